Background: an optimization exercise with open tools, aiming at small area, a short achievable clock period and few clock cycles. Do not read the settings as production practice. Only simulation tests tie the RTL to the original design; equivalence was not proved. The runs stand in the order in which they began. Some may have run side by side, so a run need not build on the results above it, and the first need not be the original design. The series may have gaps, and a smaller design here may also do less where the tests do not look. Power is estimated from default activity; no workload was simulated.

$ cat flow/config.mk
export PLATFORM = sky130hd
export DESIGN_NAME = tcam_ib8
export DESIGN_NICKNAME = tcam_ib8
export VERILOG_FILES = /design/flow/design.v
export SDC_FILE = /design/flow/constraint.sdc
export NUM_CORES = 4
export LEC_CHECK = 0
export CAP_MARGIN = 20
export CORE_MARGIN = 2
export CORE_UTILIZATION = 35
export PLACE_DENSITY = 0.45
export SLEW_MARGIN = 20
$ cat flow/constraint.sdc
create_clock -name core_clock -period 10.0 [get_ports {clk}]
set_input_delay 2.0000 -clock core_clock [delete_from_list [all_inputs] [get_ports {clk}]]
set_output_delay 2.0000 -clock core_clock [all_outputs]
set_load 0.01 [all_outputs]
$ cat flow/design.v
module tcam_ib8 (
    input              clk,
    input              rst,             
    input              req_valid,
    output             req_ready,
    input      [2:0]   req_op,
    input      [2:0]   req_addr,
    input      [143:0] req_data,        
    input      [143:0] req_mask,        
    input      [31:0]  req_ad,          
    output reg         resp_valid,
    output reg         resp_hit,
    output reg [2:0]   resp_index,
    output reg [31:0]  resp_ad,
    output reg [143:0] resp_data,
    output reg [143:0] resp_mask,
    output reg         resp_entry_valid
);
    localparam OP_WRITE      = 3'd0;
    localparam OP_WRITE_KEEP = 3'd1;
    localparam OP_READ       = 3'd2;
    localparam OP_SET_VALID  = 3'd3;
    localparam OP_CLR_VALID  = 3'd4;
    localparam OP_LOOKUP     = 3'd5;
    localparam OP_GMR_WRITE  = 3'd6;
    localparam OP_FLUSH      = 3'd7;
    localparam N = 8;
    reg [143:0] ent_data [0:N-1];
    reg [143:0] ent_mask [0:N-1];
    reg [31:0]  ent_ad   [0:N-1];
    reg [N-1:0] ent_valid;
    reg [143:0] gmr;
    assign req_ready = 1'b1;
    wire fire = req_valid && !rst;
    wire [143:0] key = req_data & gmr;
    reg  [N-1:0] match;
    integer i;
    always @* begin
        for (i = 0; i < N; i = i + 1)
            match[i] = ent_valid[i] && (((key ^ ent_data[i]) & ~ent_mask[i]) == 144'd0);
    end
    reg        hit;
    reg [2:0]  hit_index;
    integer j;
    always @* begin
        hit = 1'b0;
        hit_index = 3'd0;
        for (j = N - 1; j >= 0; j = j - 1)
            if (match[j]) begin
                hit = 1'b1;
                hit_index = j[2:0];
            end
    end
    always @(posedge clk) begin
        if (rst) begin
            ent_valid <= {N{1'b0}};
            gmr       <= {144{1'b1}};
        end else if (fire) begin
            case (req_op)
                OP_WRITE:      ent_valid[req_addr] <= 1'b1;
                OP_SET_VALID:  ent_valid[req_addr] <= 1'b1;
                OP_CLR_VALID:  ent_valid[req_addr] <= 1'b0;
                OP_GMR_WRITE:  gmr <= req_data;
                OP_FLUSH:      ent_valid <= {N{1'b0}};
                default: ;
            endcase
        end
    end
    always @(posedge clk) begin
        if (fire && (req_op == OP_WRITE || req_op == OP_WRITE_KEEP)) begin
            ent_data[req_addr] <= req_data;
            ent_mask[req_addr] <= req_mask;
            ent_ad[req_addr]   <= req_ad;
        end
    end
    always @(posedge clk) begin
        if (rst)
            resp_valid <= 1'b0;
        else
            resp_valid <= req_valid;
    end
    always @(posedge clk) begin
        if (fire) begin
            if (req_op == OP_LOOKUP) begin
                resp_hit   <= hit;
                resp_index <= hit_index;
                resp_ad    <= hit ? ent_ad[hit_index] : 32'd0;
            end else begin
                resp_hit   <= 1'b0;
                resp_index <= req_addr;
                resp_ad    <= ent_ad[req_addr];
            end
            resp_data        <= ent_data[req_addr];
            resp_mask        <= ent_mask[req_addr];
            resp_entry_valid <= ent_valid[req_addr];
        end
    end
endmodule
$ cat flow/run.sh
#!/bin/bash
# synth_recipe.tcl (not shown) runs the flow's synth.tcl, then flattens the netlist and writes it again
# the make line also repeats each setting of config.mk as NAME=value (left out here)
make -C /OpenROAD-flow-scripts/flow DESIGN_CONFIG=/design/flow/config.mk WORK_HOME=/design/flow/orfs CLKGATE_MAP_FILE= SYNTH_SCRIPT=/design/flow/synth_recipe.tcl finish
==> results.cfg, run 1 <==
[yosys]
synth_compound_gate_area_share_pct = 15.5
yosysMostFrequentCell = edfxtp_1
synth.area.mux_share_pct = 2.19
synth_xor_xnor_area_share_pct = 3.21
synthAdderAreaFrac_pct = 0.0653
yosysWarningCount = 1
synth_area_leader_cell = edfxtp_1
postSynthAreaPerCell_sq_um = 14.0
synth_comb_area_leader = compound AO/OA/AOI/OAI gates
synth-edff-count = 2885
netlist_instances = 9577
netlist_top_cells_count = edfxtp_1, a22oi_1, nand3b_1
ys_seq_area_share_pct = 66.9
synth_flop_cell = edfxtp_1
synth-simple-area-share_pct = 10.2
synth_top_area_share_pct = 64.6
syn-cell-area_sq_um = 134000
ys_types = 83
post_synth_main_area_contributors = edfxtp_1, a22oi_1, nand3b_1, a21bo_2, xor2_1
syn_nets = 9913
yosys_register_bits = 3038
async_flop_share_pct = 0

[critical_path]
reg2reg_depth = 13
cp.arrival_ns = 7.86
cp_max_fo = 25
cp.required_ns = 10.72
rr_endpoint = resp_ad[8]$_DFFE_PP_
crit_start = req_data[113]
slowest_stage = o21bai_2
rr_startpoint = gmr[113]$_SDFFE_PP1P_
crit_path_start_kind = input pin
path_cells = clkdlybuf4s50_1 -> a21boi_0 -> o21bai_2 -> o2111ai_1 -> or4_1 -> or4_1 -> or4_4 -> nand2b_4 -> o211ai_4 -> buf_12 -> buf_12 -> mux2_2 -> o21ai_0 -> a2bb2oi_2
cp.buffers_inverters = 3
path_class = input pin to register
max_stage_delay_ns = 1.00
r2r_slack_ns = 4.27
crit_family = simple AND/OR/NAND/NOR gates
cp-end-kind = register

[die]
core-area_sq_um = 382000
initial_utilization_pct = 35.1
num_rows = 227
die_height_microns = 623
die_area_sq_um = 388000
die_w_microns = 623
boundaryPins = 656

[global_route]
grt_max_degree = 117
antenna_found_initial = 195
grt_pass1_vias = 94100
gr-total-overflow = 0
grt_pass1_wl_mm = 1040
grt.total_usage_pct = 41.2

[sta]
finalCritPeriodShare_pct = 71.4
holdWs_ns = 0.472
finalHoldViolations = 0
min_period_ns = 7.14
finalSetupViolCount = 0
relSlewSlack_pct = 7.20
worstMarginPinSlew_ns = 1.39
slew_violations = 0
fmax_mhz = 140
rsz0062_at_grt = false
fin_skew_ns = 0.0801

[detailed_routing]
drc = 0
post_drt_wl_per_cell_microns = 51.5
vias_per_cell = 6.43
drtAntennaViolNets = 0
drt_iter0_drc = 15800
routed_wl_mm = 822
vias = 102000
drt_pass1_iterations = 6

[cells_and_area]
nets = 10800
layout-drive-gt1-share_pct = 15.6
final_core_util_pct = 42.4
final_area_sq_um = 162000
syn_to_final_growth_pct = 20.9

[worst_hold_path]
hold_start = gmr[89]$_SDFFE_PP1P_
hold_path_end = gmr[89]$_SDFFE_PP1P_
hold_path_class = register to register
hold_depth = 2

[power_and_ir_drop]
finalPower_mw = 30.3
leakage_nw = 53.2
power_density_nw_per_um2 = 187
ir_drop_uv = 196

[placed_design]
dpl_cell_area_sq_um = 150000
gp_congestion = 1.11
dp_hpwl_mm = 624
numPortBuffers = 654

[cts]
post_cts_buffers = 0
cts_buffers = 351
cts_tree = done
insertion_delay_ns = 1.03
path_clk_slew_ns = 0.06
cts_hold_buf = 0
htree_levels = 5
cts-root-buf = clkbuf_16
cts_resized = 0
cts.path.max_buffers = 4
clkSinkCount = 3038

[run]
cap_violations = 0

[run_status]
outcome = no timing/DRC/antenna violations
metrics by stage:
stage | setup TNS, ns | setup slack [ns] | instances
6_report | 0 | 2.86 | 16000
5_1_grt | 0 | 2.88 | 15800
4_1_cts | 0 | 3.06 | 15800
3_5_place_dp | 0 | 2.02 | 15100
3_3_place_gp | 0 | 1.81 | 15100
2_1_floorplan | -2939.54 | -1.67 | 9577
where the power goes:
part | internal, mW | leakage (nW) | switching (mW) | total [mW]
registers | 14.1 | 27.4 | 0.114 | 14.2
logic | 0.692 | 20.0 | 1.88 | 2.57
clock network | 7.86 | 5.76 | 5.64 | 13.5
total | 22.6 | 53.2 | 7.63 | 30.3
placed cells by master, fill, tap and decap left out, types with 69 or more instances in the layout:
cell / Yosys / routed
nand4_1: 366 / 366
inv_1: 96 / 96
edfxtp_1: 2885 / 2885
o2111ai_1: 76 / 73
clkdlybuf4s50_1: 0 / 653
buf_4: 6 / 356
clkbuf_16: 0 / 358
and3b_1: 79 / 79
mux2i_1: 254 / 211
o22ai_1: 130 / 125
nor2b_1: 197 / 196
xnor2_1: 95 / 95
xor2_1: 397 / 382
nor4_1: 168 / 165
a21oi_2: 0 / 94
nor2_1: 362 / 351
nand2_1: 465 / 464
a21boi_0: 69 / 69
a22oi_1: 1286 / 1286
dfxtp_1: 153 / 153
nand3b_1: 545 / 545
clkbuf_1: 479 / 86
a21oi_1: 439 / 335
a21bo_2: 399 / 399
diode_2: 0 / 160
worst max path at each step:
| stage | end | slack [ns] | cells after the start |
|---|---|---|---|
| 3_5_place_dp | resp_ad[8]$_DFFE_PP_ | 2.02 | 15 |
| 3_3_place_gp | resp_ad[14]$_DFFE_PP_ | 1.81 | 14 |
| 2_1_floorplan | ent_ad[1][0]$_DFFE_PP_ | -1.67 | 6 |
| 5_1_grt | resp_ad[22]$_DFFE_PP_ | 2.88 | 14 |
| 6_report | resp_ad[8]$_DFFE_PP_ | 2.86 | 14 |
| 4_1_cts | resp_ad[13]$_DFFE_PP_ | 3.06 | 15 |
registers in the layout, summed over array words and instances (netlist names):
signal	flops
resp_ad	32
resp_hit	1
resp_mask	144
ent_valid	8
resp_entry_valid	1
ent_ad	256
resp_index	3
gmr	144
resp_valid	1
ent_data	1152
ent_mask	1152
resp_data	144
kinds of logic (layout without fill, tap and decap cells):
kind of cell	after synthesis	in the layout
DFF	3038	3038
AOI/OAI and AO/OA	2747	2747
and+or+nand+nor	2350	2350
buffers and inverters	653	1828
xor gates and xnor gates	492	492
muxes	289	289
adders and majority gates	7	7
other	1	161
routing by layer:
metal,track usage (%),routed length [microns],vias up
met1,52.3,318000,54100
met3,11.1,81200,1355
met2,61.3,357000,6706
met4,28.1,65400,64
li1,-,-,40300
met5,0,413,-
area by class of cell:
cell class / instances / area, sq um
Antenna cell: 160 / 400
Inverter: 98 / 368
Clock buffer: 467 / 9600
Clock inverter: 187 / 2200
Sequential cell: 3038 / 89700
Fill cell: 34900 / 220000
Tap cell: 5038 / 6300
Timing Repair Buffer: 1076 / 10500
Multi-Input combinational cell: 5886 / 43100
worst min-delay path, delay by kind of cell, from the launching register on:
family	cells	cell delay, ns
DFF	1	0.32
and+or+nand+nor	2	0.12
Testbench counts, summed over its fixed seeds: cycles 16,008.
==> inputs of run 2 (changes only) <==
==> flow/design.v (replaced) <==
module tcam_ib8 (
    input              clk,
    input              rst,             
    input              req_valid,
    output             req_ready,
    input      [2:0]   req_op,
    input      [2:0]   req_addr,
    input      [143:0] req_data,        
    input      [143:0] req_mask,        
    input      [31:0]  req_ad,          
    output reg         resp_valid,
    output reg         resp_hit,
    output reg [2:0]   resp_index,
    output reg [31:0]  resp_ad,
    output reg [143:0] resp_data,
    output reg [143:0] resp_mask,
    output reg         resp_entry_valid
);
    localparam OP_WRITE      = 3'd0;
    localparam OP_WRITE_KEEP = 3'd1;
    localparam OP_READ       = 3'd2;
    localparam OP_SET_VALID  = 3'd3;
    localparam OP_CLR_VALID  = 3'd4;
    localparam OP_LOOKUP     = 3'd5;
    localparam OP_GMR_WRITE  = 3'd6;
    localparam OP_FLUSH      = 3'd7;
    localparam N = 8;
    reg [143:0] ent_data [0:N-1];
    reg [143:0] ent_mask [0:N-1];
    reg [31:0]  ent_ad   [0:N-1];
    reg [N-1:0] ent_valid;
    reg [143:0] gmr;
    reg         gmr_ones;        
    wire [143:0] gmr_eff = gmr | {144{gmr_ones}};
    assign req_ready = 1'b1;
    wire fire = req_valid && !rst;
    always @(posedge clk) begin
        if (rst) begin
            ent_valid <= {N{1'b0}};
            gmr_ones  <= 1'b1;
        end else if (fire) begin
            case (req_op)
                OP_WRITE:      ent_valid[req_addr] <= 1'b1;
                OP_SET_VALID:  ent_valid[req_addr] <= 1'b1;
                OP_CLR_VALID:  ent_valid[req_addr] <= 1'b0;
                OP_GMR_WRITE:  gmr_ones <= 1'b0;
                OP_FLUSH:      ent_valid <= {N{1'b0}};
                default: ;
            endcase
        end
    end
    always @(posedge clk) begin
        if (fire && req_op == OP_GMR_WRITE)
            gmr <= req_data;
    end
    always @(posedge clk) begin
        if (req_valid && (req_op == OP_WRITE || req_op == OP_WRITE_KEEP)) begin
            ent_data[req_addr] <= req_data;
            ent_mask[req_addr] <= req_mask;
            ent_ad[req_addr]   <= req_ad;
        end
    end
    reg         r_v;
    reg         r_lookup;
    reg [2:0]   r_addr;
    reg [143:0] r_key;
    always @(posedge clk) begin
        if (rst)
            r_v <= 1'b0;
        else
            r_v <= req_valid;
    end
    always @(posedge clk) begin
        r_lookup <= (req_op == OP_LOOKUP);
        r_addr   <= req_addr;
        r_key    <= req_data & gmr_eff;    
    end
    reg [N-1:0] sel;             
    integer s;
    always @* begin
        for (s = 0; s < N; s = s + 1)
            sel[s] = (r_addr == s);
    end
    reg  [N-1:0] match;
    integer i;
    always @* begin
        for (i = 0; i < N; i = i + 1)
            match[i] = ent_valid[i] && (((r_key ^ ent_data[i]) & ~ent_mask[i]) == 144'd0);
    end
    reg [N-1:0] win;
    reg         hit;
    reg [2:0]   hit_index;
    integer j;
    always @* begin
        hit = 1'b0;
        hit_index = 3'd0;
        win = {N{1'b0}};
        for (j = 0; j < N; j = j + 1)
            if (match[j] && !hit) begin
                hit = 1'b1;
                hit_index = j[2:0];
                win[j] = 1'b1;
            end
    end
    wire [N-1:0] ad_sel = r_lookup ? win : sel;
    reg [143:0] rd_data, rd_mask;
    reg [31:0]  rd_ad;
    integer k;
    always @* begin
        rd_data = 144'd0;
        rd_mask = 144'd0;
        rd_ad   = 32'd0;
        for (k = 0; k < N; k = k + 1) begin
            rd_data = rd_data | (ent_data[k] & {144{sel[k]}});
            rd_mask = rd_mask | (ent_mask[k] & {144{sel[k]}});
            rd_ad   = rd_ad   | (ent_ad[k]   & {32{ad_sel[k]}});
        end
    end
    always @(posedge clk) begin
        if (rst)
            resp_valid <= 1'b0;
        else
            resp_valid <= r_v;
    end
    always @(posedge clk) begin
        resp_hit         <= r_lookup & hit;
        resp_index       <= r_lookup ? hit_index : r_addr;
        resp_ad          <= rd_ad;
        resp_data        <= rd_data;
        resp_mask        <= rd_mask;
        resp_entry_valid <= |(ent_valid & sel);
    end
endmodule
==> flow/flow/run.sh (new file) <==
#!/bin/bash
# Layout flow: the standard ORFS flow (standard.sh, unchanged synthesis,
# floorplan, power grid, placement, CTS and routing), with
#  - small buffers on the ports instead of the delay cells buffer_ports picks.
# The SDC, clock period and I/O constraints are the standard flow's, unchanged.
set -euo pipefail
cd "$(dirname "$0")/.."
export SETUP_SLACK_MARGIN=6.4
export BUFFER_PORTS_ARGS="-buffer_cell sky130_fd_sc_hd__buf_2"
bash standard.sh finish > standard_flow.log 2>&1
==> flow/standard.sh (new file) <==
#!/bin/bash
# synth_recipe.tcl (not shown) runs the flow's synth.tcl, then flattens the netlist and writes it again
# the make line also repeats each setting of config.mk as NAME=value (left out here)
make -C /OpenROAD-flow-scripts/flow DESIGN_CONFIG=/design/flow/config.mk WORK_HOME=/design/flow/orfs CLKGATE_MAP_FILE= SYNTH_SCRIPT=/design/flow/synth_recipe.tcl "${@:-finish}"
--- a/flow/config.mk
+++ b/flow/config.mk
@@ -5,8 +5,11 @@
 export SDC_FILE = /design/flow/constraint.sdc
 export NUM_CORES = 4
 export LEC_CHECK = 0
+export ABC_CLOCK_PERIOD_IN_PS = 3000
 export CAP_MARGIN = 20
 export CORE_MARGIN = 2
-export CORE_UTILIZATION = 35
-export PLACE_DENSITY = 0.45
+export CORE_UTILIZATION = 45
+export CTS_CLUSTER_DIAMETER = 100
+export CTS_CLUSTER_SIZE = 22
+export PLACE_DENSITY = 0.55
 export SLEW_MARGIN = 20
removed: flow/run.sh
==> run 2 against run 1 <==
  * Still clean
  * Clock power shrank about 40%
  * Area after synthesis shrank 7.3%
  * Hold slack lost 0.054 ns
  * Via count shrank 12%
  * Critical path depth shrank 4
  * Core utilization grew 10 points
  * Sequential share of layout area grew 7.9 points
  * Setup slack gained 3.2 ns
  * Die area shrank 28%
  * Routed wire length shrank 12%
  * Fmax grew 82%
  * Synthesized cell count shrank 17%
==> results.cfg, run 2 <==
[yosys]
post_synth_main_area_contributors = edfxtp_1, xnor2_1, dfxtp_1, a22oi_1, o22ai_1
synth-edff-count = 2704
synth_area_leader_cell = edfxtp_1
synth_compound_gate_area_share_pct = 13.1
syn-cell-area_sq_um = 124000
synth_top_area_share_pct = 65.3
ys_seq_area_share_pct = 73.1
synth-simple-area-share_pct = 3.24
yosysMostFrequentCell = edfxtp_1
yosysWarningCount = 1
synth.area.mux_share_pct = 0
synth_xor_xnor_area_share_pct = 8.16
postSynthAreaPerCell_sq_um = 15.7
ys_types = 61
synth_comb_area_leader = compound AO/OA/AOI/OAI gates
synth_flop_cell = edfxtp_1
synthAdderAreaFrac_pct = 0.0805
netlist_top_cells_count = edfxtp_1, a22oi_1, xnor2_1
async_flop_share_pct = 0
yosys_register_bits = 3188
netlist_instances = 7903
syn_nets = 8240

[global_route]
grt.total_usage_pct = 50.2
gr-usage-met3_pct = 21.4
grt_use_met2_pct = 67.9
grt_pass1_vias = 80200
gr-total-overflow = 0
grt_pass1_wl_mm = 892
antenna_found_initial = 191
top_usage_layer = met2
grt_max_degree = 113
grtUsageMet1_pct = 63.8

[critical_path]
cp.arrival_ns = 4.77
crit_path_start_kind = register
cp_max_fo = 16
path_cells = xnor2_1 -> o22ai_1 -> nor4_1 -> nand4_1 -> nand3b_1 -> buf_4 -> nor2_1 -> nand2_8 -> clkbuf_16 -> o221ai_1
cp-end-kind = register
max_stage_delay_ns = 0.99
cp.required_ns = 10.86
path_class = register to register
slowest_stage = xnor2_1

[run_status]
outcome = no timing/DRC/antenna violations

[detailed_routing]
post_drt_wl_per_cell_microns = 58.0
drc = 0
routed_wl_mm = 723
drt_iter0_drc = 20500
drtAntennaViolNets = 0
drt_pass1_iterations = 7
vias = 90700
vias_per_cell = 7.28

[sta]
finalSetupViolCount = 0
fmax_mhz = 256
rsz0062_at_grt = true
relSlewSlack_pct = 7.29
fin_setup_tns_ns = 0
finalCritPeriodShare_pct = 39.1
min_period_ns = 3.91
fin_skew_ns = 0.0635
finalHoldViolations = 0
slew_violations = 0
worstMarginPinSlew_ns = 1.39
holdWs_ns = 0.417

[cts]
cts.path.max_buffers = 4
cts-root-buf = clkbuf_16
path_clk_slew_ns = 0.10
cts_tree = done
cts_hold_buf = 0
htree_levels = 4
cts_buffers = 173
clkSinkCount = 3188
insertion_delay_ns = 0.99

[die]
boundaryPins = 656
die_area_sq_um = 280000
die_height_microns = 530
initial_utilization_pct = 45.3
die_w_microns = 530
core-area_sq_um = 274000
num_rows = 192

[cells_and_area]
reg.largest.list = ent_data x1152, ent_mask x1152, ent_ad x256
layout_commonest_cell = edfxtp_1
final_core_util_pct = 52.6
fin_cells = 12500
fillCellCount = 22500
final_cell_mix = edfxtp_1, a22oi_1, xnor2_1
seqCellArea_sq_um = 91100
nets = 8871
syn_to_final_growth_pct = 15.9
layout-drive-gt1-share_pct = 21.6
multi_input_area_sq_um = 35900

[power_and_ir_drop]
leakage_nw = 45.9
finalPower_mw = 26.1
power_density_nw_per_um2 = 181
ir_drop_uv = 147

[worst_hold_path]
hold_path_class = register to register

[placed_design]
numPortBuffers = 654
dp_hpwl_mm = 536
gp_congestion = 1.19
placedCellCount = 12000

[run]
cap_violations = 0
run 2: worst max-delay path, delay by kind of cell, from the launching register on:
| family | cells | cell delay, ns |
|---|---|---|
| AO/OA/AOI/OAI | 2 | 0.40 |
| XOR/XNOR | 1 | 0.99 |
| buffers and inverters | 2 | 0.42 |
| flip-flops | 1 | 0.42 |
| AND/OR/NAND/NOR | 5 | 1.54 |
run 2: final timing paths:
path              slack, ns                 end  cells past startpoint                 startpoint
setup / recovery       6.09  resp_ad[9]$_DFF_P_                     10  ent_data[6][57]$_DFFE_PP_
hold / removal         0.42   r_key[83]$_DFF_P_                      1          gmr[83]$_DFFE_PP_
setup reg to reg       6.09  resp_ad[9]$_DFF_P_                     10  ent_data[6][57]$_DFFE_PP_
hold reg to reg        0.42   r_key[83]$_DFF_P_                      1          gmr[83]$_DFFE_PP_
run 2: what timing repair did:
item                       4_1_cts  5_1_grt
gates cloned                    10       13
resized for setup              450      410
pin swaps                       22       42
hold endpoints to repair         0        0
setup endpoints to repair     2022      603
setup buffers                   17       27
run 2: where the power goes:
group / internal (mW) / switching [mW] / total [mW]
Sequential: 14.7 / 0.389 / 15.1
Combinational: 0.795 / 2.09 / 2.88
Clock: 3.40 / 4.68 / 8.08
run 2: per-layer routing:
metal	part of all wire, %	up-vias
met1	34	46800
met3	16	1792
li1	-	32800
met2	40	9206
met4	9.5	84
met5	0.11	-
run 2: kinds of logic after synthesis:
group                    count (synthesis)
flip-flops                            3188
AND/OR/NAND/NOR                        687
buffers and inverters                  630
XOR/XNOR                              1154
AO/OA/AOI/OAI                         2235
adder cells (fa/ha/maj)                  8
other                                    1
run 2: through the flow:
| step | instance area (sq um) | worst slack, ns |
|---|---|---|
| after floorplan | 124000 | -0.593 |
| after global placement | 132000 | 4.31 |
| after detailed placement | 132000 | 4.31 |
| after CTS | 141000 | 5.99 |
| after global routing | 144000 | 6.25 |
| final | 144000 | 6.09 |
run 2: area by class of cell:
type | instances | area share, %
flip-flops and latches | 3188 | 63.2
multi-input cells | 4088 | 24.9
repair buffers | 946 | 4.61
clock buffers | 291 | 3.34
well taps | 3686 | 3.20
inverters | 137 | 0.362
clock inverters | 21 | 0.219
diodes | 94 | 0.163
Testbench counts for the RTL of run 2, summed over its fixed seeds: cycles 16,016.
==> inputs of run 3 (changes only) <==
--- a/flow/config.mk
+++ b/flow/config.mk
@@ -8,8 +8,8 @@
 export ABC_CLOCK_PERIOD_IN_PS = 3000
 export CAP_MARGIN = 20
 export CORE_MARGIN = 2
-export CORE_UTILIZATION = 45
+export CORE_UTILIZATION = 40
 export CTS_CLUSTER_DIAMETER = 100
 export CTS_CLUSTER_SIZE = 22
-export PLACE_DENSITY = 0.55
+export PLACE_DENSITY = 0.5
 export SLEW_MARGIN = 20
==> run 3 against run 2 <==
  * Critical endpoint is now resp_ad[18]$_DFF_P_
  * Via count is 1.8% lower
  * Power is 0.62% lower
  * Combinational power hardly changed
  * Critical path depth is 2 higher
  * Largest cell class unchanged
  * Clock power is 2% lower
  * Sequential share of layout area is 0.23 points higher
  * Count of clock-buffer cells in the layout is 6 lower
==> results.cfg, run 3 <==
[power_and_ir_drop]
swShare_pct = 27.3
power_density_nw_per_um2 = 180
pwr-share-clk_pct = 30.7
ir_drop_uv = 119
leakage_nw = 45.6
finalPower_mw = 25.9
p_sw_mw = 7.08
combPwrFrac_pct = 11.1
intPower_mw = 18.8
seqPwrFrac_pct = 58.2

[critical_path]
cp.required_ns = 10.80
crit_path_start_kind = register
rr_endpoint = resp_ad[18]$_DFF_P_
cp-end-kind = register
path_cells = xnor2_1 -> o22ai_1 -> nor4_2 -> nand4_1 -> nor3_4 -> buf_12 -> a221oi_4 -> and3_1 -> buf_8 -> a21o_1 -> a211oi_2 -> o221ai_1
slowest_stage = xnor2_1
path_class = register to register
cp.buffers_inverters = 2
r2r_slack_ns = 6.04
max_stage_delay_ns = 0.66
cp.arrival_ns = 4.76
reg2reg_depth = 12
cp_max_fo = 32
rr_startpoint = r_key[0]$_DFF_P_
crit_family = simple AND/OR/NAND/NOR gates

[cells_and_area]
final_area_sq_um = 144000
nets = 8839
fillCellCount = 27000
seqCellArea_sq_um = 91100
layout-drive-gt1-share_pct = 21.1
layout_commonest_cell = edfxtp_1
multi_input_area_sq_um = 35300
final_cell_mix = edfxtp_1, a22oi_1, xnor2_1
reg.largest.list = ent_data x1152, ent_mask x1152, ent_ad x256
syn_to_final_growth_pct = 15.5

[yosys]
syn_nets = 8240
syn-cell-area_sq_um = 124000
ys_seq_area_share_pct = 73.1
yosysMostFrequentCell = edfxtp_1
yosys_register_bits = 3188
yosysWarningCount = 1
synth_flop_cell = edfxtp_1
async_flop_share_pct = 0
netlist_instances = 7903
postSynthAreaPerCell_sq_um = 15.7
synth_area_leader_cell = edfxtp_1
post_synth_main_area_contributors = edfxtp_1, xnor2_1, dfxtp_1, a22oi_1, o22ai_1
netlist_top_cells_count = edfxtp_1, a22oi_1, xnor2_1
synth_top_area_share_pct = 65.3
ys_types = 61
synth-edff-count = 2704

[worst_hold_path]
hold_start = gmr[32]$_DFFE_PP_
hold_path_end = r_key[32]$_DFF_P_
hold_path_class = register to register
hold_depth = 1

[die]
boundaryPins = 656
initial_utilization_pct = 40.2
die_height_microns = 561
core-area_sq_um = 309000
die_area_sq_um = 315000
die_w_microns = 561
num_rows = 204

[cts]
cts_buffers = 170
path_clk_slew_ns = 0.10
insertion_delay_ns = 0.97
htree_levels = 4
cts_tree = done
cts.path.max_buffers = 4
clkSinkCount = 3188
cts-root-buf = clkbuf_16
cts_hold_buf = 0

[global_route]
grt.total_usage_pct = 45.9
grt_max_degree = 114
grt_pass1_vias = 79400
antenna_found_initial = 214
gr-total-overflow = 0
grt_pass1_wl_mm = 919

[sta]
fmax_mhz = 253
slew_violations = 0
finalSetupViolCount = 0
finalCritPeriodShare_pct = 39.6
setup_slack_ns = 6.04
fin_setup_tns_ns = 0
worstMarginPinSlew_ns = 1.34
fin_skew_ns = 0.0534
finalHoldViolations = 0
holdWs_ns = 0.436
relSlewSlack_pct = 10.7
min_period_ns = 3.96
rsz0062_at_grt = true

[placed_design]
dpl_cell_area_sq_um = 133000
gp_congestion = 1.15
numPortBuffers = 654
dp_slack_ns = 4.45
dp_hpwl_mm = 553

[detailed_routing]
drc = 0
vias_per_cell = 6.93
drtAntennaViolNets = 0
drt_iter0_drc = 18600
vias = 89100
routed_wl_mm = 743
drt_pass1_iterations = 6
post_drt_wl_per_cell_microns = 57.8

[run]
cap_violations = 0

[run_status]
outcome = no timing/DRC/antenna violations
## run 3: cell counts after synthesis
Identical to the previous run, type by type.
## run 3: layout make-up
class / instances / area share [%]
clock inverters: 19 / 0.160
flip-flops and latches: 3188 / 63.4
repair buffers: 918 / 4.34
well taps: 4120 / 3.59
diodes: 106 / 0.185
inverters: 137 / 0.361
multi-input cells: 4087 / 24.6
clock buffers: 285 / 3.31
## run 3: layer usage
layer  vias up  share of wire [%]  track usage, %
met5         -              0.068               0
met4        80                8.3            31.0
met2      7941                 41            63.5
met1     46900                 37            60.0
met3      1372                 14            17.0
li1      32800                  -               -
## run 3: power groups by stage
stage	registers, mW	clock network (mW)	logic [mW]
global placement	15.3	0	2.58
CTS	15.1	7.91	2.69
finish	15.1	7.94	2.87
floorplan	15.2	0	0.937
global route	15.1	8.34	2.79
detailed placement	15.3	0	2.58
## run 3: logic make-up after synthesis
group | share of synthesized area [%]
other | 0.00302
XOR/XNOR | 8.16
AO/OA/AOI/OAI | 13.1
adder cells (fa/ha/maj) | 0.0805
flip-flops | 73.1
AND/OR/NAND/NOR | 3.24
buffers and inverters | 2.34
## run 3: how the worst max path moves through the flow
stage,from,endpoint,cells after the start
detailed placement,r_key[116]$_DFF_P_,resp_ad[16]$_DFF_P_,11
global placement,r_key[5]$_DFF_P_,resp_ad[12]$_DFF_P_,12
global route,ent_data[0][54]$_DFFE_PP_,resp_ad[26]$_DFF_P_,12
CTS,r_key[64]$_DFF_P_,resp_ad[5]$_DFF_P_,13
finish,r_key[0]$_DFF_P_,resp_ad[18]$_DFF_P_,12
floorplan,req_op[1],ent_ad[1][0]$_DFFE_PP_,4
## run 3: what timing repair did
| action | CTS | global route |
|---|---|---|
| setup buffers | 20 | 8 |
| pin swaps | 20 | 48 |
| endpoints found under the setup margin | 1696 | 367 |
| gates resized for setup | 584 | 169 |
| cloned | 7 | 4 |
## run 3: metrics by stage
step	utilization [%]	cells
detailed placement	43.1	12400
floorplan	-	7903
global placement	43.0	12400
CTS	46.0	12700
finish	46.4	12900
global route	46.4	12800
==> inputs of run 4 (changes only) <==
==> flow/design.v (replaced) <==
module tcam_ib8 (
    input              clk,
    input              rst,             
    input              req_valid,
    output             req_ready,
    input      [2:0]   req_op,
    input      [2:0]   req_addr,
    input      [143:0] req_data,        
    input      [143:0] req_mask,        
    input      [31:0]  req_ad,          
    output reg         resp_valid,
    output reg         resp_hit,
    output reg [2:0]   resp_index,
    output reg [31:0]  resp_ad,
    output reg [143:0] resp_data,
    output reg [143:0] resp_mask,
    output reg         resp_entry_valid
);
    localparam OP_WRITE      = 3'd0;
    localparam OP_WRITE_KEEP = 3'd1;
    localparam OP_READ       = 3'd2;
    localparam OP_SET_VALID  = 3'd3;
    localparam OP_CLR_VALID  = 3'd4;
    localparam OP_LOOKUP     = 3'd5;
    localparam OP_GMR_WRITE  = 3'd6;
    localparam OP_FLUSH      = 3'd7;
    localparam N = 8;
    reg [143:0] ent_data [0:N-1];
    reg [143:0] ent_mask [0:N-1];
    reg [31:0]  ent_ad   [0:N-1];
    reg [N-1:0] ent_valid;
    reg [143:0] gmr;
    reg         gmr_ones;        
    wire [143:0] gmr_eff = gmr | {144{gmr_ones}};
    assign req_ready = 1'b1;
    reg         r_v;
    reg [2:0]   r_op;
    reg [2:0]   r_addr;
    reg [143:0] r_data;
    reg [143:0] r_mask;
    reg [31:0]  r_ad;
    always @(posedge clk) begin
        if (rst)
            r_v <= 1'b0;
        else
            r_v <= req_valid;
    end
    always @(posedge clk) begin
        r_op   <= req_op;
        r_addr <= req_addr;
        r_data <= req_data;
        r_mask <= req_mask;
        r_ad   <= req_ad;
    end
    reg [N-1:0] r_sel;           
    integer s;
    always @* begin
        for (s = 0; s < N; s = s + 1)
            r_sel[s] = (r_addr == s);
    end
    wire [143:0] key = r_data & gmr_eff;
    reg  [N-1:0] match;
    integer i;
    always @* begin
        for (i = 0; i < N; i = i + 1)
            match[i] = ent_valid[i] && (((key ^ ent_data[i]) & ~ent_mask[i]) == 144'd0);
    end
    always @(posedge clk) begin
        if (rst) begin
            ent_valid <= {N{1'b0}};
            gmr_ones  <= 1'b1;
        end else if (r_v) begin
            case (r_op)
                OP_WRITE:      ent_valid <= ent_valid | r_sel;
                OP_SET_VALID:  ent_valid <= ent_valid | r_sel;
                OP_CLR_VALID:  ent_valid <= ent_valid & ~r_sel;
                OP_GMR_WRITE:  gmr_ones  <= 1'b0;
                OP_FLUSH:      ent_valid <= {N{1'b0}};
                default: ;
            endcase
        end
    end
    always @(posedge clk) begin
        if (r_v && r_op == OP_GMR_WRITE)
            gmr <= r_data;
    end
    wire [N-1:0] wr_ent = r_sel & {N{r_v && (r_op == OP_WRITE || r_op == OP_WRITE_KEEP)}};
    genvar g;
    generate
        for (g = 0; g < N; g = g + 1) begin : ent
            always @(posedge clk) begin
                if (wr_ent[g]) begin
                    ent_data[g] <= r_data;
                    ent_mask[g] <= r_mask;
                    ent_ad[g]   <= r_ad;
                end
            end
        end
    endgenerate
    reg         q_v;
    reg         q_lookup;
    reg [2:0]   q_addr;
    reg [N-1:0] q_match;
    always @(posedge clk) begin
        if (rst)
            q_v <= 1'b0;
        else
            q_v <= r_v;
    end
    always @(posedge clk) begin
        q_lookup <= (r_op == OP_LOOKUP);
        q_addr   <= r_addr;
        q_match  <= match;
    end
    reg [N-1:0] sel;             
    integer t;
    always @* begin
        for (t = 0; t < N; t = t + 1)
            sel[t] = (q_addr == t);
    end
    reg [N-1:0] win;
    reg         hit;
    reg [2:0]   hit_index;
    integer j;
    always @* begin
        hit = 1'b0;
        hit_index = 3'd0;
        win = {N{1'b0}};
        for (j = 0; j < N; j = j + 1)
            if (q_match[j] && !hit) begin
                hit = 1'b1;
                hit_index = j[2:0];
                win[j] = 1'b1;
            end
    end
    wire [N-1:0] ad_sel = q_lookup ? win : sel;
    reg [143:0] rd_data, rd_mask;
    reg [31:0]  rd_ad;
    integer k;
    always @* begin
        rd_data = 144'd0;
        rd_mask = 144'd0;
        rd_ad   = 32'd0;
        for (k = 0; k < N; k = k + 1) begin
            rd_data = rd_data | (ent_data[k] & {144{sel[k]}});
            rd_mask = rd_mask | (ent_mask[k] & {144{sel[k]}});
            rd_ad   = rd_ad   | (ent_ad[k]   & {32{ad_sel[k]}});
        end
    end
    always @(posedge clk) begin
        if (rst)
            resp_valid <= 1'b0;
        else
            resp_valid <= q_v;
    end
    always @(posedge clk) begin
        resp_hit         <= q_lookup & hit;
        resp_index       <= q_lookup ? hit_index : q_addr;
        resp_ad          <= rd_ad;
        resp_data        <= rd_data;
        resp_mask        <= rd_mask;
        resp_entry_valid <= |(ent_valid & sel);
    end
endmodule
--- a/flow/config.mk
+++ b/flow/config.mk
@@ -8,8 +8,8 @@
 export ABC_CLOCK_PERIOD_IN_PS = 3000
 export CAP_MARGIN = 20
 export CORE_MARGIN = 2
-export CORE_UTILIZATION = 40
+export CORE_UTILIZATION = 45
 export CTS_CLUSTER_DIAMETER = 100
 export CTS_CLUSTER_SIZE = 22
-export PLACE_DENSITY = 0.5
+export PLACE_DENSITY = 0.55
 export SLEW_MARGIN = 20
==> run 4 against run 3 <==
  * Still clean on timing, DRC and antenna
  * Clock skew is 0.013 ns lower
  * First-iteration DRC count is 29% lower
  * Core utilization is 3.9 points higher
  * Sequential power is 5% higher
  * Non-clock buffer count is 135 lower
  * Register-to-register slack better by 0.23 ns
  * Critical path type unchanged
==> results.cfg, run 4 <==
[detailed_routing]
wl_met1_mm = 193
vias_per_cell = 6.48
wl_met3_mm = 50.2
drtAntennaViolNets = 0
drc = 0
routed_wl_mm = 486
wl_met2_mm = 216
drt_pass1_iterations = 6
top_layer_used = met5
post_drt_wl_per_cell_microns = 40.2
vias = 78300
drt_iter0_drc = 13200

[critical_path]
cp-end-kind = register
path_cells = buf_8 -> buf_8 -> o21ai_2 -> xor2_1 -> o22a_1 -> o221ai_1 -> nor3_1 -> nand4_1 -> nor4_2
cp.buffers_inverters = 2
r2r_slack_ns = 6.27
max_stage_delay_ns = 0.55
cp.required_ns = 10.82
cp.arrival_ns = 4.54
cp_common_cell = buf_8
rr_startpoint = gmr_ones$_SDFFE_PP1P_
slowest_stage = dfxtp_4
rr_endpoint = q_match[3]$_DFF_P_
crit_path_start_kind = register
path_class = register to register
cp_max_fo = 22
reg2reg_depth = 9
crit_family = simple AND/OR/NAND/NOR gates

[cts]
cts_buffers = 176
clkSinkCount = 3379
path_clk_slew_ns = 0.10
cts_tree = done
htree_levels = 4
insertion_delay_ns = 0.92
cts-root-buf = clkbuf_16
cts.path.max_buffers = 4

[sta]
relSlewSlack_pct = 15.0
fmax_mhz = 268
min_period_ns = 3.73
rsz0062_at_grt = true
finalSetupViolCount = 0
setup_slack_ns = 6.27
worstMarginPinSlew_ns = 1.28
fin_skew_ns = 0.0401
slew_violations = 0
finalCritPeriodShare_pct = 37.3
finalHoldViolations = 0
fin_setup_tns_ns = 0

[placed_design]
gp_congestion = 0.999
dp_slack_ns = 5.19
numPortBuffers = 654
dp_hpwl_mm = 330
dpl_cell_area_sq_um = 134000

[yosys]
async_flop_share_pct = 0
synth-edff-count = 2704
syn-cell-area_sq_um = 125000
syn_nets = 7880
ys_seq_area_share_pct = 75.5
synth_top_area_share_pct = 64.7
synth_flop_cell = edfxtp_1
yosysMostFrequentCell = edfxtp_1
post_synth_main_area_contributors = edfxtp_1, dfxtp_1, xor2_1, a22oi_1, o22ai_1
netlist_top_cells_count = edfxtp_1, a22oi_1, xor2_1
ys_types = 44
postSynthAreaPerCell_sq_um = 16.6
netlist_instances = 7551
yosys_register_bits = 3379
yosysWarningCount = 4
synth_area_leader_cell = edfxtp_1

[cells_and_area]
reg.largest.list = ent_data x1152, ent_mask x1152, ent_ad x256
layout_commonest_cell = edfxtp_1
syn_to_final_growth_pct = 11.0
layout-drive-gt1-share_pct = 14.8
final_cell_mix = edfxtp_1, a22oi_1, xor2_1
final_area_sq_um = 139000
nets = 8539

[die]
initial_utilization_pct = 45.3
num_rows = 193
core-area_sq_um = 277000
die_area_sq_um = 283000
die_w_microns = 532
die_height_microns = 532
boundaryPins = 656

[power_and_ir_drop]
combPwrFrac_pct = 6.8
pwr-share-clk_pct = 31.5
power_density_nw_per_um2 = 183
swShare_pct = 24.0
intPower_mw = 19.4
seqPwrFrac_pct = 61.7
p_sw_mw = 6.14
ir_drop_uv = 145
leakage_nw = 45.4

[global_route]
grt_max_degree = 131
grt.total_usage_pct = 33.0
antenna_found_initial = 61
grt_pass1_wl_mm = 646
grt_pass1_vias = 74000
gr-total-overflow = 0

[worst_hold_path]
hold_path_end = resp_valid$_SDFF_PP0_
hold_depth = 1
hold_path_class = register to register
hold_start = q_v$_SDFF_PP0_

[run_status]
outcome = no timing/DRC/antenna violations

[run]
cap_violations = 0
==> run 4: cell count changes after synthesis, sizes merged, moves of 110 or more <==
cell / before / now
xnor2: 1153 / 1
o21a: 175 / 0
dfxtp: 484 / 675
buf: 182 / 33
xor2: 1 / 1152
inv: 137 / 2
o21ai: 51 / 161
==> run 4: power groups by stage <==
stage	registers (mW)	clock network (mW)	logic, mW
after global placement	16.1	0	1.69
after floorplan	16.0	0	0.695
after CTS	15.8	8.14	1.70
after detailed placement	16.1	0	1.68
final	15.8	8.04	1.74
after global routing	15.8	8.60	1.77
==> run 4: worst max-delay path by stage <==
stage                             end  cells after the start  slack, ns             startpoint
6_report           q_match[3]$_DFF_P_                      9       6.27  gmr_ones$_SDFFE_PP1P_
4_1_cts            q_match[5]$_DFF_P_                      9       6.40  gmr_ones$_SDFFE_PP1P_
3_3_place_gp       q_match[2]$_DFF_P_                      9       4.85  gmr_ones$_SDFFE_PP1P_
5_1_grt            q_match[6]$_DFF_P_                      7       6.30  gmr_ones$_SDFFE_PP1P_
2_1_floorplan  ent_ad[1][0]$_DFFE_PP_                      3       4.93        r_op[2]$_DFF_P_
3_5_place_dp       q_match[5]$_DFF_P_                      9       5.19  gmr_ones$_SDFFE_PP1P_
==> run 4: per-layer routing <==
metal | global-route usage, % | up-vias
li1 | - | 31600
met1 | 46.2 | 41000
met2 | 49.6 | 5044
met3 | 6.69 | 711
met4 | 14.9 | 24
met5 | 0 | -
==> run 4: cell families after synthesis <==
group / count (synthesis) / share of synthesized area, %
and+or+nand+nor: 667 / 3.05
muxes: 1 / 0.00897
buffers and inverters: 309 / 1.06
DFF: 3379 / 75.5
other: 1 / 0.00299
xor gates and xnor gates: 1153 / 8.05
AOI/OAI and AO/OA: 2041 / 12.4
==> run 4: cell type report <==
cell class,count,area (sq um)
multi-input cells,3868,30000
repair buffers,783,4720
clock inverters,12,148
flip-flops and latches,3379,94700
fillers,23300,138000
inverters,2,7.51
well taps,3705,4640
diodes,23,57.6
clock buffers,308,5010
==> run 4: stage by stage <==
stage / power (mW) / hold WS (ns) / std cells / util (%)
after global placement: 17.8 / 0.429 / 11700 / 48.2
final: 25.5 / 0.456 / 12100 / 50.3
after global routing: 26.2 / 0.468 / 12100 / 50.3
after CTS: 25.6 / 0.460 / 12100 / 50.2
after floorplan: 16.7 / 0.407 / 7551 / -
after detailed placement: 17.8 / 0.437 / 11700 / 48.2
==> run 4: timing repair <==
item                                    in CTS  in global routing
pin swaps                                    0                  5
endpoints found under the setup margin     733                485
cloned                                       1                  6
hold buffers                                 0                  0
setup buffers                                3                  0
resized for setup                           70                 30
Testbench counts for the RTL of run 4, summed over its fixed seeds: cycles 16,024.
==> inputs of run 5 (changes only) <==
--- a/flow/design.v
+++ b/flow/design.v
@@ -31,8 +31,19 @@
     reg [N-1:0] ent_valid;
     reg [143:0] gmr;
     reg         gmr_ones;        
-    wire [143:0] gmr_eff = gmr | {144{gmr_ones}};
     assign req_ready = 1'b1;
+    wire fire = req_valid && !rst;
+    always @(posedge clk) begin
+        if (fire && req_op == OP_GMR_WRITE)
+            gmr <= req_data;
+    end
+    always @(posedge clk) begin
+        if (rst)
+            gmr_ones <= 1'b1;
+        else if (fire && req_op == OP_GMR_WRITE)
+            gmr_ones <= 1'b0;
+    end
+    wire keep_all = gmr_ones || (req_op != OP_LOOKUP);
     reg         r_v;
     reg [2:0]   r_op;
     reg [2:0]   r_addr;
@@ -48,7 +59,7 @@
     always @(posedge clk) begin
         r_op   <= req_op;
         r_addr <= req_addr;
-        r_data <= req_data;
+        r_data <= req_data & (gmr | {144{keep_all}});
         r_mask <= req_mask;
         r_ad   <= req_ad;
     end
@@ -58,7 +69,7 @@
         for (s = 0; s < N; s = s + 1)
             r_sel[s] = (r_addr == s);
     end
-    wire [143:0] key = r_data & gmr_eff;
+    wire [143:0] key = r_data;
     reg  [N-1:0] match;
     integer i;
     always @* begin
@@ -68,21 +79,15 @@
     always @(posedge clk) begin
         if (rst) begin
             ent_valid <= {N{1'b0}};
-            gmr_ones  <= 1'b1;
         end else if (r_v) begin
             case (r_op)
                 OP_WRITE:      ent_valid <= ent_valid | r_sel;
                 OP_SET_VALID:  ent_valid <= ent_valid | r_sel;
                 OP_CLR_VALID:  ent_valid <= ent_valid & ~r_sel;
-                OP_GMR_WRITE:  gmr_ones  <= 1'b0;
                 OP_FLUSH:      ent_valid <= {N{1'b0}};
                 default: ;
             endcase
         end
-    end
-    always @(posedge clk) begin
-        if (r_v && r_op == OP_GMR_WRITE)
-            gmr <= r_data;
     end
     wire [N-1:0] wr_ent = r_sel & {N{r_v && (r_op == OP_WRITE || r_op == OP_WRITE_KEEP)}};
     genvar g;
@@ -100,6 +105,7 @@
     reg         q_v;
     reg         q_lookup;
     reg [2:0]   q_addr;
+    reg [N-1:0] sel;             
     reg [N-1:0] q_match;
     always @(posedge clk) begin
         if (rst)
@@ -110,13 +116,8 @@
     always @(posedge clk) begin
         q_lookup <= (r_op == OP_LOOKUP);
         q_addr   <= r_addr;
+        sel      <= r_sel;
         q_match  <= match;
-    end
-    reg [N-1:0] sel;             
-    integer t;
-    always @* begin
-        for (t = 0; t < N; t = t + 1)
-            sel[t] = (q_addr == t);
     end
     reg [N-1:0] win;
     reg         hit;
==> run 5 against run 4 <==
  * Still clean on timing, DRC and antenna
  * Routed wire length grew 0.11%
  * Register-to-register slack improved by 0.09 ns
  * Fmax rose by 2.5%
  * Power rose by 0.24%
  * Non-clock buffer count shrank 31
==> results.cfg, run 5 <==
[placed_design]
dpl_cell_area_sq_um = 133000
dp_slack_ns = 5.83
gp_congestion = 1.02
numPortBuffers = 654
dp_hpwl_mm = 341
placedCellCount = 11800

[sta]
fin_setup_tns_ns = 0
fmax_mhz = 275
relSlewSlack_pct = 12.8
worstMarginPinSlew_ns = 1.30
setup_slack_ns = 6.36
holdWs_ns = 0.440
rsz0062_at_grt = false
finalSetupViolCount = 0
slew_violations = 0
min_period_ns = 3.64
fin_skew_ns = 0.0551
finalCritPeriodShare_pct = 36.4
finalHoldViolations = 0

[yosys]
netlist_top_cells_count = edfxtp_1, a22oi_1, xnor2_1
syn-cell-area_sq_um = 126000
synth_area_leader_cell = edfxtp_1
yosysWarningCount = 4
netlist_instances = 7726
synth_top_area_share_pct = 64.6
post_synth_main_area_contributors = edfxtp_1, dfxtp_1, xnor2_1, a22oi_1, o22ai_1
yosys_register_bits = 3387
yosysMostFrequentCell = edfxtp_1
synth_flop_cell = edfxtp_1
synth-edff-count = 2704
async_flop_share_pct = 0
ys_types = 44
ys_seq_area_share_pct = 75.5
postSynthAreaPerCell_sq_um = 16.3
syn_nets = 8055

[critical_path]
path_class = register to register
cp_max_fo = 62
cp.required_ns = 10.84
cp-end-kind = register
crit_path_start_kind = register
cp.arrival_ns = 4.48

[die]
initial_utilization_pct = 45.1
die_w_microns = 533
boundaryPins = 656
die_area_sq_um = 284000
die_height_microns = 533
core-area_sq_um = 279000
num_rows = 194

[cts]
path_clk_slew_ns = 0.10
cts-root-buf = clkbuf_16
clkSinkCount = 3387
cts_tree = done
post_cts_buffers = 0
cts_buffers = 178
htree_levels = 4
insertion_delay_ns = 0.94
cts.path.max_buffers = 4
cts_hold_buf = 0

[detailed_routing]
routed_wl_mm = 486
vias_per_cell = 6.46
drtAntennaViolNets = 0
drc = 0
drt_iter0_drc = 13800
vias = 78200
drt_pass1_iterations = 6
post_drt_wl_per_cell_microns = 40.2

[global_route]
gr-total-overflow = 0
grt.total_usage_pct = 33.2
grt_max_degree = 143
grt_pass1_vias = 74300
antenna_found_initial = 64
grt_pass1_wl_mm = 649

[run_status]
outcome = no timing/DRC/antenna violations

[power_and_ir_drop]
leakage_nw = 42.6
power_density_nw_per_um2 = 185
ir_drop_uv = 131

[cells_and_area]
final_area_sq_um = 138000
final_cell_mix = edfxtp_1, a22oi_1, xnor2_1
layout-drive-gt1-share_pct = 12.7
fillCellCount = 23800
reg.largest.list = ent_data x1152, ent_mask x1152, ent_ad x256
fin_cells = 12100
nets = 8543
layout_commonest_cell = edfxtp_1
syn_to_final_growth_pct = 9.91

[worst_hold_path]
hold_path_class = register to register

[run]
cap_violations = 0
## run 5: per-stage QoR
step           power [mW]  utilization [%]
5_1_grt              26.2             49.6
4_1_cts              25.7             49.5
3_3_place_gp         17.8             47.6
2_1_floorplan        16.8                -
6_report             25.6             49.6
3_5_place_dp         17.8             47.6
## run 5: routing by layer
| layer | GRT usage, % | vias up | part of all wire [%] |
|---|---|---|---|
| met5 | 0 | - | 0.036 |
| met4 | 17.0 | 28 | 6.3 |
| met3 | 6.98 | 798 | 11 |
| met2 | 48.7 | 5350 | 43 |
| met1 | 46.8 | 40400 | 39 |
| li1 | - | 31600 | - |
## run 5: what timing repair did
action                     in CTS  in global routing
hold endpoints to repair        0                  0
setup endpoints to repair     480                535
resized for setup              82                  6
cloned                          3                  1
pin swaps                       3                  0
## run 5: layout make-up
type                            count  area (sq um)  share of cell area, %
Tap cell                         3724          4660                   3.37
Clock buffer                      307          5020                   3.64
Antenna cell                       28          70.1                 0.0507
Sequential cell                  3387         95000                   68.7
Clock inverter                     11           163                  0.118
Multi-Input combinational cell   3888         28900                   20.9
Inverter                            7          26.3                 0.0190
Timing Repair Buffer              752          4310                   3.12
## run 5: logic make-up (layout without fill, tap and decap cells)
group	count (synthesis)	count (layout)	share of synthesized area (%)
other	1	29	0.00298
AO/OA/AOI/OAI	2020	2020	11.7
multiplexers	2	2	0.0179
AND/OR/NAND/NOR	710	713	3.10
flip-flops	3387	3387	75.5
buffers and inverters	454	1077	1.67
XOR/XNOR	1152	1152	8.02
## run 5: critical path, cell delays in order (launching register included)
cell     delay, ns
dfxtp_4       0.87
buf_4         0.97
buf_4         0.95
a22oi_1       0.23
nand4_1       0.27
## run 5: worst paths after layout
path | from | cells past startpoint | to | slack (ns)
max reg2reg | sel[0]$_DFF_P_ | 4 | resp_mask[24]$_DFF_P_ | 6.36
max | sel[0]$_DFF_P_ | 4 | resp_mask[24]$_DFF_P_ | 6.36
min reg2reg | gmr[132]$_DFFE_PP_ | 1 | r_data[132]$_DFF_P_ | 0.44
min | gmr[132]$_DFFE_PP_ | 1 | r_data[132]$_DFF_P_ | 0.44
## run 5: power by group
part | switching, mW | internal (mW)
sequential | 0.504 | 15.5
clock | 4.61 | 3.50
combinational | 1.01 | 0.529
Testbench counts for the RTL of run 5, summed over its fixed seeds: cycles 16,024.
==> inputs of run 6 (changes only) <==
--- a/flow/config.mk
+++ b/flow/config.mk
@@ -8,8 +8,8 @@
 export ABC_CLOCK_PERIOD_IN_PS = 3000
 export CAP_MARGIN = 20
 export CORE_MARGIN = 2
-export CORE_UTILIZATION = 45
+export CORE_UTILIZATION = 40
 export CTS_CLUSTER_DIAMETER = 100
 export CTS_CLUSTER_SIZE = 22
-export PLACE_DENSITY = 0.55
+export PLACE_DENSITY = 0.5
 export SLEW_MARGIN = 20
==> run 6 against run 5 <==
  * Count of clock-buffer cells in the layout increased by 6
  * Still clean on timing, DRC and antenna
  * Global-route usage decreased by 2.5 points
  * Sequential cell count unchanged
  * Cell count increased by 3.7%
  * Critical path type unchanged
  * Routed wire length increased by 4.0%
  * Core utilization decreased by 5.1 points
  * Fmax decreased by 1.1%
  * First-iteration DRC count decreased by 5.0%
  * Highest routed layer unchanged
  * Synthesized cell count unchanged
  * Clock skew increased by 0.0095 ns
==> results.cfg, run 6 <==
[worst_hold_path]
hold_depth = 1
hold_path_class = register to register

[cells_and_area]
nets = 8571
layout_commonest_cell = edfxtp_1
reg.largest.list = ent_data x1152, ent_mask x1152, ent_ad x256
final_area_sq_um = 139000
layout-drive-gt1-share_pct = 13.3
final_core_util_pct = 44.5
final_cell_mix = edfxtp_1, a22oi_1, xnor2_1
fillCellCount = 27800
syn_to_final_growth_pct = 10.6

[detailed_routing]
drtAntennaViolNets = 0
vias = 78700
vias_per_cell = 6.27
drt_iter0_drc = 13100
top_layer_used = met5
drt_pass1_iterations = 8
wl_met3_mm = 52.4
wl_met1_mm = 207
wl_met2_mm = 221
routed_wl_mm = 505
drc = 0
post_drt_wl_per_cell_microns = 40.3

[critical_path]
reg2reg_depth = 4
cp_common_cell = buf_4
path_cells = buf_4 -> buf_4 -> a22oi_1 -> nand4_1
cp.buffers_inverters = 2
slowest_stage = buf_4
max_stage_delay_ns = 0.96
cp_max_fo = 62
crit_path_start_kind = register
cp.arrival_ns = 4.50
crit_family = buffers and inverters
worst-path-stages = 4
cp.required_ns = 10.82
path_class = register to register
cp-end-kind = register

[sta]
worstMarginPinSlew_ns = 1.45
finalCritPeriodShare_pct = 36.8
fin_setup_tns_ns = 0
relSlewSlack_pct = 3.06
min_period_ns = 3.68
rsz0062_at_grt = false
slew_violations = 0
fmax_mhz = 272
finalSetupViolCount = 0
fin_skew_ns = 0.0646
setup_slack_ns = 6.32
finalHoldViolations = 0

[die]
die_w_microns = 565
die_area_sq_um = 319000
boundaryPins = 656
num_rows = 205
die_height_microns = 565
core-area_sq_um = 312000
initial_utilization_pct = 40.2

[placed_design]
numPortBuffers = 654
dp_slack_ns = 5.77
gp_congestion = 0.977
dpl_cell_area_sq_um = 133000
dp_hpwl_mm = 357

[power_and_ir_drop]
ir_drop_uv = 150
leakage_nw = 42.8
power_density_nw_per_um2 = 186

[yosys]
ys_types = 44
yosysWarningCount = 4
netlist_instances = 7726
async_flop_share_pct = 0
yosysMostFrequentCell = edfxtp_1
synth_flop_cell = edfxtp_1
netlist_top_cells_count = edfxtp_1, a22oi_1, xnor2_1
syn-cell-area_sq_um = 126000
synth_top_area_share_pct = 64.6
ys_seq_area_share_pct = 75.5
postSynthAreaPerCell_sq_um = 16.3
post_synth_main_area_contributors = edfxtp_1, dfxtp_1, xnor2_1, a22oi_1, o22ai_1
synth-edff-count = 2704
yosys_register_bits = 3387
synth_area_leader_cell = edfxtp_1
syn_nets = 8055

[run_status]
outcome = no timing/DRC/antenna violations

[cts]
cts_tree = done
cts.path.max_buffers = 4
clkSinkCount = 3387
post_cts_buffers = 0
cts-root-buf = clkbuf_16
cts_buffers = 179
insertion_delay_ns = 0.94
path_clk_slew_ns = 0.09
htree_levels = 4

[global_route]
grt_pass1_vias = 74000
grt_pass1_wl_mm = 667
grt_max_degree = 147
grt.total_usage_pct = 30.7
antenna_found_initial = 71
gr-total-overflow = 0

[run]
cap_violations = 0
-- run 6: cell counts after synthesis --
Identical to the previous run, type by type.
-- run 6: per-stage QoR --
stage / std cells / power [mW] / hold WS, ns
global placement: 12200 / 17.8 / 0.434
finish: 12500 / 25.8 / 0.443
detailed placement: 12200 / 17.8 / 0.439
global route: 12500 / 26.4 / 0.469
floorplan: 7726 / 16.8 / 0.407
CTS: 12500 / 25.9 / 0.457
-- run 6: power by group --
group | switching (mW) | internal [mW]
clock | 4.71 | 3.54
sequential | 0.533 | 15.5
combinational | 1.02 | 0.534
-- run 6: layout make-up --
type	instances	area (sq um)	share of cell area (%)
clock inverter	11	158	0.113
multi-input combinational	3890	28900	20.8
timing repair buffer	777	4480	3.22
tap	4140	5180	3.73
sequential	3387	95000	68.4
antenna	21	52.6	0.0378
clock buffer	313	5120	3.68
inverter	7	26.3	0.0189
-- run 6: path summary, 6_finish.rpt --
check	start	to	slack, ns
worst max-delay path	sel[7]$_DFF_P_	resp_mask[115]$_DFF_P_	6.32
worst min-delay path	gmr[109]$_DFFE_PP_	r_data[109]$_DFF_P_	0.44
worst max register to register	sel[7]$_DFF_P_	resp_mask[115]$_DFF_P_	6.32
worst min register to register	gmr[109]$_DFFE_PP_	r_data[109]$_DFF_P_	0.44
-- run 6: cell families (layout without fill, tap and decap cells) --
group	Yosys count	after routing	share of synthesized area, %
flip-flops	3387	3387	75.5
AND/OR/NAND/NOR	710	715	3.10
XOR/XNOR	1152	1152	8.02
other	1	22	0.00298
buffers and inverters	454	1108	1.67
AO/OA/AOI/OAI	2020	2020	11.7
multiplexers	2	2	0.0179
-- run 6: worst reg2reg max path, stage by stage (launching register included) --
cell and delay [ns]:
dfxtp_4 0.81, buf_4 0.88, buf_4 1.14, a22oi_1 0.55, nand4_1 0.20
-- run 6: metal layers --
metal / vias up / global-route usage, %
li1: 31600 / -
met1: 41300 / 44.2
met2: 5108 / 45.7
met3: 648 / 5.69
met4: 20 / 12.8
met5: - / 0
-- run 6: what timing repair did --
action                     in CTS  in global routing
hold buffers                    0                  0
resized for setup             117                  7
pin swaps                       3                  3
setup endpoints to repair     861                673
gates cloned                    3                  2
==> inputs of run 7 (changes only) <==
--- a/flow/flow/run.sh
+++ b/flow/flow/run.sh
@@ -5,6 +5,6 @@
 # The SDC, clock period and I/O constraints are the standard flow's, unchanged.
 set -euo pipefail
 cd "$(dirname "$0")/.."
-export SETUP_SLACK_MARGIN=6.4
+export SETUP_SLACK_MARGIN=6.6
 export BUFFER_PORTS_ARGS="-buffer_cell sky130_fd_sc_hd__buf_2"
 bash standard.sh finish > standard_flow.log 2>&1
--- a/flow/config.mk
+++ b/flow/config.mk
@@ -8,8 +8,8 @@
 export ABC_CLOCK_PERIOD_IN_PS = 3000
 export CAP_MARGIN = 20
 export CORE_MARGIN = 2
-export CORE_UTILIZATION = 40
+export CORE_UTILIZATION = 45
 export CTS_CLUSTER_DIAMETER = 100
 export CTS_CLUSTER_SIZE = 22
-export PLACE_DENSITY = 0.5
+export PLACE_DENSITY = 0.55
 export SLEW_MARGIN = 20
==> run 7 against run 6 <==
  * Still clean on timing, DRC and antenna
  * Setup slack better by 0.18 ns
  * Cell count fell by 3.5%
  * Synthesized cell count did not move
  * Global-route usage increased by 2.2 points
  * Register-to-register slack better by 0.24 ns
  * Critical path depth fell by 3
  * Hold slack lost 0.0044 ns
  * Largest power group unchanged
==> results.cfg, run 7 <==
[critical_path]
cp-endpoint = resp_mask[87]
cp.arrival_ns = 1.50
worst-path-stages = 1
cp.buffers_inverters = 1
path_class = register to primary output
path_cells = buf_6
cp.required_ns = 8.00
crit_family = flip-flops
max_stage_delay_ns = 0.46
cp-end-kind = primary output
reg2reg_depth = 4
rr_startpoint = sel[4]$_DFF_P_
crit_path_start_kind = register
slowest_stage = dfxtp_4
cp_max_fo = 1
crit_start = resp_mask[87]$_DFF_P_
rr_endpoint = resp_data[66]$_DFF_P_
r2r_slack_ns = 6.56

[cts]
post_cts_buffers = 0
cts.path.max_buffers = 4
cts_hold_buf = 0
clkSinkCount = 3387
insertion_delay_ns = 0.92
cts-root-buf = clkbuf_16
cts_buffers = 178
cts_tree = done
htree_levels = 4
path_clk_slew_ns = 0.10

[sta]
fin_skew_ns = 0.0535
fmax_mhz = 286
worstMarginPinSlew_ns = 1.29
finalCritPeriodShare_pct = 35.0
slew_violations = 0
finalHoldViolations = 0
min_period_ns = 3.50
finalSetupViolCount = 0
rsz0062_at_grt = true
relSlewSlack_pct = 14.0
fin_setup_tns_ns = 0

[yosys]
synth_area_leader_cell = edfxtp_1
post_synth_main_area_contributors = edfxtp_1, dfxtp_1, xnor2_1, a22oi_1, o22ai_1
netlist_top_cells_count = edfxtp_1, a22oi_1, xnor2_1
syn_nets = 8055
yosysWarningCount = 4
syn-cell-area_sq_um = 126000
async_flop_share_pct = 0
synth_flop_cell = edfxtp_1
yosys_register_bits = 3387
ys_types = 44
netlist_instances = 7726
ys_seq_area_share_pct = 75.5
synth-edff-count = 2704
synth_top_area_share_pct = 64.6
yosysMostFrequentCell = edfxtp_1
postSynthAreaPerCell_sq_um = 16.3

[detailed_routing]
vias_per_cell = 6.48
drtAntennaViolNets = 0
post_drt_wl_per_cell_microns = 39.8
drt_pass1_iterations = 9
drt_iter0_drc = 14000
drc = 0
routed_wl_mm = 483
vias = 78500

[power_and_ir_drop]
leakage_nw = 43.0
ir_drop_uv = 163
power_density_nw_per_um2 = 184

[worst_hold_path]
hold_path_class = register to register
hold_depth = 0

[cells_and_area]
fillCellCount = 23600
final_cell_mix = edfxtp_1, a22oi_1, xnor2_1
nets = 8550
reg.largest.list = ent_data x1152, ent_mask x1152, ent_ad x256
syn_to_final_growth_pct = 11.0
layout_commonest_cell = edfxtp_1
layout-drive-gt1-share_pct = 14.2
final_area_sq_um = 140000
final_core_util_pct = 50.1

[run_status]
outcome = no timing/DRC/antenna violations

[die]
boundaryPins = 656
die_w_microns = 533
num_rows = 194
initial_utilization_pct = 45.1
die_height_microns = 533
core-area_sq_um = 279000
die_area_sq_um = 284000

[global_route]
grt_pass1_vias = 73400
grt_max_degree = 129
gr-total-overflow = 0
grt_pass1_wl_mm = 642
grt.total_usage_pct = 32.9
antenna_found_initial = 48

[placed_design]
numPortBuffers = 654
dpl_cell_area_sq_um = 133000
dp_hpwl_mm = 340
gp_congestion = 0.989

[run]
cap_violations = 0
-- run 7: cell counts after synthesis --
Identical to the previous run, type by type.
-- run 7: how the worst min path moves through the flow --
| stage | start | to | slack, ns |
|---|---|---|---|
| after detailed placement | r_addr[2]$_DFF_P_ | q_addr[2]$_DFF_P_ | 0.43 |
| after global routing | r_addr[2]$_DFF_P_ | q_addr[2]$_DFF_P_ | 0.45 |
| after global placement | r_addr[1]$_DFF_P_ | q_addr[1]$_DFF_P_ | 0.43 |
| final | r_addr[2]$_DFF_P_ | q_addr[2]$_DFF_P_ | 0.44 |
| after CTS | r_addr[2]$_DFF_P_ | q_addr[2]$_DFF_P_ | 0.44 |
| after floorplan | q_v$_SDFF_PP0_ | resp_valid$_SDFF_PP0_ | 0.41 |
-- run 7: metal layers --
metal | part of all wire (%) | wire [microns] | vias to the layer above | GRT usage, %
met4 | 6.4 | 31100 | 16 | 17.7
met1 | 39 | 189000 | 40600 | 46.8
li1 | - | - | 31600 | -
met3 | 12 | 56800 | 783 | 7.27
met2 | 43 | 205000 | 5522 | 47.2
met5 | 0.022 | 107 | - | 0
-- run 7: power breakdown --
group	internal [mW]	total [mW]	leakage [nW]	switching, mW
clock	3.50	8.14	2.49	4.63
combinational	0.605	1.63	10.4	1.02
sequential	15.5	16.0	30.1	0.503
total	19.6	25.7	43.0	6.16
-- run 7: cell type report --
| type | instances | area [sq um] | area share [%] |
|---|---|---|---|
| antenna | 20 | 50.0 | 0.0358 |
| clock buffer | 313 | 5060 | 3.62 |
| tap | 3724 | 4660 | 3.34 |
| inverter | 7 | 26.3 | 0.0188 |
| timing repair buffer | 760 | 5330 | 3.81 |
| sequential | 3387 | 95400 | 68.3 |
| multi-input combinational | 3887 | 29000 | 20.7 |
| clock inverter | 12 | 188 | 0.134 |
-- run 7: cell families (layout without fill, tap and decap cells) --
family / count (synthesis) / in the layout / synth area share, %
AND/OR/NAND/NOR: 710 / 712 / 3.10
multiplexers: 2 / 2 / 0.0179
flip-flops: 3387 / 3387 / 75.5
XOR/XNOR: 1152 / 1152 / 8.02
other: 1 / 21 / 0.00298
buffers and inverters: 454 / 1092 / 1.67
AO/OA/AOI/OAI: 2020 / 2020 / 11.7
-- run 7: through the flow --
| step | instances | hold WS (ns) | worst slack (ns) | power [mW] |
|---|---|---|---|---|
| 2_1_floorplan | 7726 | 0.414 | 5.22 | 16.8 |
| 3_3_place_gp | 11800 | 0.428 | 5.77 | 17.8 |
| 3_5_place_dp | 11800 | 0.434 | 5.75 | 17.8 |
| 4_1_cts | 12100 | 0.437 | 6.44 | 25.8 |
| 5_1_grt | 12100 | 0.452 | 6.49 | 26.4 |
| 6_report | 12100 | 0.438 | 6.50 | 25.7 |
-- run 7: repair_timing --
| item | CTS | global route |
|---|---|---|
| gates resized for setup | 434 | 20 |
| setup endpoints to repair | 677 | 416 |
| cloned | 2 | 0 |
| pin swaps | 1 | 1 |
==> inputs of run 8 (changes only) <==
--- a/flow/design.v
+++ b/flow/design.v
@@ -106,6 +106,8 @@
     reg         q_lookup;
     reg [2:0]   q_addr;
     reg [N-1:0] sel;             
+    reg [N-1:0] sel_d;           
+    reg [N-1:0] sel_m;           
     reg [N-1:0] q_match;
     always @(posedge clk) begin
         if (rst)
@@ -117,6 +119,8 @@
         q_lookup <= (r_op == OP_LOOKUP);
         q_addr   <= r_addr;
         sel      <= r_sel;
+        sel_d    <= r_sel & {N{r_op != OP_LOOKUP}};
+        sel_m    <= r_sel & {N{r_op == OP_READ}};
         q_match  <= match;
     end
     reg [N-1:0] win;
@@ -143,8 +147,8 @@
         rd_mask = 144'd0;
         rd_ad   = 32'd0;
         for (k = 0; k < N; k = k + 1) begin
-            rd_data = rd_data | (ent_data[k] & {144{sel[k]}});
-            rd_mask = rd_mask | (ent_mask[k] & {144{sel[k]}});
+            rd_data = rd_data | (ent_data[k] & {144{sel_d[k]}});
+            rd_mask = rd_mask | (ent_mask[k] & {144{sel_m[k]}});
             rd_ad   = rd_ad   | (ent_ad[k]   & {32{ad_sel[k]}});
         end
     end
--- a/flow/flow/run.sh
+++ b/flow/flow/run.sh
@@ -5,6 +5,6 @@
 # The SDC, clock period and I/O constraints are the standard flow's, unchanged.
 set -euo pipefail
 cd "$(dirname "$0")/.."
-export SETUP_SLACK_MARGIN=6.6
+export SETUP_SLACK_MARGIN=6.5
 export BUFFER_PORTS_ARGS="-buffer_cell sky130_fd_sc_hd__buf_2"
 bash standard.sh finish > standard_flow.log 2>&1
==> run 8 against run 7 <==
  * Core utilization shrank 0.30 points
  * Final area down 0.42%
  * Global-route usage down 0.64 points
  * Combinational power decreased by 18%
  * Routed wire length shrank 1.6%
==> results.cfg, run 8 <==
[critical_path]
path_cells = buf_6
crit_start = resp_data[52]$_DFF_P_
reg2reg_depth = 5
rr_endpoint = ent_mask[7][138]$_DFFE_PP_
cp-end-kind = primary output
cp.buffers_inverters = 1
cp_max_fo = 1
cp.required_ns = 8.00
crit_path_start_kind = register
rr_startpoint = r_op[2]$_DFF_P_
crit_family = flip-flops
slowest_stage = dfxtp_4
max_stage_delay_ns = 0.47
cp.arrival_ns = 1.52
r2r_slack_ns = 6.58
path_class = register to primary output

[cts]
cts_tree = done
cts_buffers = 179
cts-root-buf = clkbuf_16
cts.path.max_buffers = 4
cts_hold_buf = 0
insertion_delay_ns = 0.94
htree_levels = 4
clkSinkCount = 3403
path_clk_slew_ns = 0.09

[cells_and_area]
final_cell_mix = edfxtp_1, a22oi_1, xnor2_1
nets = 8595
layout_commonest_cell = edfxtp_1
final_core_util_pct = 49.8
layout-drive-gt1-share_pct = 12.7
fillCellCount = 23800
syn_to_final_growth_pct = 10.1
reg.largest.list = ent_data x1152, ent_mask x1152, ent_ad x256

[power_and_ir_drop]
p_sw_mw = 5.95
ir_drop_uv = 137
swShare_pct = 23.4
seqPwrFrac_pct = 62.5
intPower_mw = 19.5
power_density_nw_per_um2 = 183
pwr-share-clk_pct = 32.2
finalPower_mw = 25.5
leakage_nw = 43.1
combPwrFrac_pct = 5.3

[yosys]
yosysWarningCount = 4
yosysMostFrequentCell = edfxtp_1
postSynthAreaPerCell_sq_um = 16.2
netlist_instances = 7771
syn_nets = 8100
synth_top_area_share_pct = 64.3
synth_area_leader_cell = edfxtp_1
netlist_top_cells_count = edfxtp_1, a22oi_1, xnor2_1
synth-edff-count = 2704
syn-cell-area_sq_um = 126000
ys_seq_area_share_pct = 75.4
post_synth_main_area_contributors = edfxtp_1, dfxtp_1, xnor2_1, a22oi_1, o22ai_1
synth_flop_cell = edfxtp_1
ys_types = 45
async_flop_share_pct = 0
yosys_register_bits = 3403

[detailed_routing]
drt_iter0_drc = 12500
drt_pass1_iterations = 7
drtAntennaViolNets = 0
drc = 0
vias = 78400
post_drt_wl_per_cell_microns = 39.0
vias_per_cell = 6.44
routed_wl_mm = 475

[die]
die_w_microns = 534
num_rows = 194
die_height_microns = 534
core-area_sq_um = 279000
boundaryPins = 656
die_area_sq_um = 285000
initial_utilization_pct = 45.2

[worst_hold_path]
hold_path_class = register to register
hold_depth = 0
hold_path_end = q_addr[2]$_DFF_P_
hold_start = r_addr[2]$_DFF_P_

[sta]
worstMarginPinSlew_ns = 1.29
fmax_mhz = 284
finalHoldViolations = 0
rsz0062_at_grt = true
finalSetupViolCount = 0
slew_violations = 0
finalCritPeriodShare_pct = 35.2
fin_skew_ns = 0.0459
relSlewSlack_pct = 14.0
setup_slack_ns = 6.48
fin_setup_tns_ns = 0
min_period_ns = 3.52
holdWs_ns = 0.428

[run_status]
outcome = no timing/DRC/antenna violations

[placed_design]
dp_slack_ns = 5.87
gp_congestion = 0.960
dp_hpwl_mm = 321
numPortBuffers = 654

[global_route]
grt_pass1_wl_mm = 635
gr-total-overflow = 0
grt_pass1_vias = 74100
grt_max_degree = 128
grt.total_usage_pct = 32.3
antenna_found_initial = 64

[run]
cap_violations = 0
==> run 8: metal layers <==
| metal | up-vias | GRT usage [%] | part of all wire, % |
|---|---|---|---|
| met3 | 711 | 7.11 | 11 |
| met4 | 38 | 14.9 | 5.3 |
| met5 | - | 0 | 0.049 |
| li1 | 31700 | - | - |
| met2 | 5194 | 46.9 | 43 |
| met1 | 40700 | 46.3 | 40 |
==> run 8: kinds of logic (layout without fill, tap and decap cells) <==
family                 count (synthesis)  in the layout  synth area share (%)
AO/OA/AOI/OAI                       2019           2019                  11.7
multiplexers                           2              2                0.0178
XOR/XNOR                            1153           1153                  8.00
other                                  1             30               0.00297
buffers and inverters                464           1107                  1.77
AND/OR/NAND/NOR                      729            729                  3.13
flip-flops                          3403           3403                  75.4
==> run 8: stage by stage <==
stage               cell area (sq um)  instances
finish                         139000      12200
CTS                            139000      12100
global route                   139000      12100
detailed placement             133000      11800
floorplan                      126000       7771
global placement               133000      11800
==> run 8: how the worst max path moves through the flow <==
stage,cells past startpoint,endpoint,slack [ns]
finish,1,resp_data[52],6.48
global route,1,resp_data[52],6.46
CTS,1,resp_data[52],6.41
detailed placement,5,gmr[19]$_DFFE_PP_,5.87
global placement,5,gmr[19]$_DFFE_PP_,5.85
floorplan,2,ent_ad[1][0]$_DFFE_PP_,4.06
==> run 8: final cells by class <==
type | count | area (sq um) | area share, %
inverters | 15 | 56.3 | 0.0405
clock buffers | 319 | 5140 | 3.70
diodes | 29 | 72.6 | 0.0522
flip-flops and latches | 3403 | 95400 | 68.6
well taps | 3724 | 4660 | 3.35
clock inverters | 10 | 155 | 0.112
repair buffers | 763 | 4570 | 3.28
multi-input cells | 3904 | 29000 | 20.9
==> run 8: power groups by stage <==
stage / clock network (mW) / registers, mW / logic (mW)
2_1_floorplan: 0 / 16.0 / 0.682
4_1_cts: 8.30 / 15.9 / 1.32
5_1_grt: 8.76 / 15.9 / 1.38
3_3_place_gp: 0 / 16.2 / 1.31
3_5_place_dp: 0 / 16.2 / 1.31
6_report: 8.20 / 15.9 / 1.34
==> run 8: what timing repair did <==
action / CTS / global route
setup buffers: 0 / 2
endpoints found under the setup margin: 499 / 281
gates cloned: 0 / 0
gates resized for setup: 108 / 9
Testbench counts for the RTL of run 8, summed over its fixed seeds: cycles 16,024.
==> inputs of run 9 (changes only) <==
--- a/flow/flow/run.sh
+++ b/flow/flow/run.sh
@@ -5,6 +5,6 @@
 # The SDC, clock period and I/O constraints are the standard flow's, unchanged.
 set -euo pipefail
 cd "$(dirname "$0")/.."
-export SETUP_SLACK_MARGIN=6.5
+export SETUP_SLACK_MARGIN=6.8
 export BUFFER_PORTS_ARGS="-buffer_cell sky130_fd_sc_hd__buf_2"
 bash standard.sh finish > standard_flow.log 2>&1
==> run 9 against run 8 <==
  * Still clean on timing, DRC and antenna
  * Cell count is essentially flat
  * Register-to-register slack gained 0.15 ns
  * Non-clock buffer count grew 12
  * Critical path depth is the same
  * Global-route usage grew 0.12 points
  * Die area is the same
  * Power grew 0.34%
  * Synthesized cell count is the same
  * Hold slack is essentially flat
  * Fmax grew 0.20%
  * Combinational power grew 5%
  * Critical path type unchanged
  * Critical endpoint unchanged
  * Largest power group unchanged
==> results.cfg, run 9 <==
[global_route]
grt_pass1_vias = 74000
grt_pass1_wl_mm = 637
grt.total_usage_pct = 32.4
grt_max_degree = 119
antenna_found_initial = 56
gr-total-overflow = 0

[yosys]
postSynthAreaPerCell_sq_um = 16.2
synth_area_leader_cell = edfxtp_1
synth_top_area_share_pct = 64.3
yosysMostFrequentCell = edfxtp_1
ys_seq_area_share_pct = 75.4
syn-cell-area_sq_um = 126000
syn_nets = 8100
post_synth_main_area_contributors = edfxtp_1, dfxtp_1, xnor2_1, a22oi_1, o22ai_1
yosys_register_bits = 3403
synth_xor_xnor_area_share_pct = 8.00
netlist_instances = 7771
synth-simple-area-share_pct = 3.13
synth_flop_cell = edfxtp_1
netlist_top_cells_count = edfxtp_1, a22oi_1, xnor2_1
synth_comb_area_leader = compound AO/OA/AOI/OAI gates
synth.area.mux_share_pct = 0.0178
synth_compound_gate_area_share_pct = 11.7
ys_types = 45
yosysWarningCount = 4
async_flop_share_pct = 0
synth-edff-count = 2704
synthAdderAreaFrac_pct = 0

[sta]
finalCritPeriodShare_pct = 35.1
rsz0062_at_grt = true
slew_violations = 0
fin_skew_ns = 0.0452
relSlewSlack_pct = 20.7
finalSetupViolCount = 0
fmax_mhz = 285
fin_setup_tns_ns = 0
finalHoldViolations = 0
worstMarginPinSlew_ns = 1.18
min_period_ns = 3.51
setup_slack_ns = 6.49

[cts]
cts_tree = done
cts.path.max_buffers = 4
cts_buffers = 179
insertion_delay_ns = 0.92
cts-root-buf = clkbuf_16
clkSinkCount = 3403
path_clk_slew_ns = 0.09
htree_levels = 4

[cells_and_area]
syn_to_final_growth_pct = 11.4
nets = 8607
layout-drive-gt1-share_pct = 14.8
reg.largest.list = ent_data x1152, ent_mask x1152, ent_ad x256
layout_commonest_cell = edfxtp_1
fin_cells = 12200
final_core_util_pct = 50.4
final_cell_mix = edfxtp_1, a22oi_1, xnor2_1

[critical_path]
cp.buffers_inverters = 1
max_stage_delay_ns = 0.46
cp-end-kind = primary output
cp.arrival_ns = 1.51
path_class = register to primary output
rr_endpoint = resp_data[67]$_DFF_P_
r2r_slack_ns = 6.73
cp.required_ns = 8.00
crit_family = flip-flops
crit_path_start_kind = register
cp_max_fo = 1
path_cells = buf_6
rr_startpoint = sel_d[3]$_DFF_P_
reg2reg_depth = 4
worst-path-stages = 1
slowest_stage = dfxtp_4
cp-endpoint = resp_data[52]
crit_start = resp_data[52]$_DFF_P_

[die]
die_area_sq_um = 285000
core-area_sq_um = 279000
die_w_microns = 534
die_height_microns = 534
boundaryPins = 656
initial_utilization_pct = 45.2
num_rows = 194

[run_status]
outcome = no timing/DRC/antenna violations

[power_and_ir_drop]
leakage_nw = 43.5
ir_drop_uv = 140
power_density_nw_per_um2 = 182

[detailed_routing]
vias_per_cell = 6.45
drt_pass1_iterations = 8
post_drt_wl_per_cell_microns = 39.2
drt_iter0_drc = 12900
drtAntennaViolNets = 0
drc = 0
routed_wl_mm = 477
vias = 78500

[worst_hold_path]
hold_path_class = register to register

[placed_design]
numPortBuffers = 654
dp_slack_ns = 5.87
dp_hpwl_mm = 321
placedCellCount = 11800
gp_congestion = 0.960

[run]
cap_violations = 0
==> run 9: cell counts after synthesis <==
Identical to the previous run, type by type.
==> run 9: area by class of cell <==
cell class / instances / area, sq um
Fill cell: 23600 / 139000
Antenna cell: 28 / 70.1
Clock inverter: 10 / 155
Multi-Input combinational cell: 3904 / 29000
Timing Repair Buffer: 775 / 5930
Sequential cell: 3403 / 95600
Clock buffer: 319 / 5140
Tap cell: 3724 / 4660
Inverter: 15 / 56.3
==> run 9: timing repair <==
action / 4_1_cts / 5_1_grt
resized for setup: 321 / 172
cloned: 3 / 1
setup buffers: 2 / 8
endpoints found under the setup margin: 1371 / 706
hold buffers: 0 / 0
pin swaps: 2 / 2
==> run 9: cell families (layout without fill, tap and decap cells) <==
logic type | count (synthesis) | count (layout)
flip-flops | 3403 | 3403
AO/OA/AOI/OAI | 2019 | 2019
XOR/XNOR | 1153 | 1153
AND/OR/NAND/NOR | 729 | 729
buffers and inverters | 464 | 1119
multiplexers | 2 | 2
other | 1 | 29
==> run 9: power by group <==
part	internal (mW)	switching [mW]
Clock	3.55	4.65
Combinational	0.540	0.870
Sequential	15.5	0.437
Total	19.6	5.96
==> run 9: worst min-delay path by stage <==
stage	from	endpoint	slack, ns	cells past startpoint
floorplan	r_addr[2]$_DFF_P_	q_addr[2]$_DFF_P_	0.39	0
global placement	r_addr[2]$_DFF_P_	q_addr[2]$_DFF_P_	0.40	0
detailed placement	r_addr[0]$_DFF_P_	q_addr[0]$_DFF_P_	0.41	0
CTS	r_addr[0]$_DFF_P_	q_addr[0]$_DFF_P_	0.42	0
global route	r_addr[2]$_DFF_P_	q_addr[2]$_DFF_P_	0.43	0
finish	gmr[69]$_DFFE_PP_	r_data[69]$_DFF_P_	0.43	1
==> run 9: layer usage <==
layer,part of all wire (%),GRT usage [%],up-vias,wire [microns]
met2,43,47.2,5310,207000
met1,40,46.5,40700,191000
met3,11,6.99,727,54200
met4,5.4,14.9,32,25500
li1,-,-,31800,-
met5,0.041,0,-,197
==> run 9: through the flow <==
step | total power [mW] | hold slack, ns | instance area, sq um
final | 25.5 | 0.428 | 141000
after global routing | 26.2 | 0.434 | 141000
after CTS | 25.6 | 0.425 | 140000
after detailed placement | 17.5 | 0.408 | 133000
after global placement | 17.5 | 0.403 | 133000
after floorplan | 16.7 | 0.390 | 126000
==> inputs of run 10 (changes only) <==
--- a/flow/design.v
+++ b/flow/design.v
@@ -63,6 +63,13 @@
         r_mask <= req_mask;
         r_ad   <= req_ad;
     end
+    reg [N-1:0] r_we;
+    integer w;
+    always @(posedge clk) begin
+        for (w = 0; w < N; w = w + 1)
+            r_we[w] <= !rst && req_valid && req_addr == w &&
+                       (req_op == OP_WRITE || req_op == OP_WRITE_KEEP);
+    end
     reg [N-1:0] r_sel;           
     integer s;
     always @* begin
@@ -89,7 +96,7 @@
             endcase
         end
     end
-    wire [N-1:0] wr_ent = r_sel & {N{r_v && (r_op == OP_WRITE || r_op == OP_WRITE_KEEP)}};
+    wire [N-1:0] wr_ent = r_we;
     genvar g;
     generate
         for (g = 0; g < N; g = g + 1) begin : ent
==> run 10 against run 9 <==
  * Still clean
  * Final area barely moved
  * Area after synthesis up 0.11%
  * Cell count about the same
  * Critical path depth did not move
  * Register-to-register slack lost 0.14 ns
  * Core utilization is essentially flat
  * Via count grew 1.8%
  * Combinational power increased by 3%
  * Non-clock buffer count is 2 lower
  * Die area rose by 0.10%
  * Hold slack better by 0.0038 ns
  * Critical endpoint is now resp_mask[13]
  * Largest power group unchanged
==> results.cfg, run 10 <==
[yosys]
synth-edff-count = 2704
post_synth_main_area_contributors = edfxtp_1, dfxtp_1, xnor2_1, a22oi_1, o22ai_1
netlist_top_cells_count = edfxtp_1, a22oi_1, xnor2_1
syn-cell-area_sq_um = 126000
postSynthAreaPerCell_sq_um = 16.2
synth_area_leader_cell = edfxtp_1
async_flop_share_pct = 0
ys_types = 48
synth_flop_cell = edfxtp_1
syn_nets = 8112
netlist_instances = 7783
yosysWarningCount = 4
ys_seq_area_share_pct = 75.4
synth_top_area_share_pct = 64.3
yosys_register_bits = 3411
yosysMostFrequentCell = edfxtp_1

[placed_design]
numPortBuffers = 654
dp_slack_ns = 5.72
dpl_cell_area_sq_um = 133000
gp_congestion = 1.04
placedCellCount = 11800
dp_hpwl_mm = 352

[detailed_routing]
routed_wl_mm = 511
vias_per_cell = 6.57
drc = 0
drt_pass1_iterations = 8
vias = 79900
post_drt_wl_per_cell_microns = 42.0
drtAntennaViolNets = 0
drt_iter0_drc = 15100

[global_route]
antenna_found_initial = 48
grt.total_usage_pct = 34.8
grt_pass1_vias = 74300
grt_pass1_wl_mm = 672
gr-total-overflow = 0
grt_max_degree = 114

[sta]
finalHoldViolations = 0
relSlewSlack_pct = 12.9
min_period_ns = 3.55
fmax_mhz = 282
holdWs_ns = 0.432
finalCritPeriodShare_pct = 35.5
finalSetupViolCount = 0
worstMarginPinSlew_ns = 1.31
setup_slack_ns = 6.45
fin_skew_ns = 0.0566
slew_violations = 0
fin_setup_tns_ns = 0
rsz0062_at_grt = true

[worst_hold_path]
hold_start = gmr[132]$_DFFE_PP_
hold_path_class = register to register

[critical_path]
crit_path_start_kind = register
path_cells = buf_6
cp.required_ns = 8.00
path_class = register to primary output
cp.buffers_inverters = 1
cp.arrival_ns = 1.55
crit_family = flip-flops
rr_startpoint = sel_m[2]$_DFF_P_
slowest_stage = dfxtp_4
cp-end-kind = primary output
max_stage_delay_ns = 0.48
crit_start = resp_mask[13]$_DFF_P_
cp_max_fo = 1

[cts]
post_cts_buffers = 0
cts-root-buf = clkbuf_16
htree_levels = 4
path_clk_slew_ns = 0.09
cts_hold_buf = 0
cts_buffers = 180
cts_tree = done
insertion_delay_ns = 0.93
cts.path.max_buffers = 4
cts_resized = 423
clkSinkCount = 3411

[die]
initial_utilization_pct = 45.2
boundaryPins = 656
die_height_microns = 534
die_w_microns = 534
die_area_sq_um = 285000
core-area_sq_um = 279000
num_rows = 194

[cells_and_area]
syn_to_final_growth_pct = 11.4
final_core_util_pct = 50.4
nets = 8618
layout-drive-gt1-share_pct = 15.1
final_cell_mix = edfxtp_1, a22oi_1, xnor2_1
layout_commonest_cell = edfxtp_1
fin_cells = 12200
fillCellCount = 23600
final_area_sq_um = 141000
reg.largest.list = ent_data x1152, ent_mask x1152, ent_ad x256
seqCellArea_sq_um = 95900
multi_input_area_sq_um = 29000

[run_status]
outcome = no timing/DRC/antenna violations

[power_and_ir_drop]
leakage_nw = 43.5
ir_drop_uv = 124
power_density_nw_per_um2 = 182
finalPower_mw = 25.7

[run]
cap_violations = 0
[run 10: cell types whose count changed after synthesis, sizes merged]
cell | previous run | this run
nor2 | 216 | 207
dfxtp | 699 | 707
nor3 | 60 | 66
buf | 208 | 203
clkbuf | 241 | 246
nand2 | 39 | 42
nor4 | 9 | 11
and3 | 0 | 1
nand2b | 0 | 1
[run 10: layout make-up]
class / count / share of cell area, %
flip-flops and latches: 3411 / 68.1
multi-input cells: 3908 / 20.6
repair buffers: 773 / 4.13
clock buffers: 315 / 3.62
well taps: 3724 / 3.31
clock inverters: 15 / 0.132
inverters: 15 / 0.0400
diodes: 15 / 0.0267
[run 10: metal layers]
layer | share of wire (%) | up-vias | global-route usage, %
li1 | - | 31800 | -
met1 | 40 | 41500 | 50.1
met2 | 42 | 5973 | 49.1
met3 | 13 | 681 | 9.78
met4 | 5.2 | 24 | 14.9
met5 | 0.029 | - | 0
[run 10: worst paths after layout]
kind                                               to  slack [ns]  cells after the start
worst min register to register    r_data[132]$_DFF_P_        0.43                      1
worst min-delay path              r_data[132]$_DFF_P_        0.43                      1
worst max register to register  resp_mask[13]$_DFF_P_        6.59                      4
worst max-delay path                    resp_mask[13]        6.45                      1
[run 10: power by group]
group          switching [mW]  internal (mW)  total [mW]
Sequential              0.479           15.5        16.0
Combinational           0.906          0.546        1.45
Clock                    4.69           3.53        8.22
[run 10: cell families (layout without fill, tap and decap cells)]
group	count (synthesis)	count (layout)	share of synthesized area [%]
other cells	1	16	0.00297
mux	2	2	0.0178
simple gates	733	733	3.16
compound gates	2019	2019	11.7
buf+inv	464	1118	1.72
flops	3411	3411	75.4
xor+xnor	1153	1153	7.99
Testbench counts for the RTL of run 10, summed over its fixed seeds: cycles 16,024.

separate check: timing with driven ports:
How much do the figures lean on ideal ports? The routed layouts below were timed once more, with nothing changed but the port constraints.
Step 1 (the two cells are an assumption about what drives the block):
set clk [get_ports {clk}]
set_driving_cell -lib_cell sky130_fd_sc_hd__clkbuf_16 $clk
set_driving_cell -lib_cell sky130_fd_sc_hd__buf_2 [delete_from_list [all_inputs] $clk]
Step 2 adds t to the input delays and takes it off the output delays; t is the mean of the earliest and latest rising clock arrival at the registers after step 1. Input paths then give back, and output paths get back, about the clock's delay inside the block.
Slacks: ideal ports / drivers / drivers and shift; pairs: ideal ports / drivers.
run	t (ns)	setup WS [ns]	clock arrival spread, ns	worst slew at a driven data input, ns	cell pins on the clock port's net
run 1	1.119	2.862 / 2.872 / 1.753	0.086 / 0.086	0.32	1
run 2	1.087	6.087 / 6.087 / 5.210	0.063 / 0.064	0.25	1
run 3	1.059	6.042 / 6.042 / 5.335	0.063 / 0.062	0.44	1
run 4	1.006	6.275 / 6.275 / 6.275	0.046 / 0.047	0.09	1
run 5	1.014	6.364 / 6.275 / 5.761	0.069 / 0.069	0.13	1
run 6	1.021	6.324 / 6.324 / 5.739	0.070 / 0.070	0.12	1
run 7	1.012	6.503 / 6.389 / 5.690	0.075 / 0.075	0.13	1
run 8	1.012	6.480 / 6.374 / 5.792	0.064 / 0.064	0.16	1
run 9	1.011	6.487 / 6.378 / 5.966	0.064 / 0.063	0.14	1
run 10	1.014	6.454 / 6.350 / 5.869	0.069 / 0.069	0.14	1
After both steps setup and hold are still met in every run listed. The setup slack of run 1, which loses most, moves by +0.010 ns with the drivers and by -1.109 ns with both steps.
